This design comes from an exercise in tuning for a short achievable clock period and few clock cycles on the open sky130 flow, not from production work. Function was checked by simulation only, so behaviour that the tests miss may differ from the original. Order is by start time. A run may have started before the one above it ended, and the first run may already hold edits. The series may have gaps, and a smaller design here may also do less where the tests do not look. No driver is modelled on the clock port, so clocking that relies on it looks cheaper here than on a real chip. Power figures rest on the tool's default switching activity, not on a simulated workload.

**design/flow/constraint.sdc**
```tcl
create_clock -name core_clock -period 9.5 [get_ports {clk}]
set_input_delay 1.9000 -clock core_clock [delete_from_list [all_inputs] [get_ports {clk}]]
set_output_delay 1.9000 -clock core_clock [all_outputs]
set_load 0.01 [all_outputs]
```
**design/flow/design.v**
```verilog
module fdc_crc32_step (
    input  wire [31:0] crc_in,
    input  wire [7:0]  data,
    output reg  [31:0] crc_out
);
    integer k;
    always @* begin
        crc_out = crc_in ^ {24'd0, data};
        for (k = 0; k < 8; k = k + 1) begin
            if (crc_out[0])
                crc_out = (crc_out >> 1) ^ 32'hEDB88320;
            else
                crc_out = crc_out >> 1;
        end
    end
endmodule
module fdc_json_parser (
    input  wire       clk,
    input  wire       start,       
    input  wire       in_valid,    
    input  wire [7:0] in_byte,
    output reg        out_valid,   
    output reg  [7:0] out_byte,
    output wire       ok,
    output wire [7:0] type_val
);
    localparam [3:0] S_OPEN      = 4'd0,   
                     S_KEY_START = 4'd1,   
                     S_KEY       = 4'd2,   
                     S_COLON     = 4'd3,   
                     S_VAL       = 4'd4,   
                     S_NUM       = 4'd5,   
                     S_STR       = 4'd6,   
                     S_AFTER     = 4'd7,   
                     S_TRAIL     = 4'd8,   
                     S_FAIL      = 4'd9;
    reg [3:0] state;
    reg       member;       
    reg       have_t, have_d;
    reg       cur_is_data;  
    reg       kt, kd;       
    reg [2:0] klen;         
    reg [7:0] num;
    reg       num_zero;     
    reg       num_ovf;      
    reg [7:0] tval;
    reg [1:0] gpos;         
    reg [1:0] pad;          
    reg [5:0] prev;         
    assign ok       = (state == S_TRAIL);
    assign type_val = tval;
    wire       is_ws    = (in_byte == 8'h20) || (in_byte == 8'h09) ||
                          (in_byte == 8'h0A) || (in_byte == 8'h0D);
    wire       is_digit = (in_byte >= 8'h30) && (in_byte <= 8'h39);
    wire [3:0] digit    = in_byte[3:0];
    reg       is_b64;
    reg [5:0] sextet;
    always @* begin
        is_b64 = 1'b1;
        sextet = 6'd0;
        if (in_byte >= 8'h41 && in_byte <= 8'h5A)      sextet = in_byte[5:0] - 6'h01;       
        else if (in_byte >= 8'h61 && in_byte <= 8'h7A) sextet = in_byte[5:0] - 6'h07;       
        else if (in_byte >= 8'h30 && in_byte <= 8'h39) sextet = in_byte[5:0] + 6'h04;       
        else if (in_byte == 8'h2B)                     sextet = 6'd62;
        else if (in_byte == 8'h2F)                     sextet = 6'd63;
        else                                           is_b64 = 1'b0;
    end
    reg [7:0] type_ch, data_ch;
    always @* begin
        case (klen)
            3'd0:    begin type_ch = "t"; data_ch = "d"; end
            3'd1:    begin type_ch = "y"; data_ch = "a"; end
            3'd2:    begin type_ch = "p"; data_ch = "t"; end
            3'd3:    begin type_ch = "e"; data_ch = "a"; end
            default: begin type_ch = 8'h00; data_ch = 8'h00; end
        endcase
    end
    wire [11:0] num_next = {4'd0, num} * 12'd10 + {8'd0, digit};
    reg [3:0] after_state;
    always @* begin
        if (is_ws)                               after_state = S_AFTER;
        else if (in_byte == 8'h2C && !member)    after_state = S_KEY_START;
        else if (in_byte == 8'h7D && member)     after_state = S_TRAIL;
        else                                     after_state = S_FAIL;
    end
    always @* begin
        out_valid = 1'b0;
        out_byte  = 8'd0;
        if (in_valid && state == S_STR && is_b64 && pad == 2'd0) begin
            case (gpos)
                2'd1: begin out_valid = 1'b1; out_byte = {prev, sextet[5:4]}; end
                2'd2: begin out_valid = 1'b1; out_byte = {prev[3:0], sextet[5:2]}; end
                2'd3: begin out_valid = 1'b1; out_byte = {prev[1:0], sextet}; end
                default: ;
            endcase
        end
    end
    always @(posedge clk) begin
        if (start) begin
            state       <= S_OPEN;
            member      <= 1'b0;
            have_t      <= 1'b0;
            have_d      <= 1'b0;
            cur_is_data <= 1'b0;
            kt          <= 1'b0;
            kd          <= 1'b0;
            klen        <= 3'd0;
            num         <= 8'd0;
            num_zero    <= 1'b0;
            num_ovf     <= 1'b0;
            tval        <= 8'd0;
            gpos        <= 2'd0;
            pad         <= 2'd0;
            prev        <= 6'd0;
        end else if (in_valid) begin
            case (state)
                S_OPEN: begin
                    if (in_byte == 8'h7B)  state <= S_KEY_START;
                    else if (!is_ws)       state <= S_FAIL;
                end
                S_KEY_START: begin
                    if (in_byte == 8'h22) begin
                        state <= S_KEY;
                        kt    <= 1'b1;
                        kd    <= 1'b1;
                        klen  <= 3'd0;
                    end else if (!is_ws) begin
                        state <= S_FAIL;
                    end
                end
                S_KEY: begin
                    if (in_byte == 8'h22) begin
                        if (kt && klen == 3'd4 && !have_t) begin
                            have_t      <= 1'b1;
                            cur_is_data <= 1'b0;
                            state       <= S_COLON;
                        end else if (kd && klen == 3'd4 && !have_d) begin
                            have_d      <= 1'b1;
                            cur_is_data <= 1'b1;
                            state       <= S_COLON;
                        end else begin
                            state <= S_FAIL;
                        end
                    end else if (in_byte == 8'h5C || in_byte < 8'h20) begin
                        state <= S_FAIL;
                    end else begin
                        kt <= kt && (in_byte == type_ch);
                        kd <= kd && (in_byte == data_ch);
                        if (klen != 3'd5) klen <= klen + 3'd1;
                    end
                end
                S_COLON: begin
                    if (in_byte == 8'h3A)  state <= S_VAL;
                    else if (!is_ws)       state <= S_FAIL;
                end
                S_VAL: begin
                    if (!is_ws) begin
                        if (!cur_is_data && is_digit) begin
                            state    <= S_NUM;
                            num      <= {4'd0, digit};
                            num_zero <= (digit == 4'd0);
                            num_ovf  <= 1'b0;
                        end else if (cur_is_data && in_byte == 8'h22) begin
                            state <= S_STR;
                            gpos  <= 2'd0;
                            pad   <= 2'd0;
                        end else begin
                            state <= S_FAIL;
                        end
                    end
                end
                S_NUM: begin
                    if (is_digit) begin
                        if (num_zero) state <= S_FAIL;
                        else begin
                            num <= num_next[7:0];
                            if (num_next > 12'd255) num_ovf <= 1'b1;
                        end
                    end else begin
                        tval <= num;
                        if (num_ovf) state <= S_FAIL;
                        else         state <= after_state;
                        if (!is_ws && after_state != S_FAIL) member <= 1'b1;
                    end
                end
                S_STR: begin
                    if (in_byte == 8'h22) begin
                        if (gpos == 2'd0) state <= S_AFTER;
                        else              state <= S_FAIL;
                    end else if (in_byte == 8'h3D) begin
                        if (gpos == 2'd2 && pad == 2'd0) begin
                            pad  <= 2'd1;
                            gpos <= 2'd3;
                        end else if (gpos == 2'd3 && pad == 2'd1) begin
                            pad  <= 2'd2;
                            gpos <= 2'd0;
                        end else if (gpos == 2'd3 && pad == 2'd0) begin
                            pad  <= 2'd1;
                            gpos <= 2'd0;
                        end else begin
                            state <= S_FAIL;
                        end
                    end else if (is_b64 && pad == 2'd0) begin
                        prev <= sextet;
                        gpos <= gpos + 2'd1;
                    end else begin
                        state <= S_FAIL;
                    end
                end
                S_AFTER: begin
                    state <= after_state;
                    if (!is_ws && after_state != S_FAIL) member <= 1'b1;
                end
                S_TRAIL: begin
                    if (!is_ws) state <= S_FAIL;
                end
                default: state <= S_FAIL;
            endcase
        end
    end
endmodule
module lian_fdc (
    input  wire        clk,
    input  wire        rst,
    input  wire        in_valid,
    input  wire        in_end,
    input  wire [7:0]  in_data,
    output wire        in_ready,
    output wire        out0_valid,
    input  wire        out0_ready,
    output wire        out1_valid,
    input  wire        out1_ready,
    output wire        out2_valid,
    input  wire        out2_ready,
    output wire        out3_valid,
    input  wire        out3_ready,
    output wire [7:0]  out_type,
    output wire [7:0]  out_data,
    output wire        out_first,
    output wire        out_last,
    output wire        out_empty,
    input  wire        csr_req,
    input  wire        csr_we,
    input  wire [7:0]  csr_addr,
    input  wire [2:0]  csr_size,
    input  wire [31:0] csr_wdata,
    output reg  [31:0] csr_rdata,
    output reg         csr_err,
    output wire        irq
);
    localparam CAPACITY = 128;
    localparam [2:0] PH_LEN = 3'd0, PH_PAYLOAD = 3'd1, PH_CSUM = 3'd2,
                     PH_EVAL = 3'd3, PH_DELIVER = 3'd4, PH_ERROR = 3'd5;
    localparam [2:0] E_NONE = 3'd0, E_INCOMPLETE = 3'd1, E_CHECKSUM = 3'd2,
                     E_MALFORMED = 3'd3, E_OVERSIZE = 3'd4;
    localparam [1:0] EV_CHECK = 2'd0, EV_PARSE = 2'd1;
    reg [2:0]  phase;
    reg [3:0]  len_cnt;
    reg [63:0] len_reg;
    reg [7:0]  pay_cnt;
    reg [2:0]  csum_cnt;
    reg [31:0] csum_reg;
    reg [31:0] crc_reg;
    reg [7:0]  pbuf [0:CAPACITY-1];
    reg [7:0]  msg_type;
    reg [1:0]  msg_route;
    reg [7:0]  msg_len;      
    reg [7:0]  beat;         
    reg [2:0]  err_code;
    reg [1:0]  err_seg;
    reg        err_boundary;
    reg        ctrl_en;
    reg        ctrl_ie;
    reg [31:0] cnt_ok, cnt_incomplete, cnt_checksum, cnt_malformed, cnt_oversize;
    reg [1:0]  ev_state;
    reg [7:0]  ev_idx;       
    reg [7:0]  ev_wr;        
    reg        pend_wr;
    reg        pend_en, pend_ie, pend_clear, pend_cntclr;
    assign in_ready = !rst && ctrl_en &&
                      (phase == PH_LEN || phase == PH_PAYLOAD || phase == PH_CSUM);
    wire in_fire = in_valid && in_ready;
    wire in_byte = in_fire && !in_end;
    wire in_eos  = in_fire && in_end;
    wire [31:0] crc_next;
    fdc_crc32_step u_crc (.crc_in(crc_reg), .data(in_data), .crc_out(crc_next));
    wire [63:0] len_shifted = {len_reg[55:0], in_data};
    wire [7:0] ev_byte   = pbuf[ev_idx[6:0]];
    wire       ev_feed   = (phase == PH_EVAL) && (ev_state == EV_PARSE) &&
                           (ev_idx != len_reg[7:0]);
    wire       ev_start  = (phase == PH_EVAL) && (ev_state == EV_CHECK);
    wire       dec_valid;
    wire [7:0] dec_byte;
    wire       parse_ok;
    wire [7:0] parse_type;
    fdc_json_parser u_parser (
        .clk      (clk),
        .start    (ev_start),
        .in_valid (ev_feed),
        .in_byte  (ev_byte),
        .out_valid(dec_valid),
        .out_byte (dec_byte),
        .ok       (parse_ok),
        .type_val (parse_type)
    );
    wire delivering = (phase == PH_DELIVER);
    assign out0_valid = delivering && (msg_route == 2'd0);
    assign out1_valid = delivering && (msg_route == 2'd1);
    assign out2_valid = delivering && (msg_route == 2'd2);
    assign out3_valid = delivering && (msg_route == 2'd3);
    reg sel_ready;
    always @* begin
        case (msg_route)
            2'd0: sel_ready = out0_ready;
            2'd1: sel_ready = out1_ready;
            2'd2: sel_ready = out2_ready;
            default: sel_ready = out3_ready;
        endcase
    end
    wire msg_is_empty = (msg_len == 8'd0);
    wire beat_last    = msg_is_empty || (beat == msg_len - 8'd1);
    wire out_fire     = delivering && sel_ready;
    wire deliver_done = out_fire && beat_last;
    assign out_type  = msg_type;
    assign out_data  = msg_is_empty ? 8'd0 : pbuf[beat[6:0]];
    assign out_first = (beat == 8'd0);
    assign out_last  = beat_last;
    assign out_empty = msg_is_empty;
    assign irq = ctrl_ie && (err_code != E_NONE);
    wire csr_mapped = (csr_addr[1:0] == 2'b00) && (csr_addr <= 8'h34);
    wire csr_legal  = (csr_size == 3'd4) && csr_mapped && (!csr_we || csr_addr == 8'h00);
    wire ctrl_wr    = csr_req && csr_legal && csr_we;
    wire wr_defer   = ctrl_wr && delivering && (beat != 8'd0 || out_fire) && !deliver_done;
    wire apply_pend = pend_wr && (deliver_done || !delivering);
    wire apply_new  = ctrl_wr && !wr_defer;
    wire w_en       = apply_new ? csr_wdata[0] : pend_en;
    wire w_ie       = apply_new ? csr_wdata[1] : pend_ie;
    wire w_clear    = (apply_new && csr_wdata[8]) || (apply_pend && pend_clear);
    wire w_cntclr   = (apply_new && csr_wdata[9]) || (apply_pend && pend_cntclr);
    wire [31:0] status_word = {12'd0, in_ready, csum_cnt, len_cnt, irq, err_boundary,
                               err_seg, 1'b0, err_code, 1'b0, phase};
    reg [31:0] rd_val;
    always @* begin
        case (csr_addr[5:2])
            4'h0: rd_val = {30'd0, ctrl_ie, ctrl_en};
            4'h1: rd_val = status_word;
            4'h2: rd_val = len_reg[31:0];
            4'h3: rd_val = len_reg[63:32];
            4'h4: rd_val = {24'd0, pay_cnt};
            4'h5: rd_val = 32'd0;
            4'h6: rd_val = csum_reg;
            4'h7: rd_val = ~crc_reg;
            4'h8: rd_val = {22'd0, msg_route, msg_type};
            4'h9: rd_val = cnt_ok;
            4'hA: rd_val = cnt_incomplete;
            4'hB: rd_val = cnt_checksum;
            4'hC: rd_val = cnt_malformed;
            4'hD: rd_val = cnt_oversize;
            default: rd_val = 32'd0;
        endcase
    end
    always @(posedge clk) begin
        if (rst) begin
            csr_rdata <= 32'd0;
            csr_err   <= 1'b0;
        end else if (csr_req) begin
            csr_rdata <= (csr_legal && !csr_we) ? rd_val : 32'd0;
            csr_err   <= !csr_legal;
        end else begin
            csr_rdata <= 32'd0;
            csr_err   <= 1'b0;
        end
    end
    wire       pb_we    = (in_byte && phase == PH_PAYLOAD) || (ev_feed && dec_valid);
    wire [6:0] pb_waddr = (phase == PH_PAYLOAD) ? pay_cnt[6:0] : ev_wr[6:0];
    wire [7:0] pb_wdata = (phase == PH_PAYLOAD) ? in_data : dec_byte;
    always @(posedge clk) begin
        if (pb_we) pbuf[pb_waddr] <= pb_wdata;
    end
    always @(posedge clk) begin
        if (rst) begin
            phase          <= PH_LEN;
            len_cnt        <= 4'd0;
            len_reg        <= 64'd0;
            pay_cnt        <= 8'd0;
            csum_cnt       <= 3'd0;
            csum_reg       <= 32'd0;
            crc_reg        <= 32'hFFFFFFFF;
            msg_type       <= 8'd0;
            msg_route      <= 2'd0;
            msg_len        <= 8'd0;
            beat           <= 8'd0;
            err_code       <= E_NONE;
            err_seg        <= 2'd0;
            err_boundary   <= 1'b0;
            ctrl_en        <= 1'b1;
            ctrl_ie        <= 1'b0;
            cnt_ok         <= 32'd0;
            cnt_incomplete <= 32'd0;
            cnt_checksum   <= 32'd0;
            cnt_malformed  <= 32'd0;
            cnt_oversize   <= 32'd0;
            ev_state       <= EV_CHECK;
            ev_idx         <= 8'd0;
            ev_wr          <= 8'd0;
            pend_wr        <= 1'b0;
            pend_en        <= 1'b0;
            pend_ie        <= 1'b0;
            pend_clear     <= 1'b0;
            pend_cntclr    <= 1'b0;
        end else begin
            if (in_eos) begin
                err_code       <= E_INCOMPLETE;
                err_seg        <= (phase == PH_LEN) ? 2'd0 : (phase == PH_PAYLOAD) ? 2'd1 : 2'd2;
                err_boundary   <= (phase == PH_LEN) && (len_cnt == 4'd0);
                cnt_incomplete <= cnt_incomplete + 32'd1;
                phase          <= PH_ERROR;
            end else if (in_byte) begin
                case (phase)
                    PH_LEN: begin
                        len_reg <= len_shifted;
                        crc_reg <= crc_next;
                        len_cnt <= len_cnt + 4'd1;
                        if (len_cnt == 4'd7) begin
                            if (len_shifted > CAPACITY) begin
                                err_code     <= E_OVERSIZE;
                                err_seg      <= 2'd0;
                                err_boundary <= 1'b0;
                                cnt_oversize <= cnt_oversize + 32'd1;
                                phase        <= PH_ERROR;
                            end else if (len_shifted == 64'd0) begin
                                phase <= PH_CSUM;
                            end else begin
                                phase <= PH_PAYLOAD;
                            end
                        end
                    end
                    PH_PAYLOAD: begin
                        crc_reg <= crc_next;
                        pay_cnt <= pay_cnt + 8'd1;
                        if (pay_cnt + 8'd1 == len_reg[7:0]) phase <= PH_CSUM;
                    end
                    default: begin  
                        csum_reg <= {csum_reg[23:0], in_data};
                        csum_cnt <= csum_cnt + 3'd1;
                        if (csum_cnt == 3'd3) begin
                            phase    <= PH_EVAL;
                            ev_state <= EV_CHECK;
                        end
                    end
                endcase
            end
            if (phase == PH_EVAL) begin
                if (ev_state == EV_CHECK) begin
                    if (~crc_reg != csum_reg) begin
                        err_code     <= E_CHECKSUM;
                        err_seg      <= 2'd0;
                        err_boundary <= 1'b0;
                        cnt_checksum <= cnt_checksum + 32'd1;
                        phase        <= PH_ERROR;
                    end else begin
                        ev_state <= EV_PARSE;
                        ev_idx   <= 8'd0;
                        ev_wr    <= 8'd0;
                    end
                end else if (ev_feed) begin
                    ev_idx <= ev_idx + 8'd1;
                    if (dec_valid) ev_wr <= ev_wr + 8'd1;
                end else begin
                    ev_state <= EV_CHECK;
                    if (parse_ok) begin
                        msg_type  <= parse_type;
                        msg_route <= (parse_type == 8'd0) ? 2'd0 :
                                     (parse_type == 8'd1) ? 2'd1 :
                                     (parse_type == 8'd2) ? 2'd2 : 2'd3;
                        msg_len   <= ev_wr;
                        beat      <= 8'd0;
                        phase     <= PH_DELIVER;
                    end else begin
                        err_code      <= E_MALFORMED;
                        err_seg       <= 2'd0;
                        err_boundary  <= 1'b0;
                        cnt_malformed <= cnt_malformed + 32'd1;
                        phase         <= PH_ERROR;
                    end
                end
            end
            if (out_fire) begin
                if (beat_last) begin
                    cnt_ok <= cnt_ok + 32'd1;
                    phase    <= PH_LEN;
                    len_cnt  <= 4'd0;
                    len_reg  <= 64'd0;
                    pay_cnt  <= 8'd0;
                    csum_cnt <= 3'd0;
                    csum_reg <= 32'd0;
                    crc_reg  <= 32'hFFFFFFFF;
                    beat     <= 8'd0;
                end else begin
                    beat <= beat + 8'd1;
                end
            end
            if (wr_defer) begin
                pend_wr     <= 1'b1;
                pend_en     <= csr_wdata[0];
                pend_ie     <= csr_wdata[1];
                pend_clear  <= csr_wdata[8] || (pend_wr && pend_clear);
                pend_cntclr <= csr_wdata[9] || (pend_wr && pend_cntclr);
            end else if (apply_pend || apply_new) begin
                pend_wr     <= 1'b0;
                pend_clear  <= 1'b0;
                pend_cntclr <= 1'b0;
                ctrl_en     <= w_en;
                ctrl_ie     <= w_ie;
                if (w_clear) begin
                    phase        <= PH_LEN;
                    len_cnt      <= 4'd0;
                    len_reg      <= 64'd0;
                    pay_cnt      <= 8'd0;
                    csum_cnt     <= 3'd0;
                    csum_reg     <= 32'd0;
                    crc_reg      <= 32'hFFFFFFFF;
                    beat         <= 8'd0;
                    ev_state     <= EV_CHECK;
                    err_code     <= E_NONE;
                    err_seg      <= 2'd0;
                    err_boundary <= 1'b0;
                end
                if (w_cntclr) begin
                    cnt_ok         <= 32'd0;
                    cnt_incomplete <= 32'd0;
                    cnt_checksum   <= 32'd0;
                    cnt_malformed  <= 32'd0;
                    cnt_oversize   <= 32'd0;
                end
            end
        end
    end
endmodule
```
**design/flow/config.mk**
```make
export PLATFORM = sky130hd
export DESIGN_NAME = lian_fdc
export DESIGN_NICKNAME = lian_fdc
export VERILOG_FILES = /design/flow/design.v
export SDC_FILE = /design/flow/constraint.sdc
export NUM_CORES = 4
export LEC_CHECK = 0
export CAP_MARGIN = 20
export CORE_MARGIN = 2
export CORE_UTILIZATION = 40
export SLEW_MARGIN = 20
```
**design/flow/run.sh**
```bash
#!/bin/bash
# synth_recipe.tcl (not shown) runs the flow's synth.tcl, then flattens the netlist and writes it again
# the make line also repeats each setting of config.mk as NAME=value (left out here)
make -C /OpenROAD-flow-scripts/flow DESIGN_CONFIG=/design/flow/config.mk WORK_HOME=/design/flow/orfs CLKGATE_MAP_FILE= SYNTH_SCRIPT=/design/flow/synth_recipe.tcl finish
```
==> results of run 1 <==
[cell usage after synthesis (all sizes together), types with 24 or more instances]
| master | n | area, um^2 |
|---|---|---|
| edfxtp | 1024 | 30700 |
| mux4 | 544 | 12300 |
| nor2 | 506 | 1900 |
| nand2 | 461 | 1730 |
| dfxtp | 444 | 8890 |
| a21oi | 246 | 1230 |
| clkbuf | 216 | 811 |
| xor2 | 178 | 1560 |
| mux2i | 163 | 1660 |
| buf | 132 | 749 |
| o21ai | 121 | 606 |
| xnor2 | 119 | 1040 |
| nand3 | 89 | 445 |
| nor3 | 68 | 340 |
| a221oi | 64 | 567 |
| nand4 | 63 | 400 |
| a22oi | 60 | 450 |
| and3 | 59 | 369 |
| ha | 51 | 638 |
| o22ai | 47 | 294 |
| o211ai | 44 | 330 |
| inv | 43 | 161 |
| or3 | 41 | 257 |
| a31oi | 38 | 253 |
| nor4 | 38 | 253 |
| a22o | 36 | 315 |
| mux2 | 28 | 315 |
| nand2b | 27 | 169 |
| nor2b | 24 | 150 |
[worst max-delay path by stage]
stage                  end  slack (ps)  cells past startpoint
5_1_grt        pbuf[12][3]         680                     19
3_5_place_dp   pbuf[12][0]        1080                     17
3_3_place_gp   pbuf[12][6]        1170                     17
2_1_floorplan   pbuf[0][2]         430                     16
6_report       pbuf[12][3]        1000                     17
4_1_cts        pbuf[12][3]        1050                     17
[cell families (layout without fill, tap and decap cells)]
| logic type | count (synthesis) | count (layout) | synth area share [%] |
|---|---|---|---|
| xor gates and xnor gates | 298 | 298 | 3.70 |
| AOI/OAI and AO/OA | 793 | 793 | 7.40 |
| DFF | 1468 | 1468 | 55.9 |
| buffers and inverters | 392 | 548 | 2.43 |
| and+or+nand+nor | 1473 | 1473 | 9.50 |
| muxes | 735 | 735 | 20.1 |
| adders and majority gates | 53 | 53 | 0.957 |
[area by class of cell]
cell class | instances | area [um^2]
Fill cell | 15700 | 96300
Sequential cell | 1468 | 39700
Multi-Input combinational cell | 3352 | 29700
Clock buffer | 202 | 4270
Tap cell | 2340 | 2930
Timing Repair Buffer | 217 | 2110
Clock inverter | 85 | 942
Inverter | 44 | 165
[per-layer routing]
| layer | vias up | global-route usage, % |
|---|---|---|
| met3 | 554 | 4.36 |
| met5 | - | 0 |
| met4 | 2 | 13.4 |
| met1 | 24400 | 31.8 |
| li1 | 20400 | - |
| met2 | 2518 | 41.1 |
[power breakdown]
| group | switching [mW] | internal (mW) | leakage (nW) |
|---|---|---|---|
| logic | 0.252 | 0.113 | 8.86 |
| clock network | 2.71 | 3.56 | 2.55 |
| registers | 0.0289 | 6.83 | 12.6 |
[worst max-delay path: cells and delay by family, from the launching register on]
kind	cells	cell delay, ps
simple gates	3	1960
compound gates	5	1670
flops	1	960
fa+ha+maj	1	330
mux	4	1860
buf+inv	4	1200
[per-stage QoR]
step / setup WS (ps) / cell area, um^2 / utilization [%]
3_5_place_dp: 1080 / 74500 / 42.3
6_report: 997 / 79800 / 45.3
5_1_grt: 680 / 79800 / 45.3
2_1_floorplan: 427 / 70900 / -
4_1_cts: 1050 / 79700 / 45.3
3_3_place_gp: 1170 / 74500 / 42.3
==> results.txt, run 1 <==
status finished clean; Starting Density 40.2%; critical setup path kind reg -> reg; Final GP Congestion 0.939; main flop type after synthesis edfxtp_1; Area growth, synth to finish 12.6%; power density cells 169 mW/mm^2; CP Launch Type register; height of the die 425 um; H-tree levels 4; Starting DRT DRC Count 6,222; highest routed metal layer met5; FF-to-FF path depth 17; asr flop ratio synth 0%; cts hold-fix bufs 0; initial antenna violation count 16; commonest non-fill, non-tap cell in the layout edfxtp_1; WL final 230,000 um; Setup Buffers After CTS 0; worst hold path class reg -> reg; share of post-route cells with drive strength above 1 18.9%; Reg2Reg Setup Slack 1000 ps; max FFs per register 1,024; Sinks on Clock Net 1,468; Mapped Cells 5,212; post_cts resized 0; DRT antenna net count 0; total CTS buffers 158; Syn Nets 5,326; post-route minimum period 8500 ps; GRT overflow 0; vias in the first global route 46,100; RSZ-0062 raised after global routing no; nets 5,355; CTS tree built; metal3 WL 18,400 um; CORE AREA 0.176 mm^2; worst relative slew slack 17.0%; GRT Util Overall 25.1%; Hold Path Depth 2; Reg clk slew, reported paths 60 ps; Synth Register Bits 1,468; routed length per instance 29.8 um; critical path fanouts, max 40; floorplan row count 154; first-pass GRT wire length 330,000 um; most frequent cells in the layout edfxtp_1 (1,024), mux4_2 (544), nor2_1 (491); mapped cell area 0.0709 mm^2; Peak Freq 118 MHz; Crit-path slowest cell dfxtp_4; Worst-Skew Late Latency 810 ps; Worst VDD drop 0.212 mV; hold_ws 459 ps; Power, Total 13.5 mW; register area share after synthesis 55.9%; Post-synth EDFFs 1,024; CTS Buffer Depth 3; largest net degree at the start of global routing 129; Ys Warns 3; CP cell instances buf_4, mux4_2, mux4_2, mux4_2, mux2i_4, buf_4, inv_1, ha_1, a21oi_1, a21o_1, a21bo_2, a2111oi_2, o31ai_4, nand2_1, nand2b_1, buf_4, nor2_1; CP max stage delay 960 ps; Root Buffer Master clkbuf_16; final clock skew 47.8 ps; WHS Endpoint len_reg[59]; MaxCap Viol Count 0; drt pass-1 iters 9; Post-DP HPWL 157,000 um; die area 0.181 mm^2; Worst setup EP type register; DR DRC count 0; setup violators final 0; setup TNS 0 ps; ant diodes 0; Cell variety after synth 86; number of port buffers 90; fin cells 7,708; Least-Margin Pin Slew 1240 ps; Die Span X 425 um; worst hold start len_reg[59]; M1 WL 86,700 um; vias per inst 6.21; via count 47,800; Top Ports 119; CP arrival 8910 ps; Data required, critical path 9910 ps; period utilisation layout 89.5%; Mean Syn Cell Area 13.6 um^2; Slew Viols, Final 0; Leak Pwr 24.0 nW; final-report hold violation count 0; R2R Path End pbuf[12][3]; wire length on met2 111,000 um; placed cell count 7,418
Testbench counts, summed over its fixed seeds: cycles 36,359.
==> run 2: changes to the inputs <==
--- a/design/flow/design.v
+++ b/design/flow/design.v
@@ -249,11 +249,11 @@
     output wire        irq
 );
     localparam CAPACITY = 128;
+    localparam DBUF     = 81;    
     localparam [2:0] PH_LEN = 3'd0, PH_PAYLOAD = 3'd1, PH_CSUM = 3'd2,
                      PH_EVAL = 3'd3, PH_DELIVER = 3'd4, PH_ERROR = 3'd5;
     localparam [2:0] E_NONE = 3'd0, E_INCOMPLETE = 3'd1, E_CHECKSUM = 3'd2,
                      E_MALFORMED = 3'd3, E_OVERSIZE = 3'd4;
-    localparam [1:0] EV_CHECK = 2'd0, EV_PARSE = 2'd1;
     reg [2:0]  phase;
     reg [3:0]  len_cnt;
     reg [63:0] len_reg;
@@ -261,83 +261,90 @@
     reg [2:0]  csum_cnt;
     reg [31:0] csum_reg;
     reg [31:0] crc_reg;
-    reg [7:0]  pbuf [0:CAPACITY-1];
     reg [7:0]  msg_type;
     reg [1:0]  msg_route;
-    reg [7:0]  msg_len;      
-    reg [7:0]  beat;         
+    reg [6:0]  msg_len;      
     reg [2:0]  err_code;
     reg [1:0]  err_seg;
     reg        err_boundary;
     reg        ctrl_en;
     reg        ctrl_ie;
     reg [31:0] cnt_ok, cnt_incomplete, cnt_checksum, cnt_malformed, cnt_oversize;
-    reg [1:0]  ev_state;
-    reg [7:0]  ev_idx;       
-    reg [7:0]  ev_wr;        
     reg        pend_wr;
     reg        pend_en, pend_ie, pend_clear, pend_cntclr;
-    assign in_ready = !rst && ctrl_en &&
-                      (phase == PH_LEN || phase == PH_PAYLOAD || phase == PH_CSUM);
-    wire in_fire = in_valid && in_ready;
+    reg        rdy_r;        
+    reg        irq_r;
+    reg [3:0]  vld_r;        
+    reg        first_r, last_r, empty_r;
+    reg [7:0]  data_r;
+    reg [6:0]  rd_nxt;       
+    reg [7:0]  sb;           
+    reg        cv;           
+    reg        pv;           
+    reg [7:0]  dbuf [0:DBUF-1];
+    reg [6:0]  wr_idx;
+    assign in_ready = !rst && rdy_r;
+    wire in_fire = in_valid && rdy_r;
     wire in_byte = in_fire && !in_end;
     wire in_eos  = in_fire && in_end;
-    wire [31:0] crc_next;
-    fdc_crc32_step u_crc (.crc_in(crc_reg), .data(in_data), .crc_out(crc_next));
+    wire [31:0] crc_step;
+    fdc_crc32_step u_crc (.crc_in(crc_reg), .data(sb), .crc_out(crc_step));
+    wire [31:0] crc_cur = cv ? crc_step : crc_reg;
     wire [63:0] len_shifted = {len_reg[55:0], in_data};
-    wire [7:0] ev_byte   = pbuf[ev_idx[6:0]];
-    wire       ev_feed   = (phase == PH_EVAL) && (ev_state == EV_PARSE) &&
-                           (ev_idx != len_reg[7:0]);
-    wire       ev_start  = (phase == PH_EVAL) && (ev_state == EV_CHECK);
+    wire        len_hi_nz   = |len_reg[55:0];
+    wire        len_over    = len_hi_nz || (in_data > 8'd128);
+    wire        len_zero    = !len_hi_nz && (in_data == 8'd0);
+    wire        pay_last    = (pay_cnt == len_reg[7:0] - 8'd1);
+    wire        crc_hi_ok   = (csum_reg[23:0] == ~crc_reg[31:8]);
+    wire        crc_ok      = crc_hi_ok && (in_data == ~crc_reg[7:0]);
     wire       dec_valid;
     wire [7:0] dec_byte;
     wire       parse_ok;
     wire [7:0] parse_type;
+    reg        frame_reset;
     fdc_json_parser u_parser (
         .clk      (clk),
-        .start    (ev_start),
-        .in_valid (ev_feed),
-        .in_byte  (ev_byte),
+        .start    (rst || frame_reset),
+        .in_valid (pv),
+        .in_byte  (sb),
         .out_valid(dec_valid),
         .out_byte (dec_byte),
         .ok       (parse_ok),
         .type_val (parse_type)
     );
-    wire delivering = (phase == PH_DELIVER);
-    assign out0_valid = delivering && (msg_route == 2'd0);
-    assign out1_valid = delivering && (msg_route == 2'd1);
-    assign out2_valid = delivering && (msg_route == 2'd2);
-    assign out3_valid = delivering && (msg_route == 2'd3);
-    reg sel_ready;
+    always @(posedge clk) begin
+        if (dec_valid && wr_idx < DBUF) dbuf[wr_idx] <= dec_byte;
+    end
+    reg [7:0] rd_byte0, rd_byten;
     always @* begin
-        case (msg_route)
-            2'd0: sel_ready = out0_ready;
-            2'd1: sel_ready = out1_ready;
-            2'd2: sel_ready = out2_ready;
-            default: sel_ready = out3_ready;
-        endcase
+        rd_byte0 = dbuf[0];
+        rd_byten = (rd_nxt < DBUF) ? dbuf[rd_nxt] : 8'd0;
     end
-    wire msg_is_empty = (msg_len == 8'd0);
-    wire beat_last    = msg_is_empty || (beat == msg_len - 8'd1);
-    wire out_fire     = delivering && sel_ready;
-    wire deliver_done = out_fire && beat_last;
+    wire delivering = |vld_r;
+    assign out0_valid = vld_r[0];
+    assign out1_valid = vld_r[1];
+    assign out2_valid = vld_r[2];
+    assign out3_valid = vld_r[3];
+    wire out_fire     = (vld_r[0] && out0_ready) || (vld_r[1] && out1_ready) ||
+                        (vld_r[2] && out2_ready) || (vld_r[3] && out3_ready);
+    wire deliver_done = out_fire && last_r;
     assign out_type  = msg_type;
-    assign out_data  = msg_is_empty ? 8'd0 : pbuf[beat[6:0]];
-    assign out_first = (beat == 8'd0);
-    assign out_last  = beat_last;
-    assign out_empty = msg_is_empty;
-    assign irq = ctrl_ie && (err_code != E_NONE);
+    assign out_data  = data_r;
+    assign out_first = first_r;
+    assign out_last  = last_r;
+    assign out_empty = empty_r;
+    assign irq = irq_r;
     wire csr_mapped = (csr_addr[1:0] == 2'b00) && (csr_addr <= 8'h34);
     wire csr_legal  = (csr_size == 3'd4) && csr_mapped && (!csr_we || csr_addr == 8'h00);
     wire ctrl_wr    = csr_req && csr_legal && csr_we;
-    wire wr_defer   = ctrl_wr && delivering && (beat != 8'd0 || out_fire) && !deliver_done;
+    wire wr_defer   = ctrl_wr && delivering && (!first_r || out_fire) && !deliver_done;
     wire apply_pend = pend_wr && (deliver_done || !delivering);
     wire apply_new  = ctrl_wr && !wr_defer;
     wire w_en       = apply_new ? csr_wdata[0] : pend_en;
     wire w_ie       = apply_new ? csr_wdata[1] : pend_ie;
     wire w_clear    = (apply_new && csr_wdata[8]) || (apply_pend && pend_clear);
     wire w_cntclr   = (apply_new && csr_wdata[9]) || (apply_pend && pend_cntclr);
-    wire [31:0] status_word = {12'd0, in_ready, csum_cnt, len_cnt, irq, err_boundary,
+    wire [31:0] status_word = {12'd0, rdy_r, csum_cnt, len_cnt, irq_r, err_boundary,
                                err_seg, 1'b0, err_code, 1'b0, phase};
     reg [31:0] rd_val;
     always @* begin
@@ -349,7 +356,7 @@
             4'h4: rd_val = {24'd0, pay_cnt};
             4'h5: rd_val = 32'd0;
             4'h6: rd_val = csum_reg;
-            4'h7: rd_val = ~crc_reg;
+            4'h7: rd_val = ~crc_cur;
             4'h8: rd_val = {22'd0, msg_route, msg_type};
             4'h9: rd_val = cnt_ok;
             4'hA: rd_val = cnt_incomplete;
@@ -371,13 +378,193 @@
             csr_err   <= 1'b0;
         end
     end
-    wire       pb_we    = (in_byte && phase == PH_PAYLOAD) || (ev_feed && dec_valid);
-    wire [6:0] pb_waddr = (phase == PH_PAYLOAD) ? pay_cnt[6:0] : ev_wr[6:0];
-    wire [7:0] pb_wdata = (phase == PH_PAYLOAD) ? in_data : dec_byte;
-    always @(posedge clk) begin
-        if (pb_we) pbuf[pb_waddr] <= pb_wdata;
+    reg [2:0]  n_phase;
+    reg [3:0]  n_len_cnt;
+    reg [63:0] n_len_reg;
+    reg [7:0]  n_pay_cnt;
+    reg [2:0]  n_csum_cnt;
+    reg [31:0] n_csum_reg;
+    reg [31:0] n_crc_reg;
+    reg [7:0]  n_msg_type;
+    reg [1:0]  n_msg_route;
+    reg [6:0]  n_msg_len;
+    reg [2:0]  n_err_code;
+    reg [1:0]  n_err_seg;
+    reg        n_err_boundary;
+    reg        n_ctrl_en, n_ctrl_ie;
+    reg [31:0] n_cnt_ok, n_cnt_incomplete, n_cnt_checksum, n_cnt_malformed, n_cnt_oversize;
+    reg        n_pend_wr, n_pend_en, n_pend_ie, n_pend_clear, n_pend_cntclr;
+    reg [3:0]  n_vld;
+    reg        n_first, n_last, n_empty;
+    reg [7:0]  n_data;
+    reg [6:0]  n_rd_nxt;
+    reg        n_cv, n_pv;
+    reg [6:0]  n_wr_idx;
+    always @* begin
+        n_phase          = phase;
+        n_len_cnt        = len_cnt;
+        n_len_reg        = len_reg;
+        n_pay_cnt        = pay_cnt;
+        n_csum_cnt       = csum_cnt;
+        n_csum_reg       = csum_reg;
+        n_crc_reg        = crc_cur;
+        n_msg_type       = msg_type;
+        n_msg_route      = msg_route;
+        n_msg_len        = msg_len;
+        n_err_code       = err_code;
+        n_err_seg        = err_seg;
+        n_err_boundary   = err_boundary;
+        n_ctrl_en        = ctrl_en;
+        n_ctrl_ie        = ctrl_ie;
+        n_cnt_ok         = cnt_ok;
+        n_cnt_incomplete = cnt_incomplete;
+        n_cnt_checksum   = cnt_checksum;
+        n_cnt_malformed  = cnt_malformed;
+        n_cnt_oversize   = cnt_oversize;
+        n_pend_wr        = pend_wr;
+        n_pend_en        = pend_en;
+        n_pend_ie        = pend_ie;
+        n_pend_clear     = pend_clear;
+        n_pend_cntclr    = pend_cntclr;
+        n_vld            = vld_r;
+        n_first          = first_r;
+        n_last           = last_r;
+        n_empty          = empty_r;
+        n_data           = data_r;
+        n_rd_nxt         = rd_nxt;
+        n_cv             = 1'b0;
+        n_pv             = 1'b0;
+        n_wr_idx         = (dec_valid && wr_idx != 7'h7F) ? wr_idx + 7'd1 : wr_idx;
+        frame_reset      = 1'b0;
+        if (in_eos) begin
+            n_err_code       = E_INCOMPLETE;
+            n_err_seg        = (phase == PH_LEN) ? 2'd0 : (phase == PH_PAYLOAD) ? 2'd1 : 2'd2;
+            n_err_boundary   = (phase == PH_LEN) && (len_cnt == 4'd0);
+            n_cnt_incomplete = cnt_incomplete + 32'd1;
+            n_phase          = PH_ERROR;
+        end else if (in_byte) begin
+            case (phase)
+                PH_LEN: begin
+                    n_len_reg = len_shifted;
+                    n_cv      = 1'b1;
+                    n_len_cnt = len_cnt + 4'd1;
+                    if (len_cnt == 4'd7) begin
+                        if (len_over) begin
+                            n_err_code     = E_OVERSIZE;
+                            n_err_seg      = 2'd0;
+                            n_err_boundary = 1'b0;
+                            n_cnt_oversize = cnt_oversize + 32'd1;
+                            n_phase        = PH_ERROR;
+                        end else if (len_zero) begin
+                            n_phase = PH_CSUM;
+                        end else begin
+                            n_phase = PH_PAYLOAD;
+                        end
+                    end
+                end
+                PH_PAYLOAD: begin
+                    n_cv      = 1'b1;
+                    n_pv      = 1'b1;
+                    n_pay_cnt = pay_cnt + 8'd1;
+                    if (pay_last) n_phase = PH_CSUM;
+                end
+                default: begin  
+                    n_csum_reg = {csum_reg[23:0], in_data};
+                    n_csum_cnt = csum_cnt + 3'd1;
+                    if (csum_cnt == 3'd3) begin
+                        if (!crc_ok) begin
+                            n_err_code     = E_CHECKSUM;
+                            n_err_seg      = 2'd0;
+                            n_err_boundary = 1'b0;
+                            n_cnt_checksum = cnt_checksum + 32'd1;
+                            n_phase        = PH_ERROR;
+                        end else if (!parse_ok) begin
+                            n_err_code      = E_MALFORMED;
+                            n_err_seg       = 2'd0;
+                            n_err_boundary  = 1'b0;
+                            n_cnt_malformed = cnt_malformed + 32'd1;
+                            n_phase         = PH_ERROR;
+                        end else begin
+                            n_msg_type  = parse_type;
+                            n_msg_route = (parse_type == 8'd0) ? 2'd0 :
+                                          (parse_type == 8'd1) ? 2'd1 :
+                                          (parse_type == 8'd2) ? 2'd2 : 2'd3;
+                            n_msg_len   = wr_idx;
+                            n_vld       = (parse_type == 8'd0) ? 4'b0001 :
+                                          (parse_type == 8'd1) ? 4'b0010 :
+                                          (parse_type == 8'd2) ? 4'b0100 : 4'b1000;
+                            n_first     = 1'b1;
+                            n_last      = (wr_idx <= 7'd1);
+                            n_empty     = (wr_idx == 7'd0);
+                            n_data      = (wr_idx == 7'd0) ? 8'd0 : rd_byte0;
+                            n_rd_nxt    = 7'd1;
+                            n_phase     = PH_DELIVER;
+                        end
+                    end
+                end
+            endcase
+        end
+        if (out_fire) begin
+            if (last_r) begin
+                n_cnt_ok    = cnt_ok + 32'd1;
+                n_phase     = PH_LEN;
+                n_len_cnt   = 4'd0;
+                n_len_reg   = 64'd0;
+                n_pay_cnt   = 8'd0;
+                n_csum_cnt  = 3'd0;
+                n_csum_reg  = 32'd0;
+                n_crc_reg   = 32'hFFFFFFFF;
+                n_vld       = 4'b0000;
+                frame_reset = 1'b1;
+            end else begin
+                n_first  = 1'b0;
+                n_last   = (rd_nxt + 7'd1 == msg_len);
+                n_data   = rd_byten;
+                n_rd_nxt = rd_nxt + 7'd1;
+            end
+        end
+        if (wr_defer) begin
+            n_pend_wr     = 1'b1;
+            n_pend_en     = csr_wdata[0];
+            n_pend_ie     = csr_wdata[1];
+            n_pend_clear  = csr_wdata[8] || (pend_wr && pend_clear);
+            n_pend_cntclr = csr_wdata[9] || (pend_wr && pend_cntclr);
+        end else if (apply_pend || apply_new) begin
+            n_pend_wr     = 1'b0;
+            n_pend_clear  = 1'b0;
+            n_pend_cntclr = 1'b0;
+            n_ctrl_en     = w_en;
+            n_ctrl_ie     = w_ie;
+            if (w_clear) begin
+                n_phase        = PH_LEN;
+                n_len_cnt      = 4'd0;
+                n_len_reg      = 64'd0;
+                n_pay_cnt      = 8'd0;
+                n_csum_cnt     = 3'd0;
+                n_csum_reg     = 32'd0;
+                n_crc_reg      = 32'hFFFFFFFF;
+                n_vld          = 4'b0000;
+                n_err_code     = E_NONE;
+                n_err_seg      = 2'd0;
+                n_err_boundary = 1'b0;
+                frame_reset    = 1'b1;
+            end
+            if (w_cntclr) begin
+                n_cnt_ok         = 32'd0;
+                n_cnt_incomplete = 32'd0;
+                n_cnt_checksum   = 32'd0;
+                n_cnt_malformed  = 32'd0;
+                n_cnt_oversize   = 32'd0;
+            end
+        end
+        if (frame_reset) begin
+            n_cv     = 1'b0;
+            n_pv     = 1'b0;
+            n_wr_idx = 7'd0;
+        end
     end
     always @(posedge clk) begin
+        sb <= in_data;
         if (rst) begin
             phase          <= PH_LEN;
             len_cnt        <= 4'd0;
@@ -388,8 +575,7 @@
             crc_reg        <= 32'hFFFFFFFF;
             msg_type       <= 8'd0;
             msg_route      <= 2'd0;
-            msg_len        <= 8'd0;
-            beat           <= 8'd0;
+            msg_len        <= 7'd0;
             err_code       <= E_NONE;
             err_seg        <= 2'd0;
             err_boundary   <= 1'b0;
@@ -400,140 +586,60 @@
             cnt_checksum   <= 32'd0;
             cnt_malformed  <= 32'd0;
             cnt_oversize   <= 32'd0;
-            ev_state       <= EV_CHECK;
-            ev_idx         <= 8'd0;
-            ev_wr          <= 8'd0;
             pend_wr        <= 1'b0;
             pend_en        <= 1'b0;
             pend_ie        <= 1'b0;
             pend_clear     <= 1'b0;
             pend_cntclr    <= 1'b0;
+            rdy_r          <= 1'b1;
+            irq_r          <= 1'b0;
+            vld_r          <= 4'b0000;
+            first_r        <= 1'b0;
+            last_r         <= 1'b0;
+            empty_r        <= 1'b0;
+            data_r         <= 8'd0;
+            rd_nxt         <= 7'd0;
+            cv             <= 1'b0;
+            pv             <= 1'b0;
+            wr_idx         <= 7'd0;
         end else begin
-            if (in_eos) begin
-                err_code       <= E_INCOMPLETE;
-                err_seg        <= (phase == PH_LEN) ? 2'd0 : (phase == PH_PAYLOAD) ? 2'd1 : 2'd2;
-                err_boundary   <= (phase == PH_LEN) && (len_cnt == 4'd0);
-                cnt_incomplete <= cnt_incomplete + 32'd1;
-                phase          <= PH_ERROR;
-            end else if (in_byte) begin
-                case (phase)
-                    PH_LEN: begin
-                        len_reg <= len_shifted;
-                        crc_reg <= crc_next;
-                        len_cnt <= len_cnt + 4'd1;
-                        if (len_cnt == 4'd7) begin
-                            if (len_shifted > CAPACITY) begin
-                                err_code     <= E_OVERSIZE;
-                                err_seg      <= 2'd0;
-                                err_boundary <= 1'b0;
-                                cnt_oversize <= cnt_oversize + 32'd1;
-                                phase        <= PH_ERROR;
-                            end else if (len_shifted == 64'd0) begin
-                                phase <= PH_CSUM;
-                            end else begin
-                                phase <= PH_PAYLOAD;
-                            end
-                        end
-                    end
-                    PH_PAYLOAD: begin
-                        crc_reg <= crc_next;
-                        pay_cnt <= pay_cnt + 8'd1;
-                        if (pay_cnt + 8'd1 == len_reg[7:0]) phase <= PH_CSUM;
-                    end
-                    default: begin  
-                        csum_reg <= {csum_reg[23:0], in_data};
-                        csum_cnt <= csum_cnt + 3'd1;
-                        if (csum_cnt == 3'd3) begin
-                            phase    <= PH_EVAL;
-                            ev_state <= EV_CHECK;
-                        end
-                    end
-                endcase
-            end
-            if (phase == PH_EVAL) begin
-                if (ev_state == EV_CHECK) begin
-                    if (~crc_reg != csum_reg) begin
-                        err_code     <= E_CHECKSUM;
-                        err_seg      <= 2'd0;
-                        err_boundary <= 1'b0;
-                        cnt_checksum <= cnt_checksum + 32'd1;
-                        phase        <= PH_ERROR;
-                    end else begin
-                        ev_state <= EV_PARSE;
-                        ev_idx   <= 8'd0;
-                        ev_wr    <= 8'd0;
-                    end
-                end else if (ev_feed) begin
-                    ev_idx <= ev_idx + 8'd1;
-                    if (dec_valid) ev_wr <= ev_wr + 8'd1;
-                end else begin
-                    ev_state <= EV_CHECK;
-                    if (parse_ok) begin
-                        msg_type  <= parse_type;
-                        msg_route <= (parse_type == 8'd0) ? 2'd0 :
-                                     (parse_type == 8'd1) ? 2'd1 :
-                                     (parse_type == 8'd2) ? 2'd2 : 2'd3;
-                        msg_len   <= ev_wr;
-                        beat      <= 8'd0;
-                        phase     <= PH_DELIVER;
-                    end else begin
-                        err_code      <= E_MALFORMED;
-                        err_seg       <= 2'd0;
-                        err_boundary  <= 1'b0;
-                        cnt_malformed <= cnt_malformed + 32'd1;
-                        phase         <= PH_ERROR;
-                    end
-                end
-            end
-            if (out_fire) begin
-                if (beat_last) begin
-                    cnt_ok <= cnt_ok + 32'd1;
-                    phase    <= PH_LEN;
-                    len_cnt  <= 4'd0;
-                    len_reg  <= 64'd0;
-                    pay_cnt  <= 8'd0;
-                    csum_cnt <= 3'd0;
-                    csum_reg <= 32'd0;
-                    crc_reg  <= 32'hFFFFFFFF;
-                    beat     <= 8'd0;
-                end else begin
-                    beat <= beat + 8'd1;
-                end
-            end
-            if (wr_defer) begin
-                pend_wr     <= 1'b1;
-                pend_en     <= csr_wdata[0];
-                pend_ie     <= csr_wdata[1];
-                pend_clear  <= csr_wdata[8] || (pend_wr && pend_clear);
-                pend_cntclr <= csr_wdata[9] || (pend_wr && pend_cntclr);
-            end else if (apply_pend || apply_new) begin
-                pend_wr     <= 1'b0;
-                pend_clear  <= 1'b0;
-                pend_cntclr <= 1'b0;
-                ctrl_en     <= w_en;
-                ctrl_ie     <= w_ie;
-                if (w_clear) begin
-                    phase        <= PH_LEN;
-                    len_cnt      <= 4'd0;
-                    len_reg      <= 64'd0;
-                    pay_cnt      <= 8'd0;
-                    csum_cnt     <= 3'd0;
-                    csum_reg     <= 32'd0;
-                    crc_reg      <= 32'hFFFFFFFF;
-                    beat         <= 8'd0;
-                    ev_state     <= EV_CHECK;
-                    err_code     <= E_NONE;
-                    err_seg      <= 2'd0;
-                    err_boundary <= 1'b0;
-                end
-                if (w_cntclr) begin
-                    cnt_ok         <= 32'd0;
-                    cnt_incomplete <= 32'd0;
-                    cnt_checksum   <= 32'd0;
-                    cnt_malformed  <= 32'd0;
-                    cnt_oversize   <= 32'd0;
-                end
-            end
+            phase          <= n_phase;
+            len_cnt        <= n_len_cnt;
+            len_reg        <= n_len_reg;
+            pay_cnt        <= n_pay_cnt;
+            csum_cnt       <= n_csum_cnt;
+            csum_reg       <= n_csum_reg;
+            crc_reg        <= n_crc_reg;
+            msg_type       <= n_msg_type;
+            msg_route      <= n_msg_route;
+            msg_len        <= n_msg_len;
+            err_code       <= n_err_code;
+            err_seg        <= n_err_seg;
+            err_boundary   <= n_err_boundary;
+            ctrl_en        <= n_ctrl_en;
+            ctrl_ie        <= n_ctrl_ie;
+            cnt_ok         <= n_cnt_ok;
+            cnt_incomplete <= n_cnt_incomplete;
+            cnt_checksum   <= n_cnt_checksum;
+            cnt_malformed  <= n_cnt_malformed;
+            cnt_oversize   <= n_cnt_oversize;
+            pend_wr        <= n_pend_wr;
+            pend_en        <= n_pend_en;
+            pend_ie        <= n_pend_ie;
+            pend_clear     <= n_pend_clear;
+            pend_cntclr    <= n_pend_cntclr;
+            rdy_r          <= n_ctrl_en && (n_phase == PH_LEN || n_phase == PH_PAYLOAD ||
+                                            n_phase == PH_CSUM);
+            irq_r          <= n_ctrl_ie && (n_err_code != E_NONE);
+            vld_r          <= n_vld;
+            first_r        <= n_first;
+            last_r         <= n_last;
+            empty_r        <= n_empty;
+            data_r         <= n_data;
+            rd_nxt         <= n_rd_nxt;
+            cv             <= n_cv;
+            pv             <= n_pv;
+            wr_idx         <= n_wr_idx;
         end
     end
 endmodule
==> run 2 against run 1 <==
Global-route usage shrank 3.2 points; final area down 32%; count of clock-buffer cells in the layout fell by 51; largest cell class unchanged.
==> results.txt, run 2 <==
Top Ports 119; Post-synth EDFFs 648; Setup Buffers After CTS 0; CTS Buffer Depth 3; Leak Pwr 17.2 nW; Post-synth top cells edfxtp_1 (648), dfxtp_1 (451), nand2_1 (437); nets 4,028; switching share of power 21.8%; Starting DRT DRC Count 3,893; DRT antenna net count 0; RSZ-0062 raised after global routing no; number of port buffers 90; Reg2Reg Setup Slack 4420 ps; commonest non-fill, non-tap cell in the layout edfxtp_1; via count 32,200; share of post-route cells with drive strength above 1 12.2%; power density cells 184 mW/mm^2; GRT Util Overall 21.9%; Mean Syn Cell Area 12.4 um^2; largest net degree at the start of global routing 86; critical setup path kind in -> reg; Sinks on Clock Net 1,099; Peak Freq 167 MHz; Reg clk slew, reported paths 60 ps; CP Launch Type primary input; NetSw 2.19 mW; Mapped Cells 3,892; leading cell type by number of instances after synthesis edfxtp_1; register area share after synthesis 59.2%; Final GP Congestion 0.939; Syn Nets 4,003; worst hold path class reg -> reg; post_cts resized 0; mapped cell area 0.0481 mm^2; cts hold-fix bufs 0; Starting Density 40.2%; R2R Path End dbuf[56][1]; FF-to-FF path depth 9; CP arrival 6560 ps; area leader, netlist edfxtp_1; critical path fanouts, max 76; final-report hold violation count 0; WL final 135,000 um; vias in the first global route 31,000; drt pass-1 iters 9; post-route minimum period 5970 ps; synth top area cells edfxtp_1 (40%), dfxtp_1 (19%), mux4_2 (9.4%); DR DRC count 0; clock share of power 46.1%; most frequent cells in the layout edfxtp_1 (648), dfxtp_1 (447), nand2_1 (435); period utilisation layout 62.9%; Worst VDD drop 0.166 mV; Critical Path Sink len_reg[8]; Ys Warns 3; routed length per instance 24.0 um; height of the die 351 um; H-tree levels 3; total CTS buffers 114; final clock skew 35.9 ps; Least-Margin Pin Slew 1200 ps; worst relative slew slack 19.9%; die area 0.123 mm^2; setup TNS 0 ps; GRT overflow 0; MaxCap Viol Count 0; Post-DP HPWL 90,200 um; Root Buffer Master clkbuf_16; max FFs per register 648; Hold Path Depth 2; Pint 7.84 mW; Comb power frac 3.6%; vias per inst 5.72; first-pass GRT wire length 203,000 um; CORE AREA 0.120 mm^2; Cell variety after synth 84; initial antenna violation count 4; Data required, critical path 10,090 ps; fin util 45.6%; R2R Path Start sb[2]; floorplan row count 127; Worst setup EP type register; setup violators final 0; main flop type after synthesis edfxtp_1; Worst-Skew Late Latency 750 ps; asr flop ratio synth 0%; CTS tree built; status finished clean; Synth Register Bits 1,099; Die Span X 351 um; Critical Path Start csr_addr[2]; sequential fraction of design power 50.3%; Area growth, synth to finish 13.5%; Synth top area share 40.4%; Slew Viols, Final 0
[run 2: layout make-up]
type	count	area, um^2
fillers	10800	65100
flip-flops and latches	1099	28500
multi-input cells	2480	18600
clock buffers	151	3170
well taps	1612	2020
repair buffers	147	1340
clock inverters	62	713
inverters	75	282
diodes	2	5.00
[run 2: per-stage QoR]
stage          hold WS (ps)  total power, mW  setup WS (ps)  cell area, um^2  instances
4_1_cts                 455             10.1           3600            54600       5625
3_3_place_gp            446             5.50           2860            50700       5412
6_report                457             10.0           3530            54600       5628
2_1_floorplan           435             5.38           4430            48100       3892
5_1_grt                 479             10.3           3320            54600       5626
3_5_place_dp            447             5.50           2820            50700       5412
[run 2: cells by family (layout without fill, tap and decap cells)]
family | after synthesis | in the layout | synth area share [%]
xor+xnor | 268 | 268 | 4.95
fa+ha+maj | 50 | 50 | 1.33
mux | 266 | 266 | 10.8
buf+inv | 313 | 435 | 2.62
flops | 1099 | 1099 | 59.2
compound gates | 618 | 618 | 8.73
simple gates | 1278 | 1278 | 12.4
other cells | 0 | 2 | 0
[run 2: worst min path at each step]
stage	from	to	slack, ps
floorplan	err_seg[0]	err_seg[0]	440
global placement	csum_reg[24]	csum_reg[24]	450
detailed placement	csum_reg[30]	csum_reg[30]	450
CTS	csum_reg[30]	csum_reg[30]	460
global route	csum_reg[24]	csum_reg[24]	480
finish	csum_reg[30]	csum_reg[30]	460
[run 2: critical path: stages]
cell and delay [ps]:
clkdlybuf4s50_1 770, nor4bb_1 450, nand4_1 480, a2111oi_1 1060
a211oi_1 280, nand2_4 810, buf_4 640, a21oi_1 100
[run 2: per-layer routing]
metal | vias up | GRT usage (%) | share of wire [%]
li1 | 14700 | - | -
met1 | 16000 | 30.9 | 43
met2 | 1302 | 34.0 | 46
met3 | 255 | 3.92 | 8.1
met4 | 2 | 7.88 | 3.6
met5 | - | 0 | 0.0096
[run 2: power groups by stage]
stage	logic, mW	registers (mW)	clock network (mW)
2_1_floorplan	0.260	5.12	0
3_5_place_dp	0.356	5.14	0
4_1_cts	0.358	5.04	4.70
5_1_grt	0.389	5.04	4.88
3_3_place_gp	0.354	5.14	0
6_report	0.363	5.04	4.63
Testbench counts for the RTL of run 2, summed over its fixed seeds: cycles 22,599.
==> run 3: changes to the inputs <==
--- a/design/flow/config.mk
+++ b/design/flow/config.mk
@@ -5,7 +5,9 @@
 export SDC_FILE = /design/flow/constraint.sdc
 export NUM_CORES = 4
 export LEC_CHECK = 0
+export ABC_CLOCK_PERIOD_IN_PS = 3000
 export CAP_MARGIN = 20
 export CORE_MARGIN = 2
 export CORE_UTILIZATION = 40
+export SETUP_SLACK_MARGIN = 5
 export SLEW_MARGIN = 20
==> run 3 against run 2 <==
Flip-flop and latch count unchanged; total power down 1.7%; final area increased by 0.52%; first-iteration DRC count down 3.3%; count of clock-buffer cells in the layout shrank 8; largest power group unchanged; sequential share of layout area down 0.27 points; synthesized area stayed put; clock skew grew 5.1 ps; fmax grew 33%; still clean.
==> results.txt, run 3 <==
synth top area cells edfxtp_1 (40%), dfxtp_1 (19%), mux4_2 (9.4%); height of the die 351 um; Post-synth top cells edfxtp_1 (648), dfxtp_1 (451), nand2_1 (437); register area share after synthesis 59.2%; routed length per instance 24.2 um; worst relative slew slack 23.3%; Mean Syn Cell Area 12.4 um^2; GRT overflow 0; DR DRC count 0; Synth top area share 40.4%; power density cells 180 mW/mm^2; Place WS 3090 ps; vias in the first global route 30,400; Ys Warns 3; Synth Register Bits 1,099; Post-DP HPWL 90,700 um; NetSw 2.17 mW; Reg2Reg Setup Slack 5300 ps; Post-synth EDFFs 648; nets 4,044; cts hold-fix bufs 0; Cell variety after synth 84; WHS Endpoint csum_reg[25]; fill count 10,700; Pint 7.68 mW; number of port buffers 90; commonest non-fill, non-tap cell in the layout edfxtp_1; Worst VDD drop 0.158 mV; worst hold path class reg -> reg; Syn Nets 4,003; Starting DRT DRC Count 3,765; CORE AREA 0.120 mm^2; Sinks on Clock Net 1,099; FF-to-FF path depth 7; H-tree levels 3; CTS tree built; post-route cell area 0.0549 mm^2; Hold Path Depth 2; die area 0.123 mm^2; most frequent cells in the layout edfxtp_1 (648), dfxtp_1 (446), nand2_1 (435); Slew Viols, Final 0; Comb power frac 3.8%; CTS Buffer Depth 3; largest net degree at the start of global routing 138; status finished clean; Area growth, synth to finish 14.1%; Worst-Skew Late Latency 740 ps; mapped cell area 0.0481 mm^2; vias per inst 5.79; Least-Margin Pin Slew 1150 ps; Worst setup EP type register; DRT antenna net count 0; hold_ws 458 ps; setup violators final 0; GRT Util Overall 21.8%; Top Ports 119; total CTS buffers 113; CP Launch Type primary input; period utilisation layout 47.3%; Data required, critical path 10,060 ps; R2R Path End dbuf[49][1]; drt pass-1 iters 9; final-report hold violation count 0; leading cell type by number of instances after synthesis edfxtp_1; clock share of power 45.1%; Starting Density 40.2%; Root Buffer Master clkbuf_16; WL final 136,000 um; via count 32,700; worst hold start csum_reg[25]; Leak Pwr 17.3 nW; asr flop ratio synth 0%; post-route minimum period 4490 ps; critical path fanouts, max 17; fin cells 5,644; Reg clk slew, reported paths 60 ps; MaxCap Viol Count 0; CP arrival 5050 ps; area leader, netlist edfxtp_1; final worst slack 5010 ps; switching share of power 22.1%; Final GP Congestion 0.922; Mapped Cells 3,892; Placed Area 0.0507 mm^2; first-pass GRT wire length 201,000 um; R2R Path Start sb[5]; RSZ-0062 raised after global routing no; floorplan row count 127; share of post-route cells with drive strength above 1 13.5%; main flop type after synthesis edfxtp_1; placed cell count 5,417; setup TNS 0 ps; sequential fraction of design power 51.1%; critical setup path kind in -> reg; Peak Freq 223 MHz; max FFs per register 648; final clock skew 41.1 ps; initial antenna violation count 5; Die Span X 351 um
-- run 3: cell counts after synthesis --
Identical to the previous run, type by type.
-- run 3: worst max-delay path, stage by stage --
cell             delay (ps)
clkdlybuf4s50_1         810
nand2b_1                350
nor2_2                  240
buf_4                   280
a222oi_1                440
nand3_1                 150
a221oi_1                720
a21oi_1                 150
-- run 3: cell families (layout without fill, tap and decap cells) --
logic type      after synthesis  after routing  synth area share [%]
mux                         266            266                  10.8
other cells                   0              1                     0
xor+xnor                    268            268                  4.95
flops                      1099           1099                  59.2
fa+ha+maj                    50             50                  1.33
compound gates              618            619                  8.73
simple gates               1278           1280                  12.4
buf+inv                     313            449                  2.62
-- run 3: worst max path at each step --
stage                      from            end  depth (start not counted)
floorplan                 sb[2]     dbuf[0][4]                         11
global placement    csr_addr[2]     len_cnt[0]                          8
detailed placement  csr_addr[2]   csum_reg[26]                          8
CTS                  out0_ready    csum_cnt[2]                          8
global route              sb[2]    dbuf[48][1]                          9
finish              csr_addr[4]  csr_rdata[11]                          8
-- run 3: area by class of cell --
cell class / count / area (um^2) / share of cell area (%)
Clock inverter: 70 / 667 / 1.22
Sequential cell: 1099 / 28500 / 51.9
Antenna cell: 1 / 2.50 / 0.00456
Tap cell: 1612 / 2020 / 3.68
Timing Repair Buffer: 161 / 1570 / 2.86
Multi-Input combinational cell: 2483 / 18800 / 34.3
Clock buffer: 143 / 3040 / 5.54
Inverter: 75 / 282 / 0.513
-- run 3: what timing repair did --
action                     in CTS  in global routing
gates resized for setup        34                 41
pin swaps                       4                  2
setup endpoints to repair     865               1076
setup buffers                   7                  2
gates cloned                    3                  1
-- run 3: power groups by stage --
stage | Combinational, mW | Sequential [mW] | Clock [mW]
after floorplan | 0.260 | 5.12 | 0
after global placement | 0.355 | 5.14 | 0
after detailed placement | 0.356 | 5.14 | 0
after CTS | 0.365 | 5.04 | 4.52
after global routing | 0.402 | 5.04 | 4.69
final | 0.374 | 5.04 | 4.44
-- run 3: stage by stage --
stage | utilization [%] | power [mW]
6_report | 45.9 | 9.85
5_1_grt | 45.9 | 10.1
4_1_cts | 45.7 | 9.92
3_5_place_dp | 42.4 | 5.50
3_3_place_gp | 42.4 | 5.50
2_1_floorplan | - | 5.38
-- run 3: per-layer routing --
layer  routed length, um  share of wire, %  global-route usage [%]  up-vias
met1               58500                43                    31.3    16300
met4                4770               3.5                    7.60        8
met5                  57             0.042                       0        -
met2               61900                45                    33.6     1365
li1                    -                 -                       -    14700
met3               11200               8.2                    3.53      244
==> run 4: changes to the inputs <==
--- a/design/flow/config.mk
+++ b/design/flow/config.mk
@@ -5,7 +5,6 @@
 export SDC_FILE = /design/flow/constraint.sdc
 export NUM_CORES = 4
 export LEC_CHECK = 0
-export ABC_CLOCK_PERIOD_IN_PS = 3000
 export CAP_MARGIN = 20
 export CORE_MARGIN = 2
 export CORE_UTILIZATION = 40
==> run 4 against run 3 <==
Sequential share of layout area is the same; register-to-register slack is essentially flat; flip-flop and latch count is the same; synthesized cell count is the same; via count is the same; combinational power is essentially flat; still clean on timing, DRC and antenna; count of clock-buffer cells in the layout is the same; largest power group unchanged; total power is the same.
==> results.txt, run 4 <==
MaxCap Viol Count 0; first-pass GRT wire length 201,000 um; Top Ports 119; worst hold path class reg -> reg; Cell variety after synth 84; Worst-Skew Late Latency 740 ps; post-route minimum period 4490 ps; GRT overflow 0; Reg2Reg Setup Slack 5300 ps; WL final 136,000 um; RSZ-0062 raised after global routing no; Reg clk slew, reported paths 60 ps; critical setup path kind in -> reg; R2R Path Start sb[5]; Starting DRT DRC Count 3,765; Mapped Cells 3,892; Crit-path slowest cell clkdlybuf4s50_1; final-report hold violation count 0; vias per inst 5.79; nets 4,044; routed length per instance 24.2 um; share of post-route cells with drive strength above 1 13.5%; critical path fanouts, max 17; CORE AREA 0.120 mm^2; floorplan row count 127; worst hold start csum_reg[25]; period utilisation layout 47.3%; max FFs per register 648; Critical Path Start csr_addr[4]; initial antenna violation count 5; Post-synth EDFFs 648; Mean Syn Cell Area 12.4 um^2; setup TNS 0 ps; number of port buffers 90; leading cell type by number of instances after synthesis edfxtp_1; Post-DP HPWL 90,700 um; Synth top area share 40.4%; Final GP Congestion 0.922; Syn Nets 4,003; register area share after synthesis 59.2%; WHS Endpoint csum_reg[25]; Worst VDD drop 0.158 mV; Root Buffer Master clkbuf_16; status finished clean; area leader, netlist edfxtp_1; Area growth, synth to finish 14.1%; synth top area cells edfxtp_1 (40%), dfxtp_1 (19%), mux4_2 (9.4%); cts hold-fix bufs 0; Starting Density 40.2%; CTS tree built; total CTS buffers 113; H-tree levels 3; final clock skew 41.1 ps; Slew Viols, Final 0; DRT antenna net count 0; CP Launch Type primary input; via count 32,700; largest net degree at the start of global routing 138; height of the die 351 um; Data required, critical path 10,060 ps; Crit path max-delay family compound AO/OA/AOI/OAI gates; GRT Util Overall 21.8%; Least-Margin Pin Slew 1150 ps; FF-to-FF path depth 7; commonest non-fill, non-tap cell in the layout edfxtp_1; R2R Path End dbuf[49][1]; CP arrival 5050 ps; hold_ws 458 ps; drt pass-1 iters 9; Worst setup EP type register; CP cell instances clkdlybuf4s50_1, nand2b_1, nor2_2, buf_4, a222oi_1, nand3_1, a221oi_1, a21oi_1; main flop type after synthesis edfxtp_1; Post-synth top cells edfxtp_1 (648), dfxtp_1 (451), nand2_1 (437); setup violators final 0; Synth Register Bits 1,099; Leak Pwr 17.3 nW; vias in the first global route 30,400; worst path bufs/invs 2; CTS Buffer Depth 3; mapped cell area 0.0481 mm^2; DR DRC count 0; power density cells 180 mW/mm^2; Peak Freq 223 MHz; asr flop ratio synth 0%; Sinks on Clock Net 1,099; most frequent cells in the layout edfxtp_1 (648), dfxtp_1 (446), nand2_1 (435); worst relative slew slack 23.3%; CP max stage delay 810 ps; Hold Path Depth 2; die area 0.123 mm^2; Die Span X 351 um; Ys Warns 3
run 4: cell counts in the layout (fill, tap and decap cells not counted):
Identical to the previous run, type by type.
run 4: worst reg2reg max path: stages, from the launching register on:
cell and delay, ps:
dfxtp_1 830, nor4b_1 560, nand2_1 150, a21oi_1 520, o31ai_1 150, nand2b_1 680
a21oi_4 340, buf_6 530
run 4: worst max path at each step:
stage	cells past startpoint	endpoint
after floorplan	11	dbuf[0][4]
after global placement	8	len_cnt[0]
after detailed placement	8	csum_reg[26]
after CTS	8	csum_cnt[2]
after global routing	9	dbuf[48][1]
final	8	csr_rdata[11]
run 4: report_power, final:
group / switching [mW] / internal, mW
sequential: 0.0363 / 5.00
clock: 1.90 / 2.54
combinational: 0.236 / 0.138
total: 2.17 / 7.68
run 4: cell families (layout without fill, tap and decap cells):
kind of cell	after synthesis	count (layout)	share of synthesized area [%]
buf+inv	313	449	2.62
xor+xnor	268	268	4.95
mux	266	266	10.8
flops	1099	1099	59.2
fa+ha+maj	50	50	1.33
other cells	0	1	0
compound gates	618	619	8.73
simple gates	1278	1280	12.4
run 4: what timing repair did:
item                       4_1_cts  5_1_grt
gates resized for setup         34       41
gates cloned                     3        1
setup endpoints to repair      865     1076
setup buffers                    7        2
pin swaps                        4        2
run 4: cell type report:
type | instances | area, um^2
antenna | 1 | 2.50
clock buffer | 143 | 3040
clock inverter | 70 | 667
fill | 10700 | 64800
inverter | 75 | 282
multi-input combinational | 2483 | 18800
sequential | 1099 | 28500
tap | 1612 | 2020
timing repair buffer | 161 | 1570
run 4: routing by layer:
layer	GRT usage, %	vias to the layer above	part of all wire, %
li1	-	14700	-
met1	31.3	16300	43
met2	33.6	1365	45
met3	3.53	244	8.2
met4	7.60	8	3.5
met5	0	-	0.042
run 4: through the flow:
step | setup slack, ps | total power [mW] | instance area [um^2] | utilization [%] | cells
after floorplan | 4930 | 5.38 | 48100 | - | 3892
after global placement | 3110 | 5.50 | 50700 | 42.4 | 5417
after detailed placement | 3090 | 5.50 | 50700 | 42.4 | 5417
after CTS | 5000 | 9.92 | 54700 | 45.7 | 5640
after global routing | 5000 | 10.1 | 54900 | 45.9 | 5643
final | 5010 | 9.85 | 54900 | 45.9 | 5644
==> run 5: changes to the inputs <==
==> design/flow/flow/run.sh (new file) <==
#!/bin/bash
set -euo pipefail
bash standard.sh SETUP_SLACK_MARGIN=5.7 finish > make_finish.log 2>&1
==> design/flow/standard.sh (new file) <==
#!/bin/bash
# synth_recipe.tcl (not shown) runs the flow's synth.tcl, then flattens the netlist and writes it again
# the make line also repeats each setting of config.mk as NAME=value (left out here)
make -C /OpenROAD-flow-scripts/flow DESIGN_CONFIG=/design/flow/config.mk WORK_HOME=/design/flow/orfs CLKGATE_MAP_FILE= SYNTH_SCRIPT=/design/flow/synth_recipe.tcl "${@:-finish}"
--- a/design/flow/config.mk
+++ b/design/flow/config.mk
@@ -5,6 +5,7 @@
 export SDC_FILE = /design/flow/constraint.sdc
 export NUM_CORES = 4
 export LEC_CHECK = 0
+export ABC_CLOCK_PERIOD_IN_PS = 3000
 export CAP_MARGIN = 20
 export CORE_MARGIN = 2
 export CORE_UTILIZATION = 40
removed: design/flow/run.sh
==> run 5 against run 4 <==
Still clean; largest cell class unchanged; first-iteration DRC count is 5.0% higher; sequential share of layout area is 1.7 points lower; flip-flop and latch count stayed put; synthesized cell count stayed put; largest power group unchanged; wire length is 4.0% higher; clock power is 2% higher; highest routed layer unchanged.
==> results.txt, run 5 <==
status finished clean; Post-DP HPWL 90,700 um; total CTS buffers 115; Mapped Cells 3,892; Synth Register Bits 1,099; area leader, netlist edfxtp_1; floorplan row count 127; Data required, critical path 7600 ps; largest net degree at the start of global routing 123; Sinks on Clock Net 1,099; Starting DRT DRC Count 3,955; register area share after synthesis 59.2%; Peak Freq 233 MHz; Crit path max-delay family buffers and inverters; Area growth, synth to finish 17.8%; Ys Warns 3; CP Launch Type primary input; Top Ports 119; Final GP Congestion 0.933; H-tree levels 3; Reg clk slew, reported paths 60 ps; final clock skew 32.6 ps; main flop type after synthesis edfxtp_1; via count 33,300; setup violators final 0; setup TNS 0 ps; Least-Margin Pin Slew 1200 ps; routed length per instance 24.8 um; Root Buffer Master clkbuf_16; power density cells 176 mW/mm^2; asr flop ratio synth 0%; initial antenna violation count 12; GRT overflow 0; commonest non-fill, non-tap cell in the layout edfxtp_1; CTS tree built; DR DRC count 0; nets 4,108; RSZ-0062 raised after global routing yes; CP max stage delay 140 ps; fin util 47.4%; worst hold path class reg -> reg; leading cell type by number of instances after synthesis edfxtp_1; final-report hold violation count 0; Worst VDD drop 0.177 mV; Die Span X 351 um; Reg2Reg Setup Slack 5830 ps; vias in the first global route 31,200; height of the die 351 um; vias per inst 5.83; Syn Nets 4,003; period utilisation layout 45.1%; CP cell instances buf_12, buf_12, nor2b_4, buf_6; Post-synth EDFFs 648; CTS Buffer Depth 3; Cell variety after synth 84; Worst setup EP type output pin; synth top area cells edfxtp_1 (40%), dfxtp_1 (19%), mux4_2 (9.4%); GRT Util Overall 22.6%; critical setup path kind in -> out; die area 0.123 mm^2; most frequent cells in the layout edfxtp_1 (648), dfxtp_1 (442), nand2_1 (432); Starting Density 40.2%; Synth top area share 40.4%; hold_ws 456 ps; Crit-path slowest cell buf_12; Slew Viols, Final 0; post-route minimum period 4290 ps; mapped cell area 0.0481 mm^2; CP arrival 2390 ps; drt pass-1 iters 7; MaxCap Viol Count 0; share of post-route cells with drive strength above 1 17.7%; first-pass GRT wire length 208,000 um; number of port buffers 90; DRT antenna net count 0; CORE AREA 0.120 mm^2; Mean Syn Cell Area 12.4 um^2; Leak Pwr 18.0 nW; cts hold-fix bufs 0; max FFs per register 648; worst path bufs/invs 3; worst relative slew slack 20.3%; Post-synth top cells edfxtp_1 (648), dfxtp_1 (451), nand2_1 (437); WL final 142,000 um; Worst-Skew Late Latency 750 ps; critical path fanouts, max 2; crit-path most repeated cell buf_12
-- run 5: cell counts after synthesis --
No cell type changed its count.
-- run 5: stage by stage --
stage          setup WS, ps  cell area (um^2)  total power [mW]  instances
2_1_floorplan          4930             48200              5.38       3892
3_3_place_gp           3090             50800              5.50       5414
3_5_place_dp           3030             50800              5.50       5415
4_1_cts                5230             55900              10.0       5679
5_1_grt                5210             56700              10.3       5708
6_report               5210             56700              10.0       5708
-- run 5: kinds of logic (layout without fill, tap and decap cells) --
family	count (synthesis)	count (layout)	share of synthesized area, %
XOR/XNOR	268	268	4.95
AND/OR/NAND/NOR	1278	1282	12.4
AO/OA/AOI/OAI	618	620	8.73
adder cells (fa/ha/maj)	50	50	1.33
buffers and inverters	313	510	2.62
other	0	1	0
multiplexers	266	266	10.8
flip-flops	1099	1099	59.2
-- run 5: worst reg2reg max path, cell delays in order, from the launching register on --
cell,delay (ps)
dfxtp_4,790
buf_12,620
mux4_2,560
mux4_2,520
mux2i_1,450
a211oi_2,210
a2111o_1,430
-- run 5: cell type report --
type / count / area (um^2)
clock buffer: 154 / 3140
sequential: 1099 / 28500
antenna: 1 / 2.50
inverter: 75 / 282
multi-input combinational: 2486 / 19600
timing repair buffer: 220 / 2460
clock inverter: 61 / 659
tap: 1612 / 2020
fill: 10600 / 63000
-- run 5: final timing paths --
| check | end | from | cells after the start |
|---|---|---|---|
| min | csum_reg[25] | csum_reg[25] | 2 |
| min reg2reg | csum_reg[25] | csum_reg[25] | 2 |
| max | in_ready | rst | 4 |
| max reg2reg | data_r[3] | rd_nxt[1] | 6 |
-- run 5: what timing repair did --
action | CTS | global route
cloned | 11 | 6
pin swaps | 17 | 21
resized for setup | 208 | 82
setup endpoints to repair | 1720 | 1532
setup buffers | 38 | 22
-- run 5: where the power goes --
part / leakage (nW) / total [mW] / internal (mW) / switching, mW
Clock: 1.86 / 4.54 / 2.62 / 1.92
Sequential: 9.80 / 5.04 / 5.00 / 0.0350
Combinational: 6.34 / 0.417 / 0.158 / 0.258
-- run 5: metal layers --
| layer | vias up | wire length, um | GRT usage, % |
|---|---|---|---|
| li1 | 14900 | - | - |
| met1 | 16600 | 60000 | 31.7 |
| met2 | 1457 | 64700 | 35.4 |
| met3 | 277 | 12200 | 4.27 |
| met4 | 12 | 4840 | 7.44 |
| met5 | - | 81 | 0 |
==> run 6: changes to the inputs <==
==> design/flow/flow/run.sh (replaced) <==
#!/bin/bash
set -euo pipefail
bash standard.sh SETUP_SLACK_MARGIN=6.3 finish > make_finish.log 2>&1
==> run 6 against run 5 <==
Still clean; clock skew is 60 ps higher; clock power is 3% lower; first-iteration DRC count is 15% higher; die area stayed put; cell count is 5.4% higher; critical path type unchanged; critical endpoint unchanged; largest cell class unchanged.
==> results.txt, run 6 <==
nets 4,423; post-route minimum period 4360 ps; RSZ-0062 raised after global routing yes; sequential fraction of design power 49.9%; Starting Density 40.2%; Worst setup EP type output pin; CP cell instances buf_12, buf_12, nor2b_4, buf_6; worst hold path class reg -> reg; max FFs per register 648; via count 36,500; commonest non-fill, non-tap cell in the layout edfxtp_1; Critical Path Start rst; CP arrival 2460 ps; most frequent cells in the layout edfxtp_1 (648), dfxtp_1 (416), nand2_1 (373); period utilisation layout 45.9%; post-route cell area 0.0644 mm^2; Top Ports 119; asr flop ratio synth 0%; Root Buffer Master clkbuf_16; R2R Path End cnt_checksum[31]; vias in the first global route 34,200; setup violators final 0; Synth top area share 40.4%; MaxCap Viol Count 0; final-report hold violation count 0; Mean Syn Cell Area 12.4 um^2; Peak Freq 229 MHz; Die Span X 351 um; Starting DRT DRC Count 4,559; Final GP Congestion 0.949; first-pass GRT wire length 234,000 um; Worst VDD drop 0.163 mV; number of port buffers 90; CP Launch Type primary input; Sinks on Clock Net 1,099; Reg2Reg Setup Slack 6100 ps; DRT antenna net count 0; final worst slack 5140 ps; CP max stage delay 190 ps; synth top area cells edfxtp_1 (40%), dfxtp_1 (19%), mux4_2 (9.4%); critical path fanouts, max 2; WL final 165,000 um; status finished clean; die area 0.123 mm^2; NetSw 2.36 mW; setup TNS 0 ps; CTS Buffer Depth 3; area leader, netlist edfxtp_1; FF-to-FF path depth 7; GRT overflow 0; clock share of power 43.7%; vias per inst 6.06; largest net degree at the start of global routing 82; mapped cell area 0.0481 mm^2; Data required, critical path 7600 ps; Mapped Cells 3,892; Placed Area 0.0513 mm^2; Leak Pwr 21.0 nW; switching share of power 23.4%; R2R Path Start cnt_checksum[4]; DR DRC count 0; CORE AREA 0.120 mm^2; drt pass-1 iters 8; Area growth, synth to finish 33.8%; share of post-route cells with drive strength above 1 37.2%; total CTS buffers 113; Critical Path Sink in_ready; Syn Nets 4,003; register area share after synthesis 59.2%; Reg clk slew, reported paths 60 ps; fill count 9,542; H-tree levels 3; Pint 7.74 mW; critical setup path kind in -> out; leading cell type by number of instances after synthesis edfxtp_1; Cell variety after synth 84; Place WS 2840 ps; worst relative slew slack 24.7%; cts hold-fix bufs 0; Synth Register Bits 1,099; GRT Util Overall 25.6%; floorplan row count 127; Crit path depth 4; initial antenna violation count 10; Least-Margin Pin Slew 1130 ps; Crit-path slowest cell nor2b_4; main flop type after synthesis edfxtp_1; Ys Warns 3; Comb power frac 6.4%; crit-path most repeated cell buf_12; worst path bufs/invs 3; power density cells 157 mW/mm^2; Worst-Skew Late Latency 750 ps; height of the die 351 um; Post-synth EDFFs 648; Post-synth top cells edfxtp_1 (648), dfxtp_1 (451), nand2_1 (437); Slew Viols, Final 0; Crit path max-delay family buffers and inverters; Post-DP HPWL 92,300 um; CTS tree built; routed length per instance 27.4 um; final clock skew 93.1 ps
-- run 6: cell counts after synthesis --
No cell type changed its count.
-- run 6: area by class of cell --
type,count,area [um^2],share of cell area [%]
well taps,1612,2020,3.13
clock inverters,59,551,0.855
multi-input cells,2500,23000,35.8
inverters,75,298,0.463
flip-flops and latches,1099,28600,44.4
repair buffers,523,6760,10.5
diodes,2,5.00,0.00777
clock buffers,149,3120,4.85
-- run 6: power by group through the flow --
| stage | registers, mW | clock network (mW) | logic, mW |
|---|---|---|---|
| floorplan | 5.12 | 0 | 0.283 |
| global placement | 5.14 | 0 | 0.362 |
| detailed placement | 5.14 | 0 | 0.364 |
| CTS | 5.04 | 4.47 | 0.563 |
| global route | 5.03 | 4.65 | 0.667 |
| finish | 5.04 | 4.42 | 0.647 |
-- run 6: repair_timing --
action                     in CTS  in global routing
setup buffers                 215                107
setup endpoints to repair    1796               1608
pin swaps                     154                193
gates resized for setup      1041                434
cloned                         67                 10
-- run 6: through the flow --
step / cells / utilization [%] / hold WS (ps) / power [mW]
6_report: 6019 / 53.8 / 469 / 10.1
5_1_grt: 6019 / 53.8 / 482 / 10.4
4_1_cts: 5899 / 51.3 / 461 / 10.1
3_5_place_dp: 5409 / 42.9 / 446 / 5.50
3_3_place_gp: 5409 / 42.9 / 443 / 5.50
2_1_floorplan: 3892 / - / 435 / 5.40
-- run 6: worst register-to-register path: cells and delay by family, from the launching register on --
| kind | cells | cell delay, ps |
|---|---|---|
| and+or+nand+nor | 5 | 2500 |
| DFF | 1 | 540 |
| AOI/OAI and AO/OA | 2 | 310 |
-- run 6: routing by layer --
layer	wire length [um]	vias to the layer above	global-route usage, %
met4	9040	8	11.7
met5	54	-	0
met3	18000	467	6.12
met1	65700	18300	35.3
met2	72400	2096	38.3
li1	-	15600	-
-- run 6: cells by family after synthesis --
kind of cell | Yosys count | share of synthesized area, %
DFF | 1099 | 59.2
adders and majority gates | 50 | 1.33
and+or+nand+nor | 1278 | 12.4
xor gates and xnor gates | 268 | 4.95
AOI/OAI and AO/OA | 618 | 8.73
muxes | 266 | 10.8
buffers and inverters | 313 | 2.62
-- run 6: worst min path at each step --
stage / cells past startpoint / endpoint / startpoint / slack [ps]
global route: 2 / len_reg[60] / len_reg[60] / 480
global placement: 2 / len_reg[62] / len_reg[62] / 440
detailed placement: 2 / csum_reg[30] / csum_reg[30] / 450
floorplan: 2 / err_seg[0] / err_seg[0] / 440
CTS: 2 / csum_reg[28] / csum_reg[28] / 460
finish: 2 / csum_reg[30] / csum_reg[30] / 470
==> run 7: changes to the inputs <==
==> design/flow/flow/run.sh (replaced) <==
#!/bin/bash
set -euo pipefail
M=SETUP_SLACK_MARGIN=5.7
bash standard.sh $M cts > make_cts.log 2>&1
ECO_ODB=$PWD/orfs/results/$FLOW_PLATFORM/lian_fdc/base/4_cts.odb \
  openroad -no_init -exit flow/eco_rst.tcl > eco_rst.log 2>&1
bash standard.sh $M finish > make_finish.log 2>&1
==> design/flow/flow/eco_rst.tcl (new file) <==
# Drive the rst input of the gate that makes in_ready straight from the rst
# input buffer, skipping any buffers that placement put between them.
# Logic is unchanged: only buffers are bypassed.
set odb $::env(ECO_ODB)
read_db $odb
set block [ord::get_db_block]

proc driver_inst {net} {
  foreach it [$net getITerms] {
    if {[$it isOutputSignal]} { return [$it getInst] }
  }
  return ""
}
proc is_buffer {inst} {
  set m [[$inst getMaster] getName]
  return [regexp {^sky130_fd_sc_hd__(buf|clkbuf)_[0-9]+$} $m]
}
proc input_iterm {inst} {
  foreach it [$inst getITerms] {
    if {[$it isInputSignal]} { return $it }
  }
  return ""
}
proc output_net {inst} {
  foreach it [$inst getITerms] {
    if {[$it isOutputSignal]} { return [$it getNet] }
  }
  return ""
}

# rst port -> input buffer -> its output net
set rnet [[$block findBTerm rst] getNet]
set ibuf ""
foreach it [$rnet getITerms] {
  if {[$it isInputSignal]} { set ibuf [$it getInst] }
}
set rbuf_net [output_net $ibuf]
puts "rst input buffer: [$ibuf getName] ([[$ibuf getMaster] getName]) net [$rbuf_net getName]"

# in_ready port <- output buffer <- gate
set onet [[$block findBTerm in_ready] getNet]
set obuf [driver_inst $onet]
set gnet [[input_iterm $obuf] getNet]
set gate [driver_inst $gnet]
puts "in_ready gate: [$gate getName] ([[$gate getMaster] getName])"

set done 0
foreach it [$gate getITerms] {
  if {![$it isInputSignal]} { continue }
  set n [$it getNet]
  if {$n eq "NULL" || $n eq ""} { continue }
  set hops 0
  set cur $n
  while {$cur ne $rbuf_net} {
    set d [driver_inst $cur]
    if {$d eq "" || ![is_buffer $d]} { set cur ""; break }
    set cur [[input_iterm $d] getNet]
    incr hops
  }
  if {$cur eq $rbuf_net && $hops > 0} {
    puts "reconnect [$gate getName]/[[$it getMTerm] getName] from [$n getName] to [$rbuf_net getName] ($hops buffers bypassed)"
    $it disconnect
    $it connect $rbuf_net
    set done 1
  }
}
if {!$done} { puts "nothing to bypass" }
write_db $odb
==> run 7 against run 6 <==
Still clean on timing, DRC and antenna; total power fell by 1.0%; clock power rose by 3%; setup slack improved by 190 ps; final area fell by 12%; flip-flop and latch count did not move; utilization fell by 6.5 points; register-to-register slack got worse by 290 ps; hold slack got worse by 12 ps; fmax rose by 4.4%.
==> results.txt, run 7 <==
WL final 142,000 um; Ys Warns 3; Peak Freq 239 MHz; setup TNS 0 ps; Worst setup EP type output pin; die area 0.123 mm^2; final-report hold violation count 0; worst hold path class reg -> reg; setup violators final 0; share of post-route cells with drive strength above 1 17.7%; main flop type after synthesis edfxtp_1; commonest non-fill, non-tap cell in the layout edfxtp_1; GRT Util Overall 22.6%; GRT overflow 0; mapped cell area 0.0481 mm^2; most frequent cells in the layout edfxtp_1 (648), dfxtp_1 (442), nand2_1 (431); Cell variety after synth 84; CP Launch Type primary input; Syn Nets 4,003; initial antenna violation count 12; Area growth, synth to finish 17.8%; post-route minimum period 4180 ps; Worst VDD drop 0.178 mV; asr flop ratio synth 0%; Leak Pwr 18.0 nW; Starting DRT DRC Count 3,984; Least-Margin Pin Slew 1220 ps; floorplan row count 127; post-route cell area 0.0567 mm^2; CTS tree built; Synth top area share 40.4%; Post-synth EDFFs 648; drt pass-1 iters 6; via count 33,300; Starting Density 40.2%; Post-DP HPWL 90,700 um; synth top area cells edfxtp_1 (40%), dfxtp_1 (19%), mux4_2 (9.4%); CTS Buffer Depth 3; critical path fanouts, max 3; Post-synth top cells edfxtp_1 (648), dfxtp_1 (451), nand2_1 (437); Synth Register Bits 1,099; total CTS buffers 115; Die Span X 351 um; Top Ports 119; fill count 10,600; cts hold-fix bufs 0; vias per inst 5.83; first-pass GRT wire length 208,000 um; Slew Viols, Final 0; area leader, netlist edfxtp_1; MaxCap Viol Count 0; Reg clk slew, reported paths 60 ps; number of port buffers 90; nets 4,107; period utilisation layout 44.0%; Root Buffer Master clkbuf_16; Mean Syn Cell Area 12.4 um^2; DRT antenna net count 0; register area share after synthesis 59.2%; hold_ws 457 ps; height of the die 351 um; Mapped Cells 3,892; leading cell type by number of instances after synthesis edfxtp_1; max FFs per register 648; worst relative slew slack 18.8%; vias in the first global route 31,300; Data required, critical path 7600 ps; routed length per instance 24.9 um; CORE AREA 0.120 mm^2; DR DRC count 0; H-tree levels 3; Sinks on Clock Net 1,099; final clock skew 31.5 ps; Final GP Congestion 0.933; RSZ-0062 raised after global routing yes; power density cells 176 mW/mm^2; critical setup path kind in -> out; Placed Area 0.0508 mm^2; Worst-Skew Late Latency 750 ps; status finished clean; largest net degree at the start of global routing 123; CP arrival 2280 ps
==> run 7: cell counts after synthesis <==
No cell type changed its count.
==> run 7: final timing paths <==
path	from	end	slack, ps	depth (start not counted)
min	csum_reg[25]	csum_reg[25]	460	2
max reg2reg	rd_nxt[1]	data_r[3]	5810	6
max	rst	in_ready	5320	3
min reg2reg	csum_reg[25]	csum_reg[25]	460	2
==> run 7: layout make-up <==
cell class | instances | area (um^2) | area share, %
multi-input combinational | 2486 | 19600 | 34.6
tap | 1612 | 2020 | 3.56
timing repair buffer | 219 | 2430 | 4.28
sequential | 1099 | 28500 | 50.3
clock buffer | 154 | 3140 | 5.53
antenna | 2 | 5.00 | 0.00883
inverter | 75 | 282 | 0.497
clock inverter | 61 | 659 | 1.16
==> run 7: kinds of logic after synthesis <==
family | synth area share [%]
flops | 59.2
buf+inv | 2.62
xor+xnor | 4.95
compound gates | 8.73
simple gates | 12.4
mux | 10.8
fa+ha+maj | 1.33
==> run 7: worst max-delay path: stages <==
cell	delay, ps
buf_12	130
nor2b_4	120
buf_6	110
==> run 7: stage by stage <==
stage | setup WS, ps | std cells | total power [mW] | utilization [%]
floorplan | 4930 | 3892 | 5.38 | -
global placement | 3090 | 5414 | 5.50 | 42.4
detailed placement | 3030 | 5415 | 5.50 | 42.4
CTS | 5230 | 5679 | 10.0 | 46.7
global route | 5320 | 5707 | 10.3 | 47.3
finish | 5320 | 5708 | 10.0 | 47.3
==> run 7: metal layers <==
layer,global-route usage (%),up-vias,share of wire [%]
li1,-,14900,-
met1,31.9,16600,42
met2,35.3,1487,45
met3,4.16,290,8.6
met4,7.59,12,3.6
met5,0,-,0.057
==> run 7: power breakdown <==
| part | internal, mW | switching [mW] |
|---|---|---|
| Combinational | 0.159 | 0.259 |
| Sequential | 5.00 | 0.0352 |
| Clock | 2.62 | 1.92 |
==> run 7: what timing repair did <==
item / 4_1_cts / 5_1_grt
gates resized for setup: 208 / 83
setup buffers: 38 / 21
setup endpoints to repair: 1720 / 1527
pin swaps: 17 / 19
cloned: 11 / 6
==> run 8: changes to the inputs <==
==> design/flow/flow/run.sh (replaced) <==
#!/bin/bash
set -euo pipefail
M=SETUP_SLACK_MARGIN=5.5
bash standard.sh $M cts > make_cts.log 2>&1
ECO_ODB=$PWD/orfs/results/$FLOW_PLATFORM/lian_fdc/base/4_cts.odb \
  openroad -no_init -exit flow/eco_rst.tcl > eco_rst.log 2>&1
bash standard.sh $M finish > make_finish.log 2>&1
==> run 8 against run 7 <==
Still clean on timing, DRC and antenna; clock power is 1% lower; die area stayed put; setup slack better by 32 ps; hold slack better by 3.1 ps; synthesized area stayed put; critical path depth stayed put.
==> results.txt, run 8 <==
routed length per instance 24.3 um; worst relative slew slack 9.35%; WL final 137,000 um; Root Buffer Master clkbuf_16; critical setup path kind in -> out; Reg clk slew, reported paths 60 ps; Multi-input gate area 0.0193 mm^2; DR DRC count 0; main flop type after synthesis edfxtp_1; Die Span X 351 um; floorplan row count 127; Top Ports 119; Worst setup EP type output pin; cts hold-fix bufs 0; RSZ-0062 raised after global routing yes; CTS tree built; CP arrival 2240 ps; first-pass GRT wire length 203,000 um; fill count 10,700; Post-synth EDFFs 648; Synth Register Bits 1,099; area leader, netlist edfxtp_1; die area 0.123 mm^2; Peak Freq 241 MHz; Post-DP HPWL 89,500 um; final clock skew 44.2 ps; worst hold path class reg -> reg; Least-Margin Pin Slew 1360 ps; FF/Latch Area 0.0285 mm^2; GRT overflow 0; initial antenna violation count 7; mapped cell area 0.0481 mm^2; Ys Warns 3; Synth top area share 40.4%; status finished clean; drt pass-1 iters 7; fin cells 5,642; largest net degree at the start of global routing 148; Mapped Cells 3,892; most frequent cells in the layout edfxtp_1 (648), dfxtp_1 (443), nand2_1 (432); number of port buffers 90; Data required, critical path 7600 ps; total CTS buffers 114; Cell variety after synth 84; H-tree levels 3; CORE AREA 0.120 mm^2; setup violators final 0; Placed Area 0.0507 mm^2; MaxCap Viol Count 0; Leak Pwr 17.5 nW; leading cell type by number of instances after synthesis edfxtp_1; Area growth, synth to finish 15.6%; Slew Viols, Final 0; vias per inst 5.80; vias in the first global route 31,100; DRT antenna net count 0; via count 32,700; CP Launch Type primary input; final-report hold violation count 0; Post-synth top cells edfxtp_1 (648), dfxtp_1 (451), nand2_1 (437); Mean Syn Cell Area 12.4 um^2; Starting Density 40.2%; GRT Util Overall 22.0%; Worst VDD drop 0.175 mV; critical path fanouts, max 3; share of post-route cells with drive strength above 1 15.5%; post-route minimum period 4140 ps; max FFs per register 648; Starting DRT DRC Count 3,967; Syn Nets 4,003; CTS Buffer Depth 3; Final GP Congestion 0.947; Sinks on Clock Net 1,099; height of the die 351 um; post-route cell area 0.0556 mm^2; nets 4,055; setup TNS 0 ps; asr flop ratio synth 0%; register area share after synthesis 59.2%; synth top area cells edfxtp_1 (40%), dfxtp_1 (19%), mux4_2 (9.4%); Worst-Skew Late Latency 750 ps; period utilisation layout 43.6%; commonest non-fill, non-tap cell in the layout edfxtp_1; power density cells 178 mW/mm^2; placed cell count 5,412
run 8: cell counts after synthesis:
No cell type changed its count.
run 8: what timing repair did:
| item | 4_1_cts | 5_1_grt |
|---|---|---|
| setup endpoints to repair | 1716 | 1442 |
| pin swaps | 10 | 5 |
| gates cloned | 5 | 0 |
| resized for setup | 158 | 77 |
| setup buffers | 15 | 8 |
run 8: kinds of logic (layout without fill, tap and decap cells):
logic type | Yosys count | in the layout | synth area share [%]
AND/OR/NAND/NOR | 1278 | 1279 | 12.4
flip-flops | 1099 | 1099 | 59.2
AO/OA/AOI/OAI | 618 | 620 | 8.73
buffers and inverters | 313 | 447 | 2.62
XOR/XNOR | 268 | 268 | 4.95
multiplexers | 266 | 266 | 10.8
adder cells (fa/ha/maj) | 50 | 50 | 1.33
other | 0 | 1 | 0
run 8: final timing paths:
kind,from,end,slack [ps],cells after the start
setup / recovery,rst,in_ready,5360,3
setup reg to reg,sb[2],dbuf[62][7],5620,9
hold reg to reg,csum_reg[30],csum_reg[30],460,2
hold / removal,csum_reg[30],csum_reg[30],460,2
run 8: per-stage QoR:
step | power [mW] | util (%) | setup WS [ps] | hold slack, ps
final | 9.92 | 46.5 | 5360 | 460
after global placement | 5.50 | 42.4 | 2860 | 445
after floorplan | 5.38 | - | 4900 | 435
after CTS | 9.99 | 46.2 | 5250 | 461
after global routing | 10.2 | 46.5 | 5350 | 478
after detailed placement | 5.50 | 42.4 | 2840 | 452
run 8: cell type report:
type                    instances  area share, %
multi-input cells            2483           34.8
flip-flops and latches       1099           51.3
repair buffers                171           3.15
clock buffers                 154           5.56
well taps                    1612           3.63
clock inverters                47           1.11
inverters                      75          0.506
diodes                          1        0.00450
run 8: layer usage:
metal | wire [um] | track usage [%] | vias to the layer above
met3 | 11300 | 4.38 | 278
met5 | 22 | 0 | -
met1 | 58000 | 30.2 | 16300
met2 | 62800 | 34.5 | 1409
met4 | 5080 | 8.43 | 4
li1 | - | - | 14700
run 8: report_power, final:
group          switching (mW)  internal (mW)
logic                   0.245          0.141
registers              0.0370           5.00
clock network            1.89           2.60
total                    2.17           7.74
run 8: critical path, cell delays in order:
cell	delay, ps
buf_12	120
nor2b_4	110
buf_6	100
==> run 9: changes to the inputs <==
==> design/flow/flow/run.sh (replaced) <==
#!/bin/bash
set -euo pipefail
V=(SETUP_SLACK_MARGIN=5.5 IO_CONSTRAINTS=$PWD/flow/io.tcl)
bash standard.sh "${V[@]}" cts > make_cts.log 2>&1
ECO_ODB=$PWD/orfs/results/$FLOW_PLATFORM/lian_fdc/base/4_cts.odb \
  openroad -no_init -exit flow/eco_rst.tcl > eco_rst.log 2>&1
bash standard.sh "${V[@]}" finish > make_finish.log 2>&1
==> design/flow/flow/io.tcl (new file) <==
# Keep the rst input pin next to the in_ready output pin: in_ready = !rst & ready
# is a port-to-port path, so both pins and the gates between them sit together.
set_io_pin_constraint -pin_names {rst in_ready} -group -order
==> run 9 against run 8 <==
Count of clock-buffer cells in the layout decreased by 2; sequential power about the same; global-route usage rose by 0.072 points; largest cell class unchanged.
==> results.txt, run 9 <==
Reg2Reg Setup Slack 5390 ps; height of the die 351 um; Reg clk slew, reported paths 60 ps; Top Ports 119; Multi-input gate area 0.0193 mm^2; MaxCap Viol Count 0; max FFs per register 648; via count 32,500; initial antenna violation count 3; GRT Util Overall 22.1%; WL final 137,000 um; Leak Pwr 17.6 nW; R2R Path End dbuf[76][6]; worst hold path class reg -> reg; Final GP Congestion 0.944; Worst setup EP type output pin; cts hold-fix bufs 0; Least-Margin Pin Slew 1340 ps; Synth Register Bits 1,099; RSZ-0062 raised after global routing yes; R2R Path Start sb[1]; nets 4,054; floorplan row count 127; FF/Latch Area 0.0285 mm^2; post-route minimum period 4270 ps; period utilisation layout 44.9%; GRT overflow 0; Power, Total 9.86 mW; main flop type after synthesis edfxtp_1; commonest non-fill, non-tap cell in the layout edfxtp_1; drt pass-1 iters 8; Post-DP HPWL 90,700 um; Synth top area share 40.4%; DRT antenna net count 0; Critical Path Start rst; Area growth, synth to finish 15.6%; number of port buffers 90; mapped cell area 0.0481 mm^2; Data required, critical path 7600 ps; Peak Freq 234 MHz; setup TNS 0 ps; critical path fanouts, max 3; CORE AREA 0.120 mm^2; routed length per instance 24.2 um; status finished clean; power density cells 177 mW/mm^2; Starting DRT DRC Count 3,730; leading cell type by number of instances after synthesis edfxtp_1; area leader, netlist edfxtp_1; Mean Syn Cell Area 12.4 um^2; CP arrival 2370 ps; Slew Viols, Final 0; Mapped Cells 3,892; asr flop ratio synth 0%; Sinks on Clock Net 1,099; H-tree levels 3; Cell variety after synth 84; register area share after synthesis 59.2%; most frequent cells in the layout edfxtp_1 (648), dfxtp_1 (442), nand2_1 (432); Syn Nets 4,003; Critical Path Sink in_ready; Post-synth EDFFs 648; share of post-route cells with drive strength above 1 15.7%; total CTS buffers 111; final clock skew 33.9 ps; CTS Buffer Depth 3; Starting Density 40.2%; FF-to-FF path depth 8; largest net degree at the start of global routing 129; critical setup path kind in -> out; Ys Warns 3; vias per inst 5.76; DR DRC count 0; setup violators final 0; Worst VDD drop 0.146 mV; synth top area cells edfxtp_1 (40%), dfxtp_1 (19%), mux4_2 (9.4%); CTS tree built; Root Buffer Master clkbuf_16; fill count 10,600; Post-synth top cells edfxtp_1 (648), dfxtp_1 (451), nand2_1 (437); vias in the first global route 31,100; die area 0.123 mm^2; Worst-Skew Late Latency 740 ps; worst relative slew slack 10.9%; final-report hold violation count 0; CP Launch Type primary input; first-pass GRT wire length 204,000 um; Die Span X 351 um
-- run 9: worst min-delay path by stage --
| stage | startpoint | end | cells past startpoint | slack (ps) |
|---|---|---|---|---|
| global route | csum_reg[25] | csum_reg[25] | 2 | 480 |
| floorplan | err_seg[0] | err_seg[0] | 2 | 440 |
| finish | csum_reg[30] | csum_reg[30] | 2 | 460 |
| global placement | csum_reg[30] | csum_reg[30] | 2 | 440 |
| CTS | csum_reg[30] | csum_reg[30] | 2 | 460 |
| detailed placement | csum_reg[30] | csum_reg[30] | 2 | 450 |
-- run 9: repair_timing --
action                                   CTS  global route
gates cloned                               5             0
gates resized for setup                  164            75
pin swaps                                  8             8
setup buffers                             16             9
endpoints found under the setup margin  1707          1505
-- run 9: kinds of logic (layout without fill, tap and decap cells) --
family	Yosys count	count (layout)	share of synthesized area, %
other	0	1	0
buffers and inverters	313	453	2.62
muxes	266	266	10.8
and+or+nand+nor	1278	1280	12.4
AOI/OAI and AO/OA	618	619	8.73
adders and majority gates	50	50	1.33
xor gates and xnor gates	268	268	4.95
DFF	1099	1099	59.2
-- run 9: final cells by class --
| type | count | share of cell area (%) |
|---|---|---|
| diodes | 1 | 0.00450 |
| inverters | 75 | 0.506 |
| flip-flops and latches | 1099 | 51.3 |
| clock inverters | 53 | 1.04 |
| repair buffers | 173 | 3.16 |
| multi-input cells | 2483 | 34.8 |
| clock buffers | 152 | 5.60 |
| well taps | 1612 | 3.63 |
-- run 9: power by group --
group	total [mW]	switching [mW]	internal (mW)
clock network	4.44	1.88	2.56
logic	0.381	0.241	0.140
registers	5.04	0.0367	5.00
total	9.86	2.15	7.71
-- run 9: critical path, stage by stage --
cell and delay [ps]:
buf_12 110, nor2b_4 210, buf_6 140
-- run 9: stage by stage --
step | util, % | instances | setup WS, ps | hold WS [ps] | cell area, um^2
after floorplan | - | 3892 | 4900 | 435 | 48200
after CTS | 46.2 | 5638 | 5140 | 456 | 55200
final | 46.5 | 5648 | 5230 | 456 | 55600
after global placement | 42.4 | 5412 | 2890 | 442 | 50700
after global routing | 46.5 | 5647 | 5190 | 480 | 55600
after detailed placement | 42.4 | 5412 | 2860 | 448 | 50700
-- run 9: per-layer routing --
| layer | global-route usage (%) | part of all wire, % | vias to the layer above |
|---|---|---|---|
| met1 | 30.6 | 43 | 16300 |
| met2 | 34.7 | 46 | 1252 |
| met3 | 3.81 | 7.4 | 234 |
| met5 | 0 | 0.013 | - |
| met4 | 8.59 | 3.7 | 2 |
| li1 | - | - | 14700 |
==> run 10: changes to the inputs <==
==> design/flow/flow/run.sh (replaced) <==
#!/bin/bash
set -euo pipefail
V=(SETUP_SLACK_MARGIN=5.65 IO_CONSTRAINTS=$PWD/flow/io.tcl)
bash standard.sh "${V[@]}" cts > make_cts.log 2>&1
ECO_ODB=$PWD/orfs/results/$FLOW_PLATFORM/lian_fdc/base/4_cts.odb \
  openroad -no_init -exit flow/eco_rst.tcl > eco_rst.log 2>&1
bash standard.sh "${V[@]}" finish > make_finish.log 2>&1
==> run 10 against run 9 <==
Still clean; die area unchanged; fmax down 0.75%; first-iteration DRC count is 8.8% higher; count of clock-buffer cells in the layout down 9; non-clock buffer count is 43 higher; clock power increased by 3%; sequential power about the same; critical endpoint unchanged.
==> results.txt, run 10 <==
asr flop ratio synth 0%; largest net degree at the start of global routing 88; fill count 10,600; WL final 141,000 um; Mean Syn Cell Area 12.4 um^2; Post-synth top cells edfxtp_1 (648), dfxtp_1 (451), nand2_1 (437); Worst setup EP type output pin; number of port buffers 90; GRT overflow 0; CTS tree built; CP max stage delay 230 ps; CP arrival 2400 ps; MaxCap Viol Count 0; height of the die 351 um; vias in the first global route 31,600; Sinks on Clock Net 1,099; final worst slack 5200 ps; Crit-path slowest cell nor2b_4; Root Buffer Master clkbuf_16; setup TNS 0 ps; Final GP Congestion 0.939; Synth top area share 40.4%; most frequent cells in the layout edfxtp_1 (648), dfxtp_1 (441), nand2_1 (432); vias per inst 5.75; WHS Endpoint len_reg[56]; Placed Area 0.0508 mm^2; Ys Warns 3; GRT Util Overall 22.8%; worst path bufs/invs 2; worst hold start len_reg[56]; status finished clean; worst relative slew slack 22.9%; final-report hold violation count 0; Cell variety after synth 84; Syn Nets 4,003; die area 0.123 mm^2; Place WS 3210 ps; Reg clk slew, reported paths 50 ps; Area growth, synth to finish 17.2%; Data required, critical path 7600 ps; worst hold path class reg -> reg; area leader, netlist edfxtp_1; Die Span X 351 um; commonest non-fill, non-tap cell in the layout edfxtp_1; Post-synth EDFFs 648; Starting Density 40.2%; CTS Buffer Depth 3; Critical Path Start rst; Peak Freq 233 MHz; DRT antenna net count 0; CORE AREA 0.120 mm^2; CP cell instances buf_12, nor2b_4, buf_6; critical path fanouts, max 2; initial antenna violation count 10; floorplan row count 127; share of post-route cells with drive strength above 1 17.1%; fin cells 5,704; Leak Pwr 17.9 nW; Post-DP HPWL 90,300 um; drt pass-1 iters 9; R2R Path End dbuf[44][0]; total CTS buffers 113; Reg2Reg Setup Slack 5810 ps; post-route minimum period 4300 ps; hold_ws 453 ps; Crit path max-delay family buffers and inverters; register area share after synthesis 59.2%; via count 32,800; Least-Margin Pin Slew 1160 ps; Worst VDD drop 0.192 mV; Worst-Skew Late Latency 750 ps; Slew Viols, Final 0; critical setup path kind in -> out; placed cell count 5,415; fin util 47.1%; period utilisation layout 45.3%; mapped cell area 0.0481 mm^2; DR DRC count 0; main flop type after synthesis edfxtp_1; FF-to-FF path depth 9; Mapped Cells 3,892; Hold Path Depth 2; setup violators final 0; Top Ports 119; final clock skew 51.2 ps; CP Launch Type primary input; Synth Register Bits 1,099; H-tree levels 3; synth top area cells edfxtp_1 (40%), dfxtp_1 (19%), mux4_2 (9.4%); leading cell type by number of instances after synthesis edfxtp_1; nets 4,101; Power, Total 10.0 mW; first-pass GRT wire length 210,000 um; RSZ-0062 raised after global routing yes; Starting DRT DRC Count 4,060; post-route cell area 0.0564 mm^2; routed length per instance 24.6 um; max FFs per register 648; power density cells 178 mW/mm^2; R2R Path Start sb[2]
run 10: cells by family (layout without fill, tap and decap cells):
logic type / Yosys count / in the layout / share of synthesized area, %
AO/OA/AOI/OAI: 618 / 620 / 8.73
XOR/XNOR: 268 / 268 / 4.95
adder cells (fa/ha/maj): 50 / 50 / 1.33
buffers and inverters: 313 / 505 / 2.62
flip-flops: 1099 / 1099 / 59.2
multiplexers: 266 / 266 / 10.8
other: 0 / 3 / 0
AND/OR/NAND/NOR: 1278 / 1281 / 12.4
run 10: area by class of cell:
class	instances	area (um^2)	share of cell area, %
multi-input cells	2485	19500	34.5
diodes	3	7.51	0.0133
well taps	1612	2020	3.58
clock buffers	143	3020	5.36
inverters	75	282	0.499
clock inverters	71	785	1.39
repair buffers	216	2280	4.05
flip-flops and latches	1099	28500	50.6
run 10: tightest hold or removal path, stage by stage (launching register included):
cell and delay, ps:
dfxtp_1 300, nand2_1 50, a21oi_1 50
run 10: worst max path at each step:
stage / slack [ps] / endpoint / cells after the start
6_report: 5200 / in_ready / 3
5_1_grt: 5190 / in_ready / 3
4_1_cts: 5100 / in_ready / 4
3_5_place_dp: 3210 / len_cnt[0] / 8
3_3_place_gp: 3200 / len_cnt[0] / 8
2_1_floorplan: 4930 / dbuf[0][4] / 11
run 10: where the power goes:
group          switching (mW)  internal, mW  total (mW)
clock                    1.92          2.66        4.58
combinational           0.250         0.155       0.405
sequential             0.0366          5.00        5.04
run 10: what timing repair did:
item                       in CTS  in global routing
setup buffers                  51                 10
pin swaps                      19                 12
hold buffers                    0                  0
setup endpoints to repair    1715               1412
resized for setup             200                 57
cloned                         11                  0
run 10: per-layer routing:
| metal | up-vias | track usage [%] | part of all wire [%] |
|---|---|---|---|
| li1 | 14900 | - | - |
| met1 | 16300 | 32.0 | 43 |
| met2 | 1367 | 34.9 | 45 |
| met3 | 293 | 4.89 | 8.4 |
| met4 | 12 | 8.40 | 3.7 |
| met5 | - | 0 | 0.058 |
==> run 11: changes to the inputs <==
--- a/design/flow/design.v
+++ b/design/flow/design.v
@@ -312,8 +312,15 @@
         .ok       (parse_ok),
         .type_val (parse_type)
     );
+    reg       dw_v;
+    reg [7:0] dw_b;
+    reg [6:0] dw_a;
     always @(posedge clk) begin
-        if (dec_valid && wr_idx < DBUF) dbuf[wr_idx] <= dec_byte;
+        dw_b <= dec_byte;
+        dw_a <= wr_idx;
+        if (rst || frame_reset) dw_v <= 1'b0;
+        else                    dw_v <= dec_valid;
+        if (dw_v && dw_a < DBUF) dbuf[dw_a] <= dw_b;
     end
     reg [7:0] rd_byte0, rd_byten;
     always @* begin
==> design/flow/flow/run.sh (replaced) <==
#!/bin/bash
set -euo pipefail
V=(SETUP_SLACK_MARGIN=5.5 IO_CONSTRAINTS=$PWD/flow/io.tcl)
bash standard.sh "${V[@]}" cts > make_cts.log 2>&1
ECO_ODB=$PWD/orfs/results/$FLOW_PLATFORM/lian_fdc/base/4_cts.odb \
  openroad -no_init -exit flow/eco_rst.tcl > eco_rst.log 2>&1
bash standard.sh "${V[@]}" finish > make_finish.log 2>&1
--- a/design/flow/flow/eco_rst.tcl
+++ b/design/flow/flow/eco_rst.tcl
@@ -65,4 +65,32 @@
   }
 }
 if {!$done} { puts "nothing to bypass" }
+
+# Put the three cells of the path next to their pins, then legalize.
+proc pin_xy {bterm} {
+  set bb [$bterm getBBox]
+  return [list [expr {([$bb xMin] + [$bb xMax]) / 2}] [expr {([$bb yMin] + [$bb yMax]) / 2}]]
+}
+set core [$block getCoreArea]
+proc clamp_xy {core xy} {
+  set x [lindex $xy 0]
+  set y [lindex $xy 1]
+  set m 4000
+  set x [expr {max([$core xMin] + $m, min($x, [$core xMax] - 2 * $m))}]
+  set y [expr {max([$core yMin] + $m, min($y, [$core yMax] - 2 * $m))}]
+  return [list $x $y]
+}
+set rxy [clamp_xy $core [pin_xy [$block findBTerm rst]]]
+set oxy [clamp_xy $core [pin_xy [$block findBTerm in_ready]]]
+set mxy [list [expr {([lindex $rxy 0] + [lindex $oxy 0]) / 2}] [expr {([lindex $rxy 1] + [lindex $oxy 1]) / 2}]]
+foreach {inst xy} [list $ibuf $rxy $gate $mxy $obuf $oxy] {
+  puts "move [$inst getName] from [$inst getLocation] to $xy"
+  $inst setLocation [lindex $xy 0] [lindex $xy 1]
+  $inst setPlacementStatus PLACED
+}
+detailed_placement
+check_placement
+foreach inst [list $ibuf $gate $obuf] {
+  puts "[$inst getName] now at [$inst getLocation]"
+}
 write_db $odb
==> run 11 against run 10 <==
Still clean on timing, DRC and antenna; wire length rose by 1.5%; clock skew increased by 15 ps; first-iteration DRC count is 0.57% higher; non-clock buffer count shrank 47; setup slack better by 190 ps; combinational power shrank 4%; cell count increased by 0.84%; clock power decreased by 2%; die area rose by 1.1%; synthesized area up 1.1%; largest power group unchanged.
==> results.txt, run 11 <==
placed cell count 5,519; Least-Margin Pin Slew 1050 ps; worst relative slew slack 29.1%; RSZ-0062 raised after global routing yes; Syn Nets 4,102; most frequent cells in the layout edfxtp_1 (648), dfxtp_1 (453), nand2_1 (430); height of the die 353 um; Top Ports 119; CP cell instances buf_12, nor2b_4, buf_6; FF-to-FF path depth 6; NetSw 2.24 mW; Data required, critical path 7600 ps; Peak Freq 244 MHz; max FFs per register 648; power density cells 180 mW/mm^2; critical path fanouts, max 3; R2R Path End dbuf[78][1]; setup TNS 0 ps; Area growth, synth to finish 14.1%; worst hold path class reg -> reg; Comb power frac 3.9%; met2 GRT Util 35.0%; largest family of logic cells by synthesized area simple AND/OR/NAND/NOR gates; via count 33,200; largest net degree at the start of global routing 107; GRT busiest layer met2; mapped cell area 0.0486 mm^2; number of port buffers 90; Cell variety after synth 86; area leader, netlist edfxtp_1; drt pass-1 iters 7; fill count 10,900; Starting Density 40.4%; WHS Endpoint dw_a[6]; leading cell type by number of instances after synthesis edfxtp_1; nets 4,155; first-pass GRT wire length 211,000 um; share of post-route cells with drive strength above 1 13.5%; worst path bufs/invs 2; post-synthesis simple-gate area fraction 13.4%; Worst-Skew Late Latency 760 ps; commonest non-fill, non-tap cell in the layout edfxtp_1; Final GP Congestion 0.931; CP max stage delay 110 ps; asr flop ratio synth 0%; WL final 143,000 um; final-report hold violation count 0; Power, Total 9.99 mW; GRT Util Overall 22.5%; critical setup path kind in -> out; CP Launch Type primary input; post-synthesis mux area share 10.3%; CTS tree built; GR Util met3 4.56%; CP arrival 2210 ps; Ys Warns 3; Hold Path Depth 0; fin cells 5,752; Worst setup EP type output pin; sequential fraction of design power 51.2%; Crit-path slowest cell buf_12; Mean Syn Cell Area 12.2 um^2; clock share of power 44.9%; met1 Use GR 31.2%; vias in the first global route 31,500; hold_ws 423 ps; final clock skew 66.3 ps; initial antenna violation count 5; R2R Path Start dw_a[0]; worst hold start wr_idx[6]; floorplan row count 127; Starting DRT DRC Count 4,083; Post-DP HPWL 93,600 um; H-tree levels 3; XOR/XNOR Fraction of Synth Area 5.15%; Synth top area share 40.0%; DR DRC count 0; Mapped Cells 3,990; post-synthesis compound-gate area fraction 8.22%; Post-synth top cells edfxtp_1 (648), dfxtp_1 (467), nand2_1 (432); Reg2Reg Setup Slack 5680 ps; total CTS buffers 115; Root Buffer Master clkbuf_16; Post-synth EDFFs 648; Sinks on Clock Net 1,115; Crit path max-delay family buffers and inverters; post-route minimum period 4110 ps; Slew Viols, Final 0; setup violators final 0; Reg clk slew, reported paths 60 ps; period utilisation layout 43.2%; CORE AREA 0.120 mm^2; Worst VDD drop 0.163 mV; synth top area cells edfxtp_1 (40%), dfxtp_1 (19%), mux4_2 (8.5%); Leak Pwr 18.2 nW; fin util 46.1%; die area 0.124 mm^2; DRT antenna net count 0; register area share after synthesis 59.2%; main flop type after synthesis edfxtp_1; GRT overflow 0; switching share of power 22.5%; vias per inst 5.77; status finished clean; Synth Register Bits 1,115; Die Span X 353 um; Pint 7.74 mW; routed length per instance 24.8 um; MaxCap Viol Count 0; Adder-Cell Fraction of Synth Area 1.34%; CTS Buffer Depth 3
[run 11: cell types whose count changed after synthesis, sizes merged, moves of 14 or more]
| cell | delta |
|---|---|
| a211oi | -14 |
| a21oi | +21 |
| dfxtp | +16 |
| inv | -21 |
| mux2i | +24 |
| mux4 | -17 |
| nand3 | +30 |
| nor2 | +26 |
| o211ai | -22 |
| xnor2 | +25 |
| xor2 | -18 |
[run 11: worst max path at each step]
stage               cells after the start   startpoint       end
floorplan                               3          rst  in_ready
global placement                        9  csr_size[1]     rdy_r
detailed placement                      9  csr_size[1]     rdy_r
CTS                                     4          rst  in_ready
global route                            3          rst  in_ready
finish                                  3          rst  in_ready
[run 11: final cells by class]
| class | count | area (um^2) | share of cell area (%) |
|---|---|---|---|
| clock inverter | 69 | 654 | 1.18 |
| inverter | 52 | 195 | 0.352 |
| clock buffer | 143 | 3080 | 5.56 |
| sequential | 1115 | 28800 | 52.0 |
| tap | 1612 | 2020 | 3.63 |
| timing repair buffer | 169 | 1640 | 2.96 |
| antenna | 2 | 5.00 | 0.00902 |
| multi-input combinational | 2590 | 19100 | 34.4 |
[run 11: cells by family (layout without fill, tap and decap cells)]
group	after synthesis	after routing
compound gates	612	614
xor+xnor	274	274
fa+ha+maj	51	51
buf+inv	290	433
flops	1115	1115
mux	270	270
other cells	0	2
simple gates	1378	1381
[run 11: per-layer routing]
metal | wire (um) | up-vias
met5 | 42 | -
met4 | 4650 | 6
met3 | 12000 | 263
met2 | 65400 | 1340
met1 | 60600 | 16600
li1 | - | 15000
[run 11: stage by stage]
| step | setup WS (ps) | cell area (um^2) |
|---|---|---|
| floorplan | 5300 | 48700 |
| global placement | 3340 | 51200 |
| detailed placement | 3280 | 51200 |
| CTS | 5120 | 55400 |
| global route | 5370 | 55500 |
| finish | 5390 | 55500 |
[run 11: repair_timing]
| item | in CTS | in global routing |
|---|---|---|
| setup buffers | 10 | 1 |
| gates cloned | 8 | 0 |
| pin swaps | 9 | 4 |
| setup endpoints to repair | 431 | 319 |
| hold endpoints to repair | 0 | 0 |
| resized for setup | 70 | 24 |
| hold buffers | 0 | 0 |
[run 11: power by group through the flow]
| stage | combinational, mW | clock [mW] | sequential (mW) |
|---|---|---|---|
| after floorplan | 0.269 | 0 | 5.19 |
| after global routing | 0.414 | 4.74 | 5.11 |
| after global placement | 0.359 | 0 | 5.21 |
| after CTS | 0.382 | 4.55 | 5.11 |
| final | 0.389 | 4.49 | 5.11 |
| after detailed placement | 0.359 | 0 | 5.21 |
Testbench counts for the RTL of run 11, summed over its fixed seeds: cycles 22,599.
==> run 12: changes to the inputs <==
==> design/flow/flow/run.sh (replaced) <==
#!/bin/bash
set -euo pipefail
M=SETUP_SLACK_MARGIN=5.5
bash standard.sh $M cts > make_cts.log 2>&1
ECO_ODB=$PWD/orfs/results/$FLOW_PLATFORM/lian_fdc/base/4_cts.odb \
  openroad -no_init -exit flow/eco_rst.tcl > eco_rst.log 2>&1
bash standard.sh $M finish > make_finish.log 2>&1
--- a/design/flow/flow/eco_rst.tcl
+++ b/design/flow/flow/eco_rst.tcl
@@ -65,32 +65,4 @@
   }
 }
 if {!$done} { puts "nothing to bypass" }
-
-# Put the three cells of the path next to their pins, then legalize.
-proc pin_xy {bterm} {
-  set bb [$bterm getBBox]
-  return [list [expr {([$bb xMin] + [$bb xMax]) / 2}] [expr {([$bb yMin] + [$bb yMax]) / 2}]]
-}
-set core [$block getCoreArea]
-proc clamp_xy {core xy} {
-  set x [lindex $xy 0]
-  set y [lindex $xy 1]
-  set m 4000
-  set x [expr {max([$core xMin] + $m, min($x, [$core xMax] - 2 * $m))}]
-  set y [expr {max([$core yMin] + $m, min($y, [$core yMax] - 2 * $m))}]
-  return [list $x $y]
-}
-set rxy [clamp_xy $core [pin_xy [$block findBTerm rst]]]
-set oxy [clamp_xy $core [pin_xy [$block findBTerm in_ready]]]
-set mxy [list [expr {([lindex $rxy 0] + [lindex $oxy 0]) / 2}] [expr {([lindex $rxy 1] + [lindex $oxy 1]) / 2}]]
-foreach {inst xy} [list $ibuf $rxy $gate $mxy $obuf $oxy] {
-  puts "move [$inst getName] from [$inst getLocation] to $xy"
-  $inst setLocation [lindex $xy 0] [lindex $xy 1]
-  $inst setPlacementStatus PLACED
-}
-detailed_placement
-check_placement
-foreach inst [list $ibuf $gate $obuf] {
-  puts "[$inst getName] now at [$inst getLocation]"
-}
 write_db $odb
removed: design/flow/flow/io.tcl
==> run 12 against run 11 <==
Still clean on timing, DRC and antenna; via count grew 0.38%; synthesized area is the same; critical path depth is the same; clock skew shrank 26 ps; largest cell class unchanged.
==> results.txt, run 12 <==
status finished clean; DRT antenna net count 0; Synth top area share 40.0%; total CTS buffers 114; critical setup path kind in -> out; H-tree levels 3; cts hold-fix bufs 0; share of post-route cells with drive strength above 1 13.3%; setup violators final 0; Worst-Skew Late Latency 750 ps; CTS Buffer Depth 3; Syn Nets 4,102; CP Launch Type primary input; Post-synth EDFFs 648; Synth Register Bits 1,115; Post-synth top cells edfxtp_1 (648), dfxtp_1 (467), nand2_1 (432); fin cells 5,755; main flop type after synthesis edfxtp_1; CORE AREA 0.120 mm^2; final-report hold violation count 0; Crit-path slowest cell nor2b_4; Cell variety after synth 86; Top Ports 119; vias in the first global route 31,400; max FFs per register 648; final clock skew 39.9 ps; largest net degree at the start of global routing 98; Leak Pwr 18.2 nW; synth top area cells edfxtp_1 (40%), dfxtp_1 (19%), mux4_2 (8.5%); area leader, netlist edfxtp_1; post-route minimum period 4270 ps; floorplan row count 127; Post-DP HPWL 92,800 um; critical path fanouts, max 3; CTS tree built; fill count 10,900; Mean Syn Cell Area 12.2 um^2; Multi-input gate area 0.0190 mm^2; Die Span X 353 um; drt pass-1 iters 8; Mapped Cells 3,990; worst hold path class reg -> reg; mapped cell area 0.0486 mm^2; setup TNS 0 ps; Worst setup EP type output pin; Ys Warns 3; FF/Latch Area 0.0288 mm^2; MaxCap Viol Count 0; height of the die 353 um; Starting DRT DRC Count 4,095; Reg clk slew, reported paths 60 ps; leading cell type by number of instances after synthesis edfxtp_1; CP cell instances buf_12, nor2b_4, buf_6; commonest non-fill, non-tap cell in the layout edfxtp_1; Starting Density 40.4%; nets 4,159; RSZ-0062 raised after global routing yes; period utilisation layout 44.9%; Final GP Congestion 0.948; DR DRC count 0; die area 0.124 mm^2; Peak Freq 234 MHz; routed length per instance 24.5 um; initial antenna violation count 3; asr flop ratio synth 0%; Data required, critical path 7600 ps; Least-Margin Pin Slew 1120 ps; GRT overflow 0; WL final 141,000 um; Slew Viols, Final 0; first-pass GRT wire length 209,000 um; power density cells 182 mW/mm^2; via count 33,300; placed cell count 5,517; GRT Util Overall 22.2%; register area share after synthesis 59.2%; Worst VDD drop 0.180 mV; CP arrival 2370 ps; ant diodes 0; worst relative slew slack 25.5%; Area growth, synth to finish 14.3%; number of port buffers 90; most frequent cells in the layout edfxtp_1 (648), dfxtp_1 (453), nand2_1 (431); vias per inst 5.79; Sinks on Clock Net 1,115; Root Buffer Master clkbuf_16; CP max stage delay 200 ps
-- run 12: cell count changes in the layout (fill, tap and decap cells not counted), sizes merged, moves of 3 or more --
cell | previous run | this run
clkinv | 54 | 41
clkbuf | 147 | 157
clkdlybuf4s15 | 0 | 3
bufinv | 8 | 14
buf | 78 | 85
-- run 12: cell type report --
class                      instances  area share, %
multi-input combinational       2587           34.2
clock buffer                     151           5.60
inverter                          52          0.351
timing repair buffer             177           3.07
clock inverter                    61           1.31
tap                             1612           3.63
sequential                      1115           51.9
-- run 12: worst paths after layout --
check,startpoint,cells after the start,end,slack (ps)
setup reg to reg,rd_nxt[1],6,data_r[5],5860
setup / recovery,rst,3,in_ready,5230
hold reg to reg,wr_idx[5],0,dw_a[5],420
hold / removal,wr_idx[5],0,dw_a[5],420
-- run 12: cell families after synthesis --
| family | Yosys count | synth area share (%) |
|---|---|---|
| XOR/XNOR | 274 | 5.15 |
| AND/OR/NAND/NOR | 1378 | 13.4 |
| multiplexers | 270 | 10.3 |
| buffers and inverters | 290 | 2.40 |
| flip-flops | 1115 | 59.2 |
| AO/OA/AOI/OAI | 612 | 8.22 |
| adder cells (fa/ha/maj) | 51 | 1.34 |
-- run 12: stage by stage --
| stage | setup slack [ps] | cell area, um^2 | utilization (%) | power [mW] | hold WS [ps] |
|---|---|---|---|---|---|
| 2_1_floorplan | 5300 | 48700 | - | 5.46 | 375 |
| 5_1_grt | 5190 | 55600 | 46.2 | 10.4 | 430 |
| 6_report | 5230 | 55600 | 46.2 | 10.1 | 424 |
| 4_1_cts | 5120 | 55400 | 46.1 | 10.2 | 413 |
| 3_5_place_dp | 3500 | 51200 | 42.6 | 5.57 | 405 |
| 3_3_place_gp | 3520 | 51200 | 42.5 | 5.57 | 407 |
-- run 12: layer usage --
metal  wire, um  vias to the layer above  GRT usage [%]  share of wire [%]
met5         29                        -              0              0.021
met4       5230                        4           8.02                3.7
met3      11000                      272           4.01                7.8
met2      63800                     1369           34.0                 45
met1      61100                    16700           31.4                 43
li1           -                    15000              -                  -
-- run 12: timing repair --
action,CTS,global route
cloned,4,2
setup buffers,10,10
endpoints found under the setup margin,419,212
pin swaps,6,11
gates resized for setup,62,32
-- run 12: power by group --
part,leakage [nW],internal (mW),switching (mW)
clock network,1.87,2.68,1.92
registers,10.6,5.07,0.0397
logic,5.74,0.148,0.239
total,18.2,7.90,2.20
-- run 12: critical path, delay by kind of cell --
kind / cells / cell delay (ps)
buf+inv: 2 / 250
simple gates: 1 / 200

==> static timing again, ports no longer ideal <==
The flow's constraints put no driver on any port. The routed layouts listed below were extracted and timed again, unchanged, in two steps. Step 1 assumes that a clkbuf_16 drives the clock port and a buf_2 every other input. Step 2 moves the port delays by t, midway between the first and last clock arrival at a register: inputs arrive t later, outputs are due t later. That takes back most of the time a late clock gives input paths. Three values: ideal, step 1, step 2; two values: the first two.
| run | shift t [ns] | slack for setup (ns) | worst setup path after step 2 | latest minus earliest clock arrival (ns) | worst register clock-pin slew, ns |
|---|---|---|---|---|---|
| run 1 | 0.883 | 0.997 / 0.997 / 0.997 | register to register | 0.056 / 0.057 | 0.08 / 0.08 |
| run 2 | 0.796 | 3.529 / 3.570 / 2.774 | input to register | 0.038 / 0.038 | 0.07 / 0.07 |
| run 3 | 0.788 | 5.010 / 4.905 / 4.117 | input to register | 0.043 / 0.043 | 0.07 / 0.07 |
| run 4 | 0.788 | 5.010 / 4.905 / 4.117 | input to register | 0.043 / 0.043 | 0.07 / 0.07 |
| run 5 | 0.799 | 5.212 / 5.166 / 4.904 | input to register | 0.032 / 0.033 | 0.07 / 0.07 |
| run 6 | 0.773 | 5.138 / 5.090 / 4.808 | input to register | 0.093 / 0.093 | 0.07 / 0.07 |
| run 7 | 0.800 | 5.324 / 5.278 / 4.914 | input to register | 0.032 / 0.032 | 0.07 / 0.07 |
| run 8 | 0.791 | 5.356 / 5.224 / 4.743 | input to register | 0.045 / 0.045 | 0.07 / 0.07 |
| run 9 | 0.787 | 5.233 / 5.112 / 4.800 | input to register | 0.035 / 0.034 | 0.06 / 0.06 |
| run 10 | 0.791 | 5.200 / 5.149 / 4.859 | input to register | 0.052 / 0.051 | 0.07 / 0.07 |
| run 11 | 0.794 | 5.394 / 5.345 / 4.693 | input to register | 0.067 / 0.067 | 0.07 / 0.07 |
| run 12 | 0.796 | 5.234 / 5.182 / 4.661 | input to register | 0.040 / 0.040 | 0.07 / 0.07 |
After both steps setup and hold are still met in every run listed.
